Context: an optimization exercise on an open-source flow, tuned for small area, a short achievable clock period and few clock cycles per item. The choices shown serve that exercise and are no tape-out recipe. RTL that was checked went through simulation tests only; none was proved equivalent to the original. Runs are listed by start time; runs that overlapped did not see each other's results, and the first one shown may already differ from the original design. The series may have gaps, and a smaller design here may also do less where the tests do not look. Function not checked in runs 1, 2, 4 and 5: the RTL went through the layout flow alone. Power and IR drop assume default switching activity.

==> design.v <==
module preamble_sync (
    input  wire              clk,
    input  wire              rst,         
    input  wire              pre_we,
    input  wire [3:0]        pre_idx,
    input  wire signed [7:0] pre_re,
    input  wire signed [7:0] pre_im,
    input  wire              in_valid,
    output wire              in_ready,
    input  wire signed [7:0] in_re,
    input  wire signed [7:0] in_im,
    input  wire              in_last,
    output reg               res_valid,
    input  wire              res_ready,
    output reg  [11:0]       res_start,
    output reg  [39:0]       res_power,
    output reg               res_nolag,
    output wire              idle
);
    localparam integer M = 16;
    localparam [1:0] S_IDLE = 2'd0,
                     S_MAC  = 2'd1,
                     S_PEAK = 2'd2,
                     S_RES  = 2'd3;
    reg signed [7:0] p_re [0:M-1];
    reg signed [7:0] p_im [0:M-1];
    reg signed [7:0] w_re [0:M-1];
    reg signed [7:0] w_im [0:M-1];
    integer i;
    always @(posedge clk) begin
        if (rst) begin
            for (i = 0; i < M; i = i + 1) begin
                p_re[i] <= 8'sd0;
                p_im[i] <= 8'sd0;
            end
        end else if (pre_we) begin
            p_re[pre_idx] <= pre_re;
            p_im[pre_idx] <= pre_im;
        end
    end
    reg [1:0]         state;
    reg [3:0]         m;
    reg [12:0]        n;           
    reg               f_last;
    reg signed [20:0] acc_re, acc_im;
    reg [11:0]        best_o;
    reg [39:0]        best_p;
    reg               have_lag;
    wire signed [7:0]  a = w_re[m];
    wire signed [7:0]  b = w_im[m];
    wire signed [7:0]  c = p_re[4'd15 - m];
    wire signed [7:0]  d = p_im[4'd15 - m];
    wire signed [20:0] prod_re = a * c + b * d;
    wire signed [20:0] prod_im = b * c - a * d;
    wire [39:0]        power  = acc_re * acc_re + acc_im * acc_im;
    wire [11:0]        offset = n - M;           
    wire               better = !have_lag || (power > best_p);
    assign in_ready = (state == S_IDLE);
    assign idle     = (state == S_IDLE);
    always @(posedge clk) begin
        if (rst) begin
            state     <= S_IDLE;
            m         <= 4'd0;
            n         <= 13'd0;
            f_last    <= 1'b0;
            acc_re    <= 21'sd0;
            acc_im    <= 21'sd0;
            best_o    <= 12'd0;
            best_p    <= 40'd0;
            have_lag  <= 1'b0;
            res_valid <= 1'b0;
            res_start <= 12'd0;
            res_power <= 40'd0;
            res_nolag <= 1'b0;
            for (i = 0; i < M; i = i + 1) begin
                w_re[i] <= 8'sd0;
                w_im[i] <= 8'sd0;
            end
        end else begin
            if (res_valid && res_ready)
                res_valid <= 1'b0;
            case (state)
                S_IDLE: begin
                    if (in_valid) begin
                        for (i = 0; i < M - 1; i = i + 1) begin
                            w_re[i] <= w_re[i + 1];
                            w_im[i] <= w_im[i + 1];
                        end
                        w_re[M - 1] <= in_re;
                        w_im[M - 1] <= in_im;
                        n      <= n + 13'd1;
                        f_last <= in_last;
                        m      <= 4'd0;
                        acc_re <= 21'sd0;
                        acc_im <= 21'sd0;
                        if (n + 13'd1 >= M)
                            state <= S_MAC;
                        else if (in_last)
                            state <= S_RES;
                    end
                end
                S_MAC: begin
                    acc_re <= acc_re + prod_re;
                    acc_im <= acc_im + prod_im;
                    m      <= m + 4'd1;
                    if (m == 4'd15)
                        state <= S_PEAK;
                end
                S_PEAK: begin
                    if (better) begin
                        best_o <= offset;
                        best_p <= power;
                    end
                    have_lag <= 1'b1;
                    state    <= f_last ? S_RES : S_IDLE;
                end
                S_RES: begin
                    if (!res_valid || res_ready) begin
                        res_valid <= 1'b1;
                        res_start <= have_lag ? best_o : 12'd0;
                        res_power <= have_lag ? best_p : 40'd0;
                        res_nolag <= !have_lag;
                        have_lag  <= 1'b0;
                        n         <= 13'd0;
                        state     <= S_IDLE;
                        for (i = 0; i < M; i = i + 1) begin
                            w_re[i] <= 8'sd0;
                            w_im[i] <= 8'sd0;
                        end
                    end
                end
                default: state <= S_IDLE;
            endcase
        end
    end
endmodule
==> run.sh <==
#!/bin/bash
# synth_recipe.tcl (not shown) runs the flow's synth.tcl, then flattens the netlist and writes it again
# the make line also repeats each setting of config.mk as NAME=value (left out here)
make -C /OpenROAD-flow-scripts/flow DESIGN_CONFIG=/design/flow/config.mk WORK_HOME=/design/flow/orfs CLKGATE_MAP_FILE= SYNTH_SCRIPT=/design/flow/synth_recipe.tcl finish
==> config.mk <==
export PLATFORM = sky130hd
export DESIGN_NAME = preamble_sync
export DESIGN_NICKNAME = preamble_sync
export VERILOG_FILES = /design/flow/design.v
export SDC_FILE = /design/flow/constraint.sdc
export NUM_CORES = 4
export LEC_CHECK = 0
export CAP_MARGIN = 20
export CORE_MARGIN = 2
export CORE_UTILIZATION = 40
export SLEW_MARGIN = 20
==> constraint.sdc <==
create_clock -name core_clock -period 12.5 [get_ports {clk}]
set_input_delay 2.5000 -clock core_clock [delete_from_list [all_inputs] [get_ports {clk}]]
set_output_delay 2.5000 -clock core_clock [all_outputs]
set_load 0.01 [all_outputs]
==> results of run 1 <==
layout make-up:
cell class,count,area [sq um]
timing repair buffer,213,1890
sequential,681,16200
multi-input combinational,4638,48100
inverter,1387,5210
clock buffer,98,2120
clock inverter,41,464
fill,16900,99200
antenna,1,2.50
tap,2340,2930
logic make-up (layout without fill, tap and decap cells):
kind of cell	after synthesis	after routing	share of synthesized area (%)
AOI/OAI and AO/OA	779	779	7.19
xor gates and xnor gates	134	134	1.65
adders and majority gates	1657	1657	42.3
buffers and inverters	1753	1739	9.42
DFF	681	681	22.8
muxes	136	136	3.19
other	0	1	0
and+or+nand+nor	1932	1932	13.4
worst max-delay path by stage:
| stage | from | end | slack [ns] |
|---|---|---|---|
| after floorplan | acc_im[20]$_SDFFE_PP0P_ | best_o[0]$_SDFFE_PP0P_ | 2.77 |
| after global placement | acc_re[0]$_SDFFE_PP0P_ | best_p[13]$_SDFFE_PP0P_ | 1.71 |
| after detailed placement | acc_im[12]$_SDFFE_PP0P_ | best_p[14]$_SDFFE_PP0P_ | 1.54 |
| after CTS | acc_im[12]$_SDFFE_PP0P_ | best_p[11]$_SDFFE_PP0P_ | 1.49 |
| after global routing | acc_im[12]$_SDFFE_PP0P_ | best_p[11]$_SDFFE_PP0P_ | 0.77 |
| final | acc_im[12]$_SDFFE_PP0P_ | best_p[11]$_SDFFE_PP0P_ | 1.50 |
routing by layer:
metal / GRT usage [%] / part of all wire (%) / vias up
met2: 37.5 / 50 / 1271
met1: 27.2 / 41 / 24900
met4: 7.79 / 4.0 / 2
li1: - / - / 22000
met5: 0 / 0.0069 / -
met3: 2.51 / 4.7 / 345
critical path: cells and delay by family, from the launching register on:
kind	cells	cell delay (ns)
multiplexers	1	0.21
AO/OA/AOI/OAI	7	1.92
AND/OR/NAND/NOR	9	2.08
adder cells (fa/ha/maj)	11	4.87
flip-flops	1	0.67
buffers and inverters	4	1.07
placed cells by master, fill, tap and decap left out, drive strengths merged, types with 12 or more instances in the layout:
master	n
and3	284
and2	412
mux4	71
inv	1387
dfxtp	425
nand2b	38
nand4	25
clkinv	35
nor2	609
clkdlybuf4s50	96
nor3	23
mux2i	55
fa	1235
a221oi	31
a21oi	355
o21a	22
ha	422
xor2	32
nand2	394
or2	25
a22o	83
edfxtp	256
nand3	41
a22oi	66
clkbuf	98
a211oi	16
a21o	45
nor2b	60
xnor2	102
a31oi	12
buf	117
o21ai	77
flip-flops by register name, summed over array words and instances, names as in the netlist, 13 cells and up:
register	cells
w_im	128
best_p	40
p_re	128
w_re	128
n	13
p_im	128
acc_re	21
acc_im	21
res_power	40
through the flow:
| step | utilization [%] | cells | setup WS, ns |
|---|---|---|---|
| 6_report | 43.7 | 9399 | 1.50 |
| 5_1_grt | 43.7 | 9398 | 0.772 |
| 4_1_cts | 43.7 | 9397 | 1.49 |
| 3_5_place_dp | 42.2 | 9258 | 1.54 |
| 3_3_place_gp | 42.2 | 9258 | 1.71 |
| 2_1_floorplan | - | 7072 | 2.77 |
==> run notes, run 1 <==
Hold Crit Class=flip-flop to flip-flop; outcome=complete, no violations; Finish-stage setup viols=0; Synth Flop Type=dfxtp_1; syn avg cell area=10.0 sq um; share of cells above drive strength 1=5.81%; Post-CTS Setup Inserts=0; crit end category=flip-flop; placed cell areas=74300 sq um; Worst-path clk slew=0.08 ns; post-synth top area cell=fa_1; core box area=176000 sq um; Mapped Area=70900 sq um; design area=77000 sq um; first-pass GRT wire length=301 mm; critical path type=flip-flop to flip-flop; io pins=98; routed len/inst=20.2 um; TNS Setup=0 ns; Final Critical Period=11.00 ns; GRT Overall Usage=21.4%; Hold WS=0.453 ns; reg2reg path depth=32; row count=154; hold path start=best_o[10]$_SDFFE_PP0P_; most common cell in the synthesized netlist=inv_1; max incr delay on CP=0.67 ns; Max-Cap Viols=0; DRT Pass-1 Iters=5; Worst-Margin Slew=1.15 ns; Worst-Skew Late Latency=0.71 ns; CTS tree=done; Worst path slowest cell=dfxtp_1; f_max=90.9 MHz; number of global-route vias before repair=52600; drt total wl=190 mm; Slew HR=22.9%; die area=181000 sq um; post-synth top area share=34.9%; fin crit share=88.0%; clk buf depth=3; grt ovf=0; #FFs+latches synth=681; Die Ht=425 um; most used cell, CP=fa_1; drt initial violations=3205; Register-to-Register Setup Slack=1.50 ns; CTS sink cnt=681; WHS Endpoint=res_start[10]$_SDFFE_PP0P_; initial antenna violation count=2; FFs w/ async S/R, synth=0%; Final #Nets=8697; ranking of synthesized cells by area=fa_1, dfxtp_1, edfxtp_1; Layout Area Growth over Synthesis=8.47%; crit path max fanout=31; root buf cell=clkbuf_16; total CTS buffers=77; RSZ-0062 raised after global routing=no; clock skew=0.0614 ns; Pins Over Slew Limit=0; Synth warnings=3; cts hold-fix bufs=0; most frequent cells after synthesis=inv_1, fa_1, nor2_1, dfxtp_1, ha_1; register area share after synthesis=22.8%; Starting Density=40.3%; HPWL Detailed=144 mm; largest net degree at the start of global routing=257; CTS H-tree lvls=3; post-synthesis cell count=7072; Die Wd=425 um; data arrival time of the worst path=11.54 ns; DR vias=48500; Residual DRC=0; vias per std cell=5.16; CP Launch Type=flip-flop; Port Buf Inserts=97; WP data required=13.04 ns; post-CTS sizing=0; Hold Vio Cnt, Final=0; Worst Hold Depth=2; routability congestion estimate=0.890; reg2reg start=acc_im[12]$_SDFFE_PP0P_; worst r2r dst=best_p[11]$_SDFFE_PP0P_; Post-synth EDFFs=256; DRT antenna net count=0; Synth cell types=80
Power of run 1 is not shown: the default activity estimate is doubtful for this run.
==> run 2: too many edits to list; what changed since run 1 <==
design.v: 136 -> 12546 lines; modules unchanged: 0
  fa: new, 4 lines
  ha: new, 4 lines
  preamble_sync: edited, 136 -> 12538 lines, shown in part
==> module fa as of run 2 <==
module fa (input wire a, input wire b, input wire ci, output wire s, output wire co);
    assign s  = a ^ b ^ ci;
    assign co = (a & b) | (a & ci) | (b & ci);
endmodule
==> module ha as of run 2 <==
module ha (input wire a, input wire b, output wire s, output wire co);
    assign s  = a ^ b;
    assign co = a & b;
endmodule
==> module preamble_sync, changes in run 2, first 56 of 12624 lines <==
@@ -15,122 +15,12524 @@
     output reg  [11:0]       res_start,
     output reg  [39:0]       res_power,
     output reg               res_nolag,
-    output wire              idle
+    output reg               idle
 );
-    localparam integer M = 16;
-    localparam [1:0] S_IDLE = 2'd0,
-                     S_MAC  = 2'd1,
-                     S_PEAK = 2'd2,
-                     S_RES  = 2'd3;
-    reg signed [7:0] p_re [0:M-1];
-    reg signed [7:0] p_im [0:M-1];
-    reg signed [7:0] w_re [0:M-1];
-    reg signed [7:0] w_im [0:M-1];
-    integer i;
+    reg signed [7:0] pc0;
+    reg signed [8:0] pe0, pg0;
+    reg signed [7:0] pc1;
+    reg signed [8:0] pe1, pg1;
+    reg signed [7:0] pc2;
+    reg signed [8:0] pe2, pg2;
+    reg signed [7:0] pc3;
+    reg signed [8:0] pe3, pg3;
+    reg signed [7:0] pc4;
+    reg signed [8:0] pe4, pg4;
+    reg signed [7:0] pc5;
+    reg signed [8:0] pe5, pg5;
+    reg signed [7:0] pc6;
+    reg signed [8:0] pe6, pg6;
+    reg signed [7:0] pc7;
+    reg signed [8:0] pe7, pg7;
+    reg signed [7:0] pc8;
+    reg signed [8:0] pe8, pg8;
+    reg signed [7:0] pc9;
+    reg signed [8:0] pe9, pg9;
+    reg signed [7:0] pc10;
+    reg signed [8:0] pe10, pg10;
+    reg signed [7:0] pc11;
+    reg signed [8:0] pe11, pg11;
+    reg signed [7:0] pc12;
+    reg signed [8:0] pe12, pg12;
+    reg signed [7:0] pc13;
+    reg signed [8:0] pe13, pg13;
+    reg signed [7:0] pc14;
+    reg signed [8:0] pe14, pg14;
+    reg signed [7:0] pc15;
+    reg signed [8:0] pe15, pg15;
+    wire signed [8:0] pre_e = pre_re - pre_im;
+    wire signed [8:0] pre_g = pre_re + pre_im;
     always @(posedge clk) begin
         if (rst) begin
-            for (i = 0; i < M; i = i + 1) begin
-                p_re[i] <= 8'sd0;
-                p_im[i] <= 8'sd0;
--- a/config.mk
+++ b/config.mk
@@ -9,3 +9,4 @@
 export CORE_MARGIN = 2
 export CORE_UTILIZATION = 40
 export SLEW_MARGIN = 20
+export SYNTH_HIERARCHICAL = 1
==> run notes, run 2 <==
placed cell areas=146000 sq um; #FFs+latches synth=1284; clk buf depth=4; Worst-Skew Late Latency=0.93 ns; Final Critical Period=7.13 ns; DR vias=97800; cts hold-fix bufs=0; Residual DRC=0; total CTS buffers=164; post-CTS sizing=0; data arrival time of the worst path=7.93 ns; most common cell in the synthesized netlist=fa_1; crit path max fanout=21; fin crit share=57.1%; Worst path slowest cell=dfxtp_1; Worst Hold Depth=0; Starting Density=40.3%; row count=218; number of cells on the critical path=18; largest net degree at the start of global routing=117; CTS sink cnt=1284; HPWL Detailed=480 mm; max incr delay on CP=0.94 ns; register area share after synthesis=20.9%; most frequent cells after synthesis=fa_1, nand2_1, clkbuf_1, dfxtp_1, and2_1; Final #Nets=16100; vias per std cell=5.80; drt total wl=584 mm; Hold Crit Class=flip-flop to flip-flop; Final Util=43.0%; post-synth top area cell=fa_1; Die Wd=600 um; syn avg cell area=11.3 sq um; core box area=353000 sq um; Buf/Inv on CP=1; DRT antenna net count=0; f_max=140 MHz; GRT Overall Usage=33.0%; Port Buf Inserts=96; Finish-stage setup viols=0; largest registers=csa_t: 63 flops, csa_u: 63 flops, csa_v: 63 flops; Die Ht=600 um; most used cell, CP=fa_1; share of cells above drive strength 1=3.58%; Worst-path clk slew=0.06 ns; design area=152000 sq um; WP data required=13.30 ns; Synth cell types=74; drt initial violations=12400; Hold WS=0.321 ns; first-pass GRT wire length=820 mm; most common cell after layout, fill and taps aside=fa_1; RSZ-0062 raised after global routing=no; CP Launch Type=flip-flop; post-synthesis cell count=12600; grt ovf=0; Post-CTS Setup Inserts=0; Layout Area Growth over Synthesis=6.85%; DRT Pass-1 Iters=6; cell family with most CP delay=adder cells; post-synth top area share=53.6%; TNS Setup=0 ns; initial antenna violation count=27; CTS tree=done; critical path type=flip-flop to flip-flop; crit end category=flip-flop; root buf cell=clkbuf_16; Synth warnings=7; Pins Over Slew Limit=0; Mapped Area=142000 sq um; Worst-Margin Slew=1.31 ns; commonest cells after routing, fill and taps aside=fa_1, nand2_1, dfxtp_1; outcome=complete, no violations; io pins=98; Slew HR=12.5%; clock skew=0.0759 ns; crit-path cells=nand2_1, fa_1, fa_1, fa_1, fa_1, fa_1, fa_1, fa_1, ha_1, inv_1, ha_1, nand2_1, nor2_1, nand3_1, or3_1, a21oi_1, nor2_1, o311ai_1; FFs w/ async S/R, synth=0%; CTS H-tree lvls=4; number of global-route vias before repair=103000; die area=360000 sq um; Synth Flop Type=dfxtp_1; Hold Vio Cnt, Final=0; routability congestion estimate=1.07; Post-synth EDFFs=400; Max-Cap Viols=0; reg2reg path depth=18; ranking of synthesized cells by area=fa_1, dfxtp_1, nand2_1; routed len/inst=34.6 um
-- run 2: cell types whose count changed after synthesis, sizes merged, moves of 144 or more --
cell | previous run | this run
dfxtp | 425 | 884
fa | 1235 | 3810
nand2 | 394 | 3703
clkbuf | 311 | 995
nor2 | 609 | 287
a211oi | 16 | 175
and2 | 412 | 762
ha | 422 | 263
and3 | 284 | 16
inv | 1382 | 256
edfxtp | 256 | 400
-- run 2: final timing paths --
path | endpoint | startpoint | slack (ns)
setup / recovery | pw_r[37]$_DFF_P_ | c_re[5]$_DFF_P_ | 5.37
hold / removal | o_c[9]$_DFF_P_ | o_b[9]$_DFF_P_ | 0.32
setup reg to reg | pw_r[37]$_DFF_P_ | c_re[5]$_DFF_P_ | 5.37
hold reg to reg | o_c[9]$_DFF_P_ | o_b[9]$_DFF_P_ | 0.32
-- run 2: metrics by stage --
stage	std cells	setup slack [ns]
CTS	16800	5.34
global placement	16500	5.40
global route	16800	4.96
detailed placement	16500	5.34
floorplan	12600	2.26
finish	16900	5.37
-- run 2: per-module statistics from Yosys (local to each module, per instance) --
module,copies in the design,cells,flip-flops and latches
fa,3804,1,0
ha,46,1,0
preamble_sync,1,8763,1284
-- run 2: cells by family after synthesis --
| group | synth area share, % |
|---|---|
| flops | 20.9 |
| xor+xnor | 0.480 |
| other cells | 0.00528 |
| simple gates | 15.2 |
| mux | 0.388 |
| fa+ha+maj | 56.0 |
| buf+inv | 3.47 |
| compound gates | 3.62 |
-- run 2: cell type report --
| type | count | area, sq um |
|---|---|---|
| clock buffers | 226 | 4740 |
| fillers | 33100 | 201000 |
| repair buffers | 198 | 1770 |
| inverters | 256 | 961 |
| multi-input cells | 10100 | 108000 |
| clock inverters | 75 | 910 |
| diodes | 11 | 27.5 |
| well taps | 4730 | 5920 |
| flip-flops and latches | 1284 | 29700 |
-- run 2: metal layers --
layer	vias to the layer above	global-route usage (%)	wire [um]
met5	-	0	90
met4	14	19.6	44300
met3	1222	9.14	65800
met2	6165	48.7	252000
met1	52800	43.5	221000
li1	37700	-	-
Power of run 2 is left out: the tool's default activity adds up to more than one toggle a clock period on the data nets, which glitch-free logic cannot reach.
--- run 3: outline of the changes from run 2 ---
design.v: 12546 -> 12989 lines; modules unchanged: 2
  preamble_sync: edited, 12538 -> 12981 lines, shown in part
==> module preamble_sync, changes in run 3, first 58 of 7625 lines <==
@@ -93,23 +93,19 @@
     reg        rdy;             
     reg  [1:0] nres;            
     reg  [4:0] cnt;             
-    reg [11:0] ocnt;            
     wire acc  = in_valid && rdy;
     wire take = res_valid && res_ready;
     wire full = cnt[4] || (cnt == 5'd15);      
     wire [1:0] nres_nx = nres + {1'b0, acc && in_last} - {1'b0, take};
     reg signed [7:0] in_a, in_b;
     reg              acc_i, v_i, l_i;
-    reg [11:0]       o_i;
     always @(posedge clk) begin
         in_a <= in_re;
         in_b <= in_im;
-        o_i  <= ocnt;
         if (rst) begin
             rdy   <= 1'b1;
             nres  <= 2'd0;
             cnt   <= 5'd0;
-            ocnt  <= 12'd0;
             acc_i <= 1'b0;
             v_i   <= 1'b0;
             l_i   <= 1'b0;
@@ -120,13 +116,10 @@
             v_i   <= acc && full;
             l_i   <= acc && in_last;
             if (acc) begin
-                if (in_last) begin
-                    cnt  <= 5'd0;
-                    ocnt <= 12'd0;
-                end else begin
-                    if (!cnt[4]) cnt <= cnt + 5'd1;
-                    if (full) ocnt <= ocnt + 12'd1;
-                end
+                if (in_last)
+                    cnt <= 5'd0;
+                else if (!cnt[4])
+                    cnt <= cnt + 5'd1;
             end
         end
     end
@@ -163,7 +156,6 @@
     reg signed [7:0] w_a15, w_b15;
     reg signed [8:0] w_s15;
     reg        v_w, l_w;
-    reg [11:0] o_w;
     always @(posedge clk) begin
         if (acc_i) begin
             w_a0 <= w_a1; w_b0 <= w_b1; w_s0 <= w_s1;
@@ -185,10 +177,7 @@
             w_b15 <= in_b;
             w_s15 <= in_a + in_b;
         end
-        o_w <= o_i;
     end
-    reg signed [20:0] c_re, c_im;
-    reg [38:0] pw_r;
==> run notes, run 3 <==
Worst-path clk slew=0.06 ns; critical path type=primary input to flip-flop; IR drop worst, VDD=0.414 mV; io pins=98; WP data required=13.26 ns; post-synthesis cell count=12800; Finish-stage setup viols=0; Post-synth EDFFs=400; share of cells above drive strength 1=3.85%; Final #Nets=16300; Biggest register=csa_p; cell family with most CP delay=compound AO/OA/AOI/OAI gates; root buf cell=clkbuf_16; post-synth top area share=51.6%; HPWL Detailed=455 mm; ranking of synthesized cells by area=fa_1, dfxtp_1, nand2_1; drt initial violations=11600; Starting Density=40.2%; design area=160000 sq um; most common cell after layout, fill and taps aside=fa_1; post-CTS sizing=0; first-pass GRT wire length=792 mm; Die Ht=613 um; RSZ-0062 raised after global routing=no; total CTS buffers=203; DP Worst Slack=6.27 ns; Slew HR=17.8%; Pins Over Slew Limit=0; Layout fillers=34400; routed len/inst=31.9 um; TNS Setup=0 ns; CTS tree=done; Synth cell types=73; DRT antenna net count=0; syn avg cell area=11.6 sq um; Worst-Skew Late Latency=0.98 ns; row count=223; leakage=46.0 nW; post-synth top area cell=fa_1; CTS H-tree lvls=4; placed cell areas=153000 sq um; crit end category=flip-flop; crit path max fanout=17; number of global-route vias before repair=106000; clk buf depth=4; routability congestion estimate=1.03; Die Wd=613 um; Mapped Area=148000 sq um; Synth Flop Type=dfxtp_1; cts hold-fix bufs=0; DR vias=99200; initial antenna violation count=50; outcome=complete, no violations; register area share after synthesis=24.7%; CP Launch Type=primary input; die area=376000 sq um; FFs w/ async S/R, synth=0%; overall power=38.3 mW; largest net degree at the start of global routing=104; clock skew=0.0775 ns; Final Util=43.4%; fin crit share=42.6%; commonest cells after routing, fill and taps aside=fa_1, nand2_1, dfxtp_1; GRT Overall Usage=30.1%; most frequent cells after synthesis=fa_1, nand2_1, dfxtp_1, clkbuf_1, and2_1; f_max=188 MHz; max incr delay on CP=0.83 ns; Synth warnings=7; Worst path slowest cell=clkdlybuf4s50_1; data arrival time of the worst path=6.08 ns; Port Buf Inserts=96; CTS sink cnt=1632; crit-path cells=clkdlybuf4s50_1, inv_1, ha_1, nor2b_1, o21ai_1, a21oi_1, o21ai_0, a21oi_1, o21ai_2, and2_1, o311ai_0; #FFs+latches synth=1632; Max-Cap Viols=0; Residual DRC=0; max reg flops=121; Layout Area Growth over Synthesis=7.86%; drt total wl=555 mm; Post-CTS Setup Inserts=0; Final Critical Period=5.32 ns; largest registers=csa_p: 121 flops, csa_u: 119 flops, csa_v: 119 flops; DRT Pass-1 Iters=6; most used cell, CP=a21oi_1; Hold Vio Cnt, Final=0; most common cell in the synthesized netlist=fa_1; grt ovf=0; PnR worst setup slack=7.18 ns; Buf/Inv on CP=2; core box area=369000 sq um; Hold Crit Class=flip-flop to flip-flop; PwrDens=239 nW/um^2; vias per std cell=5.70; Worst-Margin Slew=1.23 ns
run 3: cell types whose count changed after synthesis, sizes merged, moves of 10 or more:
cell and delta:
a211oi +49, inv -11, mux2i +50, nor2b +17, o21bai -21, a311oi +13
nor2 +81, xor2 +10, o211ai -103, dfxtp +348, ha -75, a31oi -12
fa +17, nand2 -112
run 3: final timing paths:
check                            from             endpoint  cells past startpoint  slack (ns)
hold / removal       csa_v[2]$_DFF_P_     row_v[2]$_DFF_P_                      0        0.33
setup reg to reg  pe3[0]$_SDFFE_PP0P_    csa_u[29]$_DFF_P_                      8        7.75
hold reg to reg      csa_v[2]$_DFF_P_     row_v[2]$_DFF_P_                      0        0.33
setup / recovery            pre_im[1]  pe8[7]$_SDFFE_PP0P_                     11        7.18
run 3: Yosys stat by module (local to each module, per instance):
module         flip-flops and latches  area [sq um]  copies in the design  cells
fa                                  0          20.0                  3821      1
ha                                  0          12.5                    48      1
preamble_sync                    1632         71300                     1   8975
run 3: layer usage:
layer / global-route usage [%] / vias up / share of wire [%]
met4: 19.4 / 28 / 8.1
met3: 8.82 / 1518 / 12
met1: 38.4 / 52600 / 36
met2: 44.7 / 6662 / 44
met5: 0 / - / 0.032
li1: - / 38400 / -
run 3: cell type report:
cell class / count / area [sq um] / share of cell area (%)
clock buffer: 281 / 5880 / 3.68
antenna: 64 / 160 / 0.100
timing repair buffer: 174 / 1660 / 1.04
sequential: 1632 / 36700 / 22.9
tap: 4950 / 6190 / 3.87
clock inverter: 94 / 1240 / 0.775
inverter: 245 / 920 / 0.574
multi-input combinational: 9984 / 107000 / 67.0
run 3: cell families after synthesis:
group	Yosys count	share of synthesized area (%)
buffers and inverters	1262	3.24
AOI/OAI and AO/OA	715	3.11
xor gates and xnor gates	84	0.496
and+or+nand+nor	5029	14.5
other	2	0.00506
DFF	1632	24.7
muxes	105	0.709
adders and majority gates	4015	53.2
run 3: power breakdown:
group | leakage, nW | internal [mW] | switching [mW]
clock network | 3.49 | 3.77 | 2.65
registers | 13.9 | 6.96 | 1.25
logic | 28.6 | 9.79 | 13.9
run 3: worst reg2reg max path, delay by kind of cell, from the launching register on:
| kind | cells | cell delay [ns] |
|---|---|---|
| fa+ha+maj | 6 | 3.21 |
| flops | 1 | 0.85 |
| buf+inv | 1 | 0.38 |
| simple gates | 1 | 0.17 |
run 3: per-stage QoR:
| stage | cells | hold slack (ns) |
|---|---|---|
| 2_1_floorplan | 12900 | 0.310 |
| 3_3_place_gp | 17000 | 0.311 |
| 3_5_place_dp | 17000 | 0.312 |
| 4_1_cts | 17400 | 0.297 |
| 5_1_grt | 17400 | 0.326 |
| 6_report | 17400 | 0.326 |
Testbench counts for the RTL of run 3, summed over its fixed seeds: cycles 4,160, samples 4,096.
==> run 4: too many edits to list; what changed since run 3 <==
design.v: 12989 -> 12927 lines; modules unchanged: 2
  preamble_sync: edited, 12981 -> 12919 lines, shown in part
==> module preamble_sync, changes in run 4, first 37 of 14064 lines <==
@@ -49,8 +49,17 @@
     reg signed [8:0] pe14, pg14;
     reg signed [7:0] pc15;
     reg signed [8:0] pe15, pg15;
-    wire signed [8:0] pre_e = pre_re - pre_im;
-    wire signed [8:0] pre_g = pre_re + pre_im;
+    reg              we_r;
+    reg        [3:0] idx_r;
+    reg signed [7:0] re_r, im_r;
+    wire signed [8:0] pre_e = re_r - im_r;
+    wire signed [8:0] pre_g = re_r + im_r;
+    always @(posedge clk) begin
+        idx_r <= pre_idx;
+        re_r  <= pre_re;
+        im_r  <= pre_im;
+        we_r  <= pre_we && !rst;
+    end
     always @(posedge clk) begin
         if (rst) begin
                 pc0 <= 8'sd0; pe0 <= 9'sd0; pg0 <= 9'sd0;
@@ -69,24 +78,24 @@
             pc13 <= 8'sd0; pe13 <= 9'sd0; pg13 <= 9'sd0;
             pc14 <= 8'sd0; pe14 <= 9'sd0; pg14 <= 9'sd0;
             pc15 <= 8'sd0; pe15 <= 9'sd0; pg15 <= 9'sd0;
-        end else if (pre_we) begin
-            case (pre_idx)
-                    4'd0: begin pc0 <= pre_re; pe0 <= pre_e; pg0 <= pre_g; end
-                4'd1: begin pc1 <= pre_re; pe1 <= pre_e; pg1 <= pre_g; end
-                4'd2: begin pc2 <= pre_re; pe2 <= pre_e; pg2 <= pre_g; end
-                4'd3: begin pc3 <= pre_re; pe3 <= pre_e; pg3 <= pre_g; end
-                4'd4: begin pc4 <= pre_re; pe4 <= pre_e; pg4 <= pre_g; end
-                4'd5: begin pc5 <= pre_re; pe5 <= pre_e; pg5 <= pre_g; end
-                4'd6: begin pc6 <= pre_re; pe6 <= pre_e; pg6 <= pre_g; end
-                4'd7: begin pc7 <= pre_re; pe7 <= pre_e; pg7 <= pre_g; end
-                4'd8: begin pc8 <= pre_re; pe8 <= pre_e; pg8 <= pre_g; end
-                4'd9: begin pc9 <= pre_re; pe9 <= pre_e; pg9 <= pre_g; end
-                4'd10: begin pc10 <= pre_re; pe10 <= pre_e; pg10 <= pre_g; end
==> run notes, run 4 <==
Die Ht=618 um; Mapped Area=151000 sq um; CTS H-tree lvls=4; critical path type=flip-flop to primary output; number of cells on the critical path=1; share of cells above drive strength 1=4.15%; Hold Crit Class=flip-flop to flip-flop; RSZ-0062 raised after global routing=no; row count=225; clk buf depth=4; post-synthesis cell count=12900; cts hold-fix bufs=0; DRT Pass-1 Iters=6; drt initial violations=11500; io pins=98; reg2reg start=re_r[1]$_DFF_P_; FFs w/ async S/R, synth=0%; core box area=375000 sq um; Starting Density=40.2%; post-synth top area cell=fa_1; Final Critical Period=4.44 ns; data arrival time of the worst path=1.94 ns; first-pass GRT wire length=780 mm; crit path capture=res_power[38]; hold path start=csa_u[1]$_DFF_P_; crit path max fanout=2; TNS Setup=0 ns; internal power component=20.4 mW; max incr delay on CP=0.58 ns; largest family of logic cells by synthesized area=adder cells; Clk pwr share=17.8%; Logic pwr share=59.5%; simple-gate share of the synthesized area=13.6%; Final #Nets=16300; adder-cell area share of the yosys netlist=52.3%; largest registers=csa_t: 169 flops, csa_u: 169 flops, csa_v: 169 flops; commonest cells after routing, fill and taps aside=fa_1, nand2_1, dfxtp_1; xor/xnor share of the synthesized area=0.552%; Residual DRC=0; CP Launch Type=flip-flop; CTS tree=done; number of global-route vias before repair=106000; Worst-Margin Slew=1.22 ns; ranking of synthesized cells by area=fa_1, dfxtp_1, nand2_1; design area=163000 sq um; crit-path cells=clkdlybuf4s50_1; Post-synth EDFFs=400; Worst Setup SP=res_power[38]$_SDFFE_PP0P_; placed cell areas=155000 sq um; #FFs+latches synth=1805; largest net degree at the start of global routing=121; mux cell area share after synthesis=0.698%; most frequent cells after synthesis=fa_1, nand2_1, dfxtp_1, clkbuf_1, and2_1; post-CTS sizing=0; Worst-path clk slew=0.06 ns; outcome=complete, no violations; final non-filler cell total=17500; grt ovf=0; routed len/inst=30.9 um; register area share after synthesis=26.6%; cell family with most CP delay=buffers and inverters; Buf/Inv on CP=1; Die Wd=618 um; CTS sink cnt=1805; vias per std cell=5.64; routability congestion estimate=1.02; post-synth top area share=50.7%; Reg power frac=22.7%; fin crit share=35.5%; clock skew=0.0653 ns; most common cell in the synthesized netlist=fa_1; Worst path slowest cell=clkdlybuf4s50_1; DR vias=98700; Synth Flop Type=dfxtp_1; reg2reg path depth=11; Hold Vio Cnt, Final=0; Hold WS=0.323 ns; leakage=47.5 nW; die area=382000 sq um; Layout Area Growth over Synthesis=7.89%; GRT Overall Usage=28.9%; PwrDens=231 nW/um^2; P_sw=17.2 mW; Synth warnings=7; WP data required=10.00 ns; post-synthesis compound-gate area fraction=3.06%; Sw Share=45.9%; dpl cells=17100; Finish-stage setup viols=0; Pins Over Slew Limit=0; root buf cell=clkbuf_16; Post-CTS Setup Inserts=0; Register-to-Register Setup Slack=8.32 ns; DRT antenna net count=0; initial antenna violation count=44; IR drop worst, VDD=0.565 mV; crit end category=primary output; total CTS buffers=217; most common cell after layout, fill and taps aside=fa_1; worst r2r dst=pe4[7]$_SDFFE_PP0P_; Slew HR=18.9%; drt total wl=541 mm; Port Buf Inserts=96; f_max=225 MHz; Synth cell types=75; syn avg cell area=11.7 sq um; Max-Cap Viols=0; Worst-Skew Late Latency=0.96 ns; HPWL Detailed=441 mm
==> run 4: changes by cell type in the layout (fill, tap and decap cells not counted), moves of 14 or more <==
cell and change:
a211oi_1 -58, a21oi_1 +59, a311oi_1 -18, clkbuf_16 +18, conb_1 -14, dfxtp_1 +177
diode_2 -35, nand2_1 -14, nand2b_1 -104, nand3b_1 -18, nor2_1 -36, o21ai_0 +67
o311ai_0 -20
==> run 4: cells by family (layout without fill, tap and decap cells) <==
family | Yosys count | after routing
and+or+nand+nor | 4849 | 4849
adders and majority gates | 4013 | 4013
DFF | 1805 | 1805
buffers and inverters | 1244 | 821
AOI/OAI and AO/OA | 758 | 758
muxes | 105 | 105
xor gates and xnor gates | 95 | 95
other | 2 | 51
==> run 4: cell type report <==
| class | instances | area, sq um |
|---|---|---|
| clock inverter | 97 | 980 |
| tap | 4994 | 6250 |
| timing repair buffer | 178 | 1630 |
| inverter | 244 | 918 |
| clock buffer | 302 | 6440 |
| fill | 34700 | 213000 |
| antenna | 29 | 72.6 |
| sequential | 1805 | 40100 |
| multi-input combinational | 9842 | 106000 |
==> run 4: worst min-delay path by stage <==
stage                  endpoint  slack (ns)  cells past startpoint
6_report       row_u[1]$_DFF_P_        0.32                      0
5_1_grt        row_u[0]$_DFF_P_        0.33                      0
4_1_cts        row_u[1]$_DFF_P_        0.32                      0
3_5_place_dp   row_u[1]$_DFF_P_        0.31                      0
3_3_place_gp   row_u[0]$_DFF_P_        0.31                      0
2_1_floorplan  row_t[0]$_DFF_P_        0.31                      0
==> run 4: routing by layer <==
layer	up-vias	part of all wire (%)	track usage, %
met1	52100	36	37.0
met5	-	0.028	0
li1	38400	-	-
met2	6745	44	43.9
met3	1438	11	7.02
met4	24	8.0	18.5
==> run 4: worst register-to-register path, stage by stage (launching register included) <==
cell and delay (ns):
dfxtp_1 0.30, buf_4 0.47, ha_1 0.37, nor2b_1 0.13, o21ai_1 0.18, a21oi_1 0.13
o21ai_0 0.22, a21oi_1 0.14, o21a_1 0.19, o21ai_0 0.66, nand3_1 0.83, o21ai_0 0.41
==> run 4: metrics by stage <==
step	utilization (%)	power (mW)	worst slack, ns
floorplan	-	21.7	2.36
global placement	41.3	30.3	7.66
detailed placement	41.3	30.5	7.62
CTS	43.3	37.2	7.96
global route	43.3	40.0	7.99
finish	43.3	37.6	8.06
==> run 4: per-module statistics from Yosys (local to each module, per instance) <==
module | flops+latches | cell area, sq um | copies in the design | cells
preamble_sync | 1805 | 73700 | 1 | 9004
fa | 0 | 20.0 | 3812 | 1
ha | 0 | 12.5 | 55 | 1
==> run 4: power groups by stage <==
| stage | Combinational (mW) | Clock, mW | Sequential (mW) |
|---|---|---|---|
| 6_report | 22.4 | 6.69 | 8.55 |
| 5_1_grt | 24.4 | 6.99 | 8.60 |
| 3_5_place_dp | 21.9 | 0 | 8.64 |
| 2_1_floorplan | 13.9 | 0 | 7.79 |
| 3_3_place_gp | 21.6 | 0 | 8.63 |
| 4_1_cts | 21.9 | 6.77 | 8.52 |
==> run 5, diff against run 4 <==
--- a/design.v
+++ b/design.v
@@ -59,13 +59,13 @@
     reg signed [8:0] pe15, pg15;
     reg              we_r;
     reg        [3:0] idx_r;
-    reg signed [7:0] re_r, im_r;
-    wire signed [8:0] pre_e = re_r - im_r;
-    wire signed [8:0] pre_g = re_r + im_r;
+    reg signed [7:0] re_r;
+    reg signed [8:0] pre_e, pre_g;
     always @(posedge clk) begin
         idx_r <= pre_idx;
         re_r  <= pre_re;
-        im_r  <= pre_im;
+        pre_e <= pre_re - pre_im;
+        pre_g <= pre_re + pre_im;
         we_r  <= pre_we && !rst;
     end
     always @(posedge clk) begin
@@ -114,6 +114,8 @@
     wire take = res_valid && res_ready;
     wire full = cnt[4] || (cnt == 5'd15);      
     wire [1:0] nres_nx = nres + {1'b0, acc && in_last} - {1'b0, take};
+    wire [4:0] cnt_nx  = !acc ? cnt : in_last ? 5'd0 : cnt[4] ? cnt : cnt + 5'd1;
+    wire       rdy_nx  = !(nres_nx == 2'd2 || (nres_nx != 2'd0 && (cnt_nx[4] || cnt_nx == 5'd15)));
     reg signed [7:0] in_a, in_b;
     reg              acc_i, v_i, l_i;
     always @(posedge clk) begin
@@ -128,16 +130,11 @@
             l_i   <= 1'b0;
         end else begin
             nres  <= nres_nx;
-            rdy   <= (nres_nx != 2'd2);
+            rdy   <= rdy_nx;
             acc_i <= acc;
             v_i   <= acc && full;
             l_i   <= acc && in_last;
-            if (acc) begin
-                if (in_last)
-                    cnt <= 5'd0;
-                else if (!cnt[4])
-                    cnt <= cnt + 5'd1;
-            end
+            cnt   <= cnt_nx;
         end
     end
     reg signed [7:0] w_a0, w_b0;
@@ -12867,22 +12864,14 @@
         end
     end
     reg [11:0] ocnt;        
-    reg [11:0] best_o;
-    reg [38:0] best_p;
     reg        have;        
-    reg        held;        
-    wire        upd   = v_e && (!have || pw_r > best_p);
-    wire [11:0] fin_o = upd ? ocnt : best_o;
-    wire [38:0] fin_p = upd ? pw_r : best_p;
-    wire        fin_h = have || v_e;
-    wire        out_free = !res_valid || res_ready;
+    reg        q_nolag;     
+    wire better = !have || pw_r > res_power[38:0];
     always @(posedge clk) begin
         if (rst) begin
             ocnt      <= 12'd0;
-            best_o    <= 12'd0;
-            best_p    <= 39'd0;
             have      <= 1'b0;
-            held      <= 1'b0;
+            q_nolag   <= 1'b0;
             res_valid <= 1'b0;
             res_start <= 12'd0;
             res_power <= 40'd0;
@@ -12892,34 +12881,34 @@
                 ocnt <= 12'd0;
             else if (v_e)
                 ocnt <= ocnt + 12'd1;
-            if (take)
-                res_valid <= 1'b0;
-            if (held) begin
-                if (take) begin
-                    res_valid <= 1'b1;
-                    res_start <= have ? best_o : 12'd0;
-                    res_power <= have ? {1'b0, best_p} : 40'd0;
-                    res_nolag <= !have;
-                    have      <= 1'b0;
-                    held      <= 1'b0;
+            if (take) begin
+                res_valid <= q_nolag;
+                if (q_nolag) begin
+                    res_nolag <= 1'b1;
+                    res_start <= 12'd0;
+                    res_power <= 40'd0;
+                    q_nolag   <= 1'b0;
                 end
-            end else if (l_e) begin
-                if (out_free) begin
-                    res_valid <= 1'b1;
-                    res_start <= fin_h ? fin_o : 12'd0;
-                    res_power <= fin_h ? {1'b0, fin_p} : 40'd0;
-                    res_nolag <= !fin_h;
-                    have      <= 1'b0;
+            end
+            if (v_e) begin
+                have <= 1'b1;
+                if (better) begin
+                    res_power <= {1'b0, pw_r};
+                    res_start <= ocnt;
+                end
+            end
+            if (l_e) begin
+                have <= 1'b0;
+                if (res_valid && !take) begin
+                    q_nolag <= 1'b1;
                 end else begin
-                    best_o <= fin_o;
-                    best_p <= fin_p;
-                    have   <= fin_h;
-                    held   <= 1'b1;
+                    res_valid <= 1'b1;
+                    res_nolag <= !(have || v_e);
+                    if (!(have || v_e)) begin
+                        res_start <= 12'd0;
+                        res_power <= 40'd0;
+                    end
                 end
-            end else if (upd) begin
-                best_o <= ocnt;
-                best_p <= pw_r;
-                have   <= 1'b1;
             end
         end
     end
==> flow/run.sh (new file) <==
#!/bin/bash
# Layout flow: the standard flow (standard.sh, all steps from the standard
# synthesis to the final layout), with two changes:
#  - the buffers that buffer_ports puts on every input and output port are
#    sky130_fd_sc_hd__buf_4 instead of the delay buffer it picks by default;
#  - timing repair aims at 4.0 ns (setup margin 8.5 ns below the 12.5 ns
#    clock), so that it sizes up the weak drivers on the longest paths.
# make's full output goes to standard_flow.log in the folder the flow runs
# in; the ORFS step logs stay under orfs/logs/.
set -euo pipefail
bash standard.sh "BUFFER_PORTS_ARGS=-buffer_cell sky130_fd_sc_hd__buf_4" SETUP_SLACK_MARGIN=8.5 finish > standard_flow.log 2>&1
==> standard.sh (new file) <==
#!/bin/bash
# synth_recipe.tcl (not shown) runs the flow's synth.tcl, then flattens the netlist and writes it again
# the make line also repeats each setting of config.mk as NAME=value (left out here)
make -C /OpenROAD-flow-scripts/flow DESIGN_CONFIG=/design/flow/config.mk WORK_HOME=/design/flow/orfs CLKGATE_MAP_FILE= SYNTH_SCRIPT=/design/flow/synth_recipe.tcl "${@:-finish}"
removed: run.sh
==> run notes, run 5 <==
outcome=complete, no violations; critical path type=flip-flop to flip-flop; WP data required=13.27 ns; core box area=372000 sq um; share of cells above drive strength 1=5.40%; crit-path cells=nand2_1, fa_1, fa_1, fa_1, fa_1, fa_1; cts hold-fix bufs=0; leakage=46.7 nW; syn avg cell area=11.6 sq um; Die Wd=615 um; f_max=249 MHz; drt total wl=570 mm; number of global-route vias before repair=106000; most common cell after layout, fill and taps aside=nand2_1; Worst Setup SP=w_b8[2]$_DFFE_PP_; P_sw=17.4 mW; row count=224; Final #Nets=16400; Pins Over Slew Limit=0; PwrDens=230 nW/um^2; register area share after synthesis=26.3%; Hold Crit Class=flip-flop to flip-flop; CTS H-tree lvls=4; Worst path slowest cell=edfxtp_1; largest registers=csa_t: 169 flops, csa_u: 169 flops, csa_v: 169 flops; Slew HR=17.4%; RSZ-0062 raised after global routing=no; post-synth top area cell=fa_1; Port Buf Inserts=97; DRT Pass-1 Iters=8; GRT Overall Usage=30.5%; post-synthesis cell count=12900; CTS tree=done; Layout Area Growth over Synthesis=8.32%; die area=378000 sq um; grt ovf=0; Sw Share=46.8%; vias per std cell=5.59; reg2reg path depth=6; Starting Density=40.1%; drt initial violations=11800; final non-filler cell total=17700; routed len/inst=32.1 um; Max-Cap Viols=0; CP Launch Type=flip-flop; crit path capture=csa_u[14]$_DFF_P_; Synth cell types=72; Die Ht=615 um; ranking of synthesized cells by area=fa_1, dfxtp_1, nand2_1; Mapped Area=149000 sq um; root buf cell=clkbuf_16; Register-to-Register Setup Slack=8.49 ns; CTS sink cnt=1764; DRT antenna net count=0; IR drop worst, VDD=0.363 mV; routability congestion estimate=1.03; reg2reg start=w_b8[2]$_DFFE_PP_; Synth warnings=7; Final Critical Period=4.01 ns; most frequent cells after synthesis=nand2_1, fa_1, dfxtp_1, clkbuf_1, and2_1; io pins=98; Finish-stage setup viols=0; crit end category=flip-flop; FFs w/ async S/R, synth=0%; clock skew=0.0877 ns; Residual DRC=0; most common cell in the synthesized netlist=nand2_1; TNS Setup=0 ns; Logic pwr share=59.9%; HPWL Detailed=463 mm; Synth Flop Type=dfxtp_1; max incr delay on CP=0.93 ns; Worst-path clk slew=0.06 ns; commonest cells after routing, fill and taps aside=nand2_1, fa_1, dfxtp_1; Post-synth EDFFs=400; post-synth top area share=51.2%; total CTS buffers=211; Worst-Skew Late Latency=0.98 ns; largest net degree at the start of global routing=93; most used cell, CP=fa_1; crit path max fanout=10; Worst-Margin Slew=1.23 ns; dpl cells=17100; data arrival time of the worst path=4.78 ns; fin crit share=32.1%; clk buf depth=4; initial antenna violation count=55; DR vias=99100; Reg power frac=22.5%; #FFs+latches synth=1764; first-pass GRT wire length=810 mm; Clk pwr share=17.5%; worst r2r dst=csa_u[14]$_DFF_P_; internal power component=19.8 mW; Hold Vio Cnt, Final=0
==> run 5: cell count changes after synthesis, sizes merged, moves of 8 or more <==
cell and delta:
a211oi -149, a21oi +133, dfxtp -41, mux2i -51, nand2 +495, nand3 -29
nor2 -250, nor2b -11, o21ai -82, xnor2 -11, xor2 +8
==> run 5: repair_timing <==
item | CTS | global route
resized for setup | 63 | 28
cloned | 1 | 0
endpoints found under the setup margin | 228 | 143
setup buffers | 2 | 17
pin swaps | 0 | 6
==> run 5: worst max-delay path, delay by kind of cell, from the launching register on <==
kind	cells	cell delay (ns)
simple gates	1	0.19
flops	1	0.93
fa+ha+maj	5	2.65
==> run 5: through the flow <==
step | total power [mW] | area [sq um] | utilization, % | setup slack, ns | hold slack [ns]
floorplan | 21.2 | 149000 | - | 8.53 | 0.310
global placement | 29.7 | 153000 | 41.3 | 6.85 | 0.311
detailed placement | 30.0 | 153000 | 41.3 | 6.84 | 0.312
CTS | 36.7 | 161000 | 43.2 | 8.50 | 0.326
global route | 39.7 | 162000 | 43.4 | 8.49 | 0.329
finish | 37.2 | 162000 | 43.5 | 8.49 | 0.326
==> run 5: power groups by stage <==
stage	registers [mW]	clock network, mW	logic, mW
floorplan	7.58	0	13.6
global placement	8.45	0	21.3
detailed placement	8.46	0	21.6
CTS	8.34	6.57	21.8
global route	8.42	6.78	24.5
finish	8.38	6.52	22.3
==> run 5: how the worst min path moves through the flow <==
stage / from / to / cells after the start / slack (ns)
final: csa_v[9]$_DFF_P_ / row_v[6]$_DFF_P_ / 0 / 0.33
after global routing: csa_u[4]$_DFF_P_ / row_u[4]$_DFF_P_ / 0 / 0.33
after CTS: csa_v[9]$_DFF_P_ / row_v[6]$_DFF_P_ / 0 / 0.33
after detailed placement: csa_u[4]$_DFF_P_ / row_u[4]$_DFF_P_ / 0 / 0.31
after global placement: csa_v[9]$_DFF_P_ / row_v[6]$_DFF_P_ / 0 / 0.31
after floorplan: csa_t[0]$_DFF_P_ / row_t[0]$_DFF_P_ / 0 / 0.31
==> run 5: logic make-up after synthesis <==
group	Yosys count	synth area share [%]
flip-flops	1764	26.3
AO/OA/AOI/OAI	672	2.55
AND/OR/NAND/NOR	5061	14.2
adder cells (fa/ha/maj)	4013	52.8
other	1	0.00251
XOR/XNOR	92	0.540
multiplexers	55	0.371
buffers and inverters	1232	3.11
==> run 5: metal layers <==
metal	part of all wire (%)	track usage, %	up-vias
met1	36	38.7	52400
met2	44	45.2	6754
met4	9.0	22.2	16
met5	0.024	0.101	-
met3	11	7.88	1401
li1	-	-	38500
==> run 5: Yosys stat by module (local to each module, per instance) <==
module	cells inside	times used	flops+latches
preamble_sync	9023	1	1764
ha	1	55	0
fa	1	3812	0
==> run 5: final cells by class <==
class / count / area (sq um)
fill: 34700 / 210000
multi-input combinational: 9915 / 106000
sequential: 1764 / 39400
clock buffer: 313 / 6270
tap: 4972 / 6220
timing repair buffer: 206 / 1660
inverter: 242 / 908
clock inverter: 82 / 847
antenna: 239 / 598
==> run 6, diff against run 5 <==
--- a/design.v
+++ b/design.v
@@ -58,6 +58,7 @@
     reg signed [7:0] pc15;
     reg signed [8:0] pe15, pg15;
     reg              we_r;
+    reg              rst_r;     
     reg        [3:0] idx_r;
     reg signed [7:0] re_r;
     reg signed [8:0] pre_e, pre_g;
@@ -67,9 +68,10 @@
         pre_e <= pre_re - pre_im;
         pre_g <= pre_re + pre_im;
         we_r  <= pre_we && !rst;
+        rst_r <= rst;
     end
     always @(posedge clk) begin
-        if (rst) begin
+        if (rst_r) begin
                 pc0 <= 8'sd0; pe0 <= 9'sd0; pg0 <= 9'sd0;
             pc1 <= 8'sd0; pe1 <= 9'sd0; pg1 <= 9'sd0;
             pc2 <= 8'sd0; pe2 <= 9'sd0; pg2 <= 9'sd0;
@@ -12873,8 +12875,6 @@
             have      <= 1'b0;
             q_nolag   <= 1'b0;
             res_valid <= 1'b0;
-            res_start <= 12'd0;
-            res_power <= 40'd0;
             res_nolag <= 1'b0;
         end else begin
             if (l_e)
==> run notes, run 6 <==
data arrival time of the worst path=1.66 ns; adder-cell area share of the yosys netlist=52.7%; Die Wd=616 um; Residual DRC=0; Worst-path clk slew=0.06 ns; largest family of logic cells by synthesized area=adder cells; root buf cell=clkbuf_16; ranking of synthesized cells by area=fa_1, dfxtp_1, nand2_1; routed len/inst=32.0 um; DR vias=98400; most common cell in the synthesized netlist=nand2_1; PnR worst setup slack=8.34 ns; Pins Over Slew Limit=0; DRT antenna net count=0; number of global-route vias before repair=105000; #FFs+latches synth=1765; crit path max fanout=2; CTS sink cnt=1765; crit-path cells=buf_6; Mapped Area=150000 sq um; Buf/Inv on CP=1; first-pass GRT wire length=800 mm; Hold Vio Cnt, Final=0; Layout Area Growth over Synthesis=8.48%; cell family with most CP delay=flip-flops; row count=224; WHS Endpoint=row_u[4]$_DFF_P_; CTS H-tree lvls=4; clock skew=0.0877 ns; outcome=complete, no violations; most frequent cells after synthesis=nand2_1, fa_1, dfxtp_1, clkbuf_1, and2_1; Synth cell types=70; register area share after synthesis=26.6%; RSZ-0062 raised after global routing=yes; most common cell after layout, fill and taps aside=nand2_1; post-synth top area cell=fa_1; Hold WS=0.313 ns; largest net degree at the start of global routing=113; Starting Density=40.2%; routability congestion estimate=1.02; GRT Overall Usage=30.1%; Port Buf Inserts=97; FFs w/ async S/R, synth=0%; Final Critical Period=4.16 ns; Max-Cap Viols=0; number of cells on the critical path=1; vias per std cell=5.60; Die Ht=616 um; Register-to-Register Setup Slack=8.48 ns; total CTS buffers=217; post-synthesis cell count=12900; CTS tree=done; largest registers=csa_t: 169 flops, csa_u: 169 flops, csa_v: 169 flops; Worst Hold Depth=0; Synth Flop Type=dfxtp_1; Worst-Skew Late Latency=0.99 ns; max incr delay on CP=0.52 ns; clk buf depth=4; post-synth top area share=51.1%; syn avg cell area=11.6 sq um; hold path start=csa_u[4]$_DFF_P_; Worst path slowest cell=edfxtp_1; drt total wl=562 mm; WP data required=10.00 ns; post-synthesis compound-gate area fraction=2.48%; worst r2r dst=csa_u[76]$_DFF_P_; simple-gate share of the synthesized area=14.1%; Hold Crit Class=flip-flop to flip-flop; DP Worst Slack=7.65 ns; PwrDens=219 nW/um^2; reg2reg path depth=6; initial antenna violation count=25; crit end category=primary output; IR drop worst, VDD=0.395 mV; commonest cells after routing, fill and taps aside=nand2_1, fa_1, dfxtp_1; xor/xnor share of the synthesized area=0.544%; core box area=372000 sq um; die area=379000 sq um; share of cells above drive strength 1=5.74%; Final Util=43.6%; leakage=47.8 nW; grt ovf=0; Synth warnings=7; critical path type=flip-flop to primary output; Final #Nets=16400; drt initial violations=12000; f_max=240 MHz; Finish-stage setup viols=0; dpl cells=17100; Post-synth EDFFs=452; HPWL Detailed=461 mm; DRT Pass-1 Iters=6; Worst-Margin Slew=1.20 ns; io pins=98; CP Launch Type=flip-flop; fin crit share=33.3%; final non-filler cell total=17600; Slew HR=19.6%; reg2reg start=w_b4[6]$_DFFE_PP_; mux cell area share after synthesis=0.362%; cts hold-fix bufs=0; TNS Setup=0 ns
[run 6: cell count changes in the layout (fill, tap and decap cells not counted), sizes merged, moves of 30 or more]
cell / before / now
buf: 206 / 257
nand2: 4074 / 4044
edfxtp: 400 / 452
inv: 257 / 287
dfxtp: 1364 / 1313
diode: 239 / 14
[run 6: power by group]
part	switching, mW	leakage (nW)	internal, mW
clock network	2.88	3.76	3.95
logic	11.7	29.0	8.63
registers	1.21	15.0	7.20
[run 6: repair_timing]
action	4_1_cts	5_1_grt
setup endpoints to repair	99	78
pin swaps	0	6
resized for setup	60	24
setup buffers	52	31
[run 6: Yosys stat by module, one instance, submodules excluded]
module	cell area, sq um	cells	flip-flops and latches	times used
ha	12.5	1	0	55
fa	20.0	1	0	3812
preamble_sync	72600	9007	1765	1
[run 6: worst max-delay path by stage]
stage	to	from	slack, ns
2_1_floorplan	pre_e[8]$_DFF_P_	pre_re[0]	8.53
3_3_place_gp	pre_e[7]$_DFF_P_	pre_im[1]	7.68
3_5_place_dp	pre_e[7]$_DFF_P_	pre_im[1]	7.65
4_1_cts	res_power[16]	res_power[16]$_DFFE_PN_	8.26
5_1_grt	res_power[15]	res_power[15]$_DFFE_PN_	8.29
6_report	res_power[16]	res_power[16]$_DFFE_PN_	8.34
[run 6: cells by family (layout without fill, tap and decap cells)]
family / Yosys count / in the layout
xor gates and xnor gates: 93 / 93
DFF: 1765 / 1765
buffers and inverters: 1252 / 928
adders and majority gates: 4013 / 4013
AOI/OAI and AO/OA: 663 / 663
other: 1 / 35
muxes: 54 / 54
and+or+nand+nor: 5033 / 5033
[run 6: layout make-up]
type                       instances  area (sq um)
tap                             4972          6220
timing repair buffer             257          2150
multi-input combinational       9877        105000
sequential                      1765         39900
clock inverter                   107          1130
fill                           34500        210000
antenna                           14          35.0
clock buffer                     300          6500
inverter                         264           995
[run 6: per-layer routing]
metal,GRT usage [%],wire length (um),up-vias
met3,8.75,68100,1182
met4,18.1,42200,16
met5,0.417,112,-
met1,39.9,211000,52400
met2,43.9,241000,6450
li1,-,-,38300
[run 6: through the flow]
step / cell area, sq um / power [mW]
2_1_floorplan: 150000 / 20.9
3_3_place_gp: 154000 / 28.1
3_5_place_dp: 154000 / 28.4
4_1_cts: 162000 / 35.3
5_1_grt: 162000 / 38.1
6_report: 162000 / 35.6
Testbench counts for the RTL of run 6, summed over its fixed seeds: cycles 4,160, samples 4,096.
==> run 7, diff against run 6 <==
==> flow/run.sh (replaced) <==
#!/bin/bash
# Layout flow: the standard flow (standard.sh, all steps from the standard
# synthesis to the final layout), with two changes:
#  - the buffers that buffer_ports puts on every input and output port are
#    sky130_fd_sc_hd__buf_4 instead of the delay buffer it picks by default;
#  - timing repair aims at 3.8 ns (setup margin 8.7 ns below the 12.5 ns
#    clock), so that it sizes up the weak drivers on the longest paths.
# make's full output goes to standard_flow.log in the folder the flow runs
# in; the ORFS step logs stay under orfs/logs/.
set -euo pipefail
bash standard.sh "BUFFER_PORTS_ARGS=-buffer_cell sky130_fd_sc_hd__buf_4" SETUP_SLACK_MARGIN=8.7 finish > standard_flow.log 2>&1
==> run notes, run 7 <==
outcome=complete, no violations; crit path max fanout=2; Die Wd=616 um; Worst-Skew Late Latency=0.96 ns; GRT Overall Usage=30.0%; share of cells above drive strength 1=8.47%; Sw Share=44.1%; Layout fillers=34400; HPWL Detailed=456 mm; WP data required=10.00 ns; largest registers=csa_t: 169 flops, csa_u: 169 flops, csa_v: 169 flops; CTS sink cnt=1765; most frequent cells after synthesis=nand2_1, fa_1, dfxtp_1, clkbuf_1, and2_1; FFs w/ async S/R, synth=0%; Residual DRC=0; multi-input logic area=106000 sq um; Logic pwr share=59.0%; ranking of synthesized cells by area=fa_1, dfxtp_1, nand2_1; most common cell in the synthesized netlist=nand2_1; io pins=98; drt total wl=560 mm; crit end category=primary output; IR drop worst, VDD=0.390 mV; clk buf depth=4; routed len/inst=31.5 um; clock skew=0.0564 ns; Starting Density=40.2%; DRT Pass-1 Iters=8; routing usage on met2=43.7%; Finish-stage setup viols=0; TNS Setup=0 ns; row count=224; DR vias=99700; Post-synth EDFFs=452; register area share after synthesis=26.6%; met1 Use GR=39.9%; fin crit share=33.2%; largest net degree at the start of global routing=132; critical path type=flip-flop to primary output; post-synth top area share=51.1%; Seq. cell area=40000 sq um; Reg power frac=22.9%; Worst path slowest cell=edfxtp_1; data arrival time of the worst path=1.65 ns; internal power component=20.4 mW; RSZ-0062 raised after global routing=yes; Synth Flop Type=dfxtp_1; vias per std cell=5.60; post-synthesis cell count=12900; first-pass GRT wire length=799 mm; Hold Crit Class=flip-flop to flip-flop; Final Util=44.3%; CTS H-tree lvls=4; grt ovf=0; Final #Nets=16700; Worst-path clk slew=0.06 ns; DRT antenna net count=0; #FFs+latches synth=1765; f_max=241 MHz; placed cell areas=154000 sq um; leakage=49.1 nW; initial antenna violation count=23; max incr delay on CP=0.51 ns; adder-cell area share of the yosys netlist=52.7%; Max-Cap Viols=0; crit-path cells=buf_6; drt initial violations=11800; total CTS buffers=212; root buf cell=clkbuf_16; cts hold-fix bufs=0; design area=165000 sq um; Port Buf Inserts=97; most common cell after layout, fill and taps aside=nand2_1; Clk pwr share=18.1%; Synth cell types=70; die area=379000 sq um; Synth warnings=7; Mapped Area=150000 sq um; post-synthesis compound-gate area fraction=2.48%; largest family of logic cells by synthesized area=adder cells; simple-gate share of the synthesized area=14.1%; cell family with most CP delay=flip-flops; syn avg cell area=11.6 sq um; Hold Vio Cnt, Final=0; Final Critical Period=4.15 ns; post-synth top area cell=fa_1; core box area=372000 sq um; number of global-route vias before repair=106000; PwrDens=221 nW/um^2; Slew HR=20.8%; Layout Area Growth over Synthesis=10.2%; mux cell area share after synthesis=0.362%; xor/xnor share of the synthesized area=0.544%; Die Ht=616 um; routability congestion estimate=1.03; CP Launch Type=flip-flop; Pins Over Slew Limit=0; gr busiest metal=met2; Buf/Inv on CP=1; met3 usage=8.39%; P_sw=16.1 mW; CTS tree=done; Worst-Margin Slew=1.19 ns; commonest cells after routing, fill and taps aside=nand2_1, fa_1, dfxtp_1
## run 7: worst paths after layout
path                           start            endpoint  slack (ns)  depth (start not counted)
max          res_power[16]$_DFFE_PN_       res_power[16]        8.35                          1
min                 csa_u[4]$_DFF_P_    row_u[4]$_DFF_P_        0.31                          0
max reg2reg        w_a8[7]$_DFFE_PP_  csa_v[156]$_DFF_P_        8.62                          6
min reg2reg         csa_u[4]$_DFF_P_    row_u[4]$_DFF_P_        0.31                          0
## run 7: worst register-to-register path, delay by kind of cell, from the launching register on
| kind | cells | cell delay [ns] |
|---|---|---|
| DFF | 1 | 0.62 |
| adders and majority gates | 5 | 2.85 |
| and+or+nand+nor | 1 | 0.26 |
## run 7: per-module statistics from Yosys, one instance, submodules excluded
module | flip-flops and latches | cells | cell area (sq um) | copies in the design
fa | 0 | 1 | 20.0 | 3812
ha | 0 | 1 | 12.5 | 55
preamble_sync | 1765 | 9007 | 72600 | 1
## run 7: cell type report
cell class	count	area share (%)
diodes	7	0.0106
clock buffers	300	3.81
clock inverters	95	0.609
inverters	264	0.615
multi-input cells	9877	64.1
flip-flops and latches	1765	24.2
well taps	4972	3.77
repair buffers	504	2.81
## run 7: timing repair
item	in CTS	in global routing
setup endpoints to repair	271	240
pin swaps	6	38
setup buffers	160	164
gates resized for setup	106	130
## run 7: cell families after synthesis
logic type                 after synthesis
DFF                                   1765
other                                    1
AOI/OAI and AO/OA                      663
muxes                                   54
xor gates and xnor gates                93
adders and majority gates             4013
buffers and inverters                 1252
and+or+nand+nor                       5033
## run 7: stage by stage
stage | power [mW] | cells | hold WS (ns) | worst slack (ns)
5_1_grt | 39.0 | 17800 | 0.324 | 8.31
4_1_cts | 35.6 | 17600 | 0.313 | 8.26
3_5_place_dp | 28.3 | 17100 | 0.313 | 7.71
6_report | 36.5 | 17800 | 0.315 | 8.35
2_1_floorplan | 20.9 | 12900 | 0.310 | 8.62
3_3_place_gp | 27.9 | 17100 | 0.313 | 7.66
## run 7: metal layers
metal,part of all wire (%),up-vias
li1,-,38800
met1,37,53100
met2,43,6560
met3,12,1183
met4,7.6,8
met5,0.0091,-
## run 7: power by group through the flow
stage	Sequential, mW	Combinational, mW	Clock [mW]
after floorplan	7.62	13.3	0
after global placement	8.48	19.5	0
after detailed placement	8.49	19.8	0
after CTS	8.35	20.5	6.71
after global routing	8.40	23.7	6.90
final	8.34	21.6	6.61
==> run 8, diff against run 7 <==
--- a/config.mk
+++ b/config.mk
@@ -8,5 +8,7 @@
 export CAP_MARGIN = 20
 export CORE_MARGIN = 2
 export CORE_UTILIZATION = 40
+export CTS_CLUSTER_DIAMETER = 100
+export CTS_CLUSTER_SIZE = 20
 export SLEW_MARGIN = 20
 export SYNTH_HIERARCHICAL = 1
==> run notes, run 8 <==
ranking of synthesized cells by area=fa_1, dfxtp_1, nand2_1; reg2reg start=w_b6[3]$_DFFE_PP_; Buf/Inv on CP=1; most common cell after layout, fill and taps aside=nand2_1; Logic pwr share=63.2%; total CTS buffers=118; CTS H-tree lvls=3; worst r2r dst=csa_u[76]$_DFF_P_; cts hold-fix bufs=0; Final #Nets=16700; row count=224; leakage=47.7 nW; Synth Flop Type=dfxtp_1; outcome=complete, no violations; multi-input logic area=106000 sq um; CTS tree=done; fin crit share=32.9%; first-pass GRT wire length=796 mm; reg2reg path depth=6; number of global-route vias before repair=105000; final non-filler cell total=17700; DRT antenna net count=0; share of cells above drive strength 1=7.87%; Synth warnings=7; Worst Setup SP=res_power[16]$_DFFE_PN_; CP Launch Type=flip-flop; routability congestion estimate=1.03; max incr delay on CP=0.51 ns; Clk pwr share=12.6%; Finish-stage setup viols=0; dpl cells=17100; clk buf depth=4; syn avg cell area=11.6 sq um; drt initial violations=12100; initial antenna violation count=22; design area=162000 sq um; Worst-path clk slew=0.09 ns; Hold WS=0.323 ns; Worst-Skew Late Latency=0.98 ns; IR drop worst, VDD=0.394 mV; CTS sink cnt=1765; Die Ht=616 um; cell family with most CP delay=flip-flops; Seq. cell area=40000 sq um; crit path max fanout=2; routed len/inst=31.6 um; Pins Over Slew Limit=0; grt ovf=0; crit end category=primary output; post-synth top area share=51.1%; critical path type=flip-flop to primary output; largest net degree at the start of global routing=132; Die Wd=616 um; DRT Pass-1 Iters=8; post-synthesis cell count=12900; clock skew=0.0733 ns; Synth cell types=70; Hold Crit Class=flip-flop to flip-flop; Sw Share=45.9%; internal power component=18.6 mW; crit path capture=res_power[16]; data arrival time of the worst path=1.61 ns; Mapped Area=150000 sq um; root buf cell=clkbuf_16; largest registers=csa_t: 169 flops, csa_u: 169 flops, csa_v: 169 flops; register area share after synthesis=26.6%; placed cell areas=154000 sq um; Worst path slowest cell=edfxtp_1; Post-synth EDFFs=452; core box area=372000 sq um; Max-Cap Viols=0; P_sw=15.7 mW; f_max=243 MHz; Hold Vio Cnt, Final=0; most common cell in the synthesized netlist=nand2_1; Layout fillers=34700; Starting Density=40.2%; Final Critical Period=4.11 ns; most frequent cells after synthesis=nand2_1, fa_1, dfxtp_1, clkbuf_1, and2_1; Worst-Margin Slew=1.26 ns; drt total wl=558 mm; vias per std cell=5.60; RSZ-0062 raised after global routing=yes; Residual DRC=0; io pins=98; PwrDens=212 nW/um^2; TNS Setup=0 ns; post-synth top area cell=fa_1; crit-path cells=buf_6; commonest cells after routing, fill and taps aside=nand2_1, fa_1, dfxtp_1; HPWL Detailed=456 mm; die area=379000 sq um; WP data required=10.00 ns; Port Buf Inserts=97; FFs w/ async S/R, synth=0%; Register-to-Register Setup Slack=8.65 ns; Reg power frac=24.3%; number of cells on the critical path=1; GRT Overall Usage=29.8%; Layout Area Growth over Synthesis=8.30%; #FFs+latches synth=1765; Slew HR=16.1%; DR vias=98900; overall power=34.3 mW
[run 8: what timing repair did]
| item | in CTS | in global routing |
|---|---|---|
| gates resized for setup | 114 | 153 |
| setup buffers | 205 | 187 |
| setup endpoints to repair | 256 | 237 |
| pin swaps | 16 | 26 |
[run 8: cell type report]
type	count	area share, %
Timing Repair Buffer	572	3.22
Tap cell	4972	3.84
Multi-Input combinational cell	9877	65.3
Inverter	264	0.626
Clock inverter	38	0.279
Sequential cell	1765	24.7
Antenna cell	10	0.0154
Clock buffer	171	2.06
[run 8: worst min-delay path by stage]
stage / endpoint / start / depth (start not counted) / slack [ns]
final: row_v[1]$_DFF_P_ / csa_v[1]$_DFF_P_ / 0 / 0.32
after global routing: row_v[1]$_DFF_P_ / csa_v[1]$_DFF_P_ / 0 / 0.33
after CTS: row_v[1]$_DFF_P_ / csa_v[1]$_DFF_P_ / 0 / 0.32
after detailed placement: row_t[2]$_DFF_P_ / csa_t[2]$_DFF_P_ / 0 / 0.31
after global placement: row_t[1]$_DFF_P_ / csa_t[1]$_DFF_P_ / 0 / 0.31
after floorplan: row_t[0]$_DFF_P_ / csa_t[0]$_DFF_P_ / 0 / 0.31
[run 8: metal layers]
metal	GRT usage (%)	wire length (um)	part of all wire [%]
met3	8.10	68000	12
met1	39.9	208000	37
met4	17.8	42200	7.6
met2	43.5	239000	43
met5	0	40	0.0072
[run 8: power groups by stage]
stage	registers, mW	logic (mW)	clock network (mW)
floorplan	7.62	13.3	0
global placement	8.48	19.5	0
detailed placement	8.49	19.8	0
CTS	8.32	20.6	4.38
global route	8.38	23.9	4.56
finish	8.32	21.7	4.32
[run 8: cell families (layout without fill, tap and decap cells)]
logic type,Yosys count,after routing,share of synthesized area (%)
and+or+nand+nor,5033,5033,14.1
adders and majority gates,4013,4013,52.7
DFF,1765,1765,26.6
buffers and inverters,1252,1045,3.15
AOI/OAI and AO/OA,663,663,2.48
xor gates and xnor gates,93,93,0.544
muxes,54,54,0.362
other,1,31,0.00251
[run 8: stage by stage]
step	setup WS [ns]	util, %
final	8.39	43.5
after global routing	8.34	43.5
after CTS	8.31	43.0
after floorplan	8.62	-
after global placement	7.66	41.3
after detailed placement	7.71	41.3
[run 8: modules after synthesis, one instance, submodules excluded]
module	area (sq um)	flops+latches	times used	cells inside
preamble_sync	72600	1765	1	9007
fa	20.0	0	3812	1
ha	12.5	0	55	1
==> run 9, diff against run 8 <==
--- a/design.v
+++ b/design.v
@@ -12875,6 +12875,8 @@
             have      <= 1'b0;
             q_nolag   <= 1'b0;
             res_valid <= 1'b0;
+            res_start <= 12'd0;
+            res_power <= 40'd0;
             res_nolag <= 1'b0;
         end else begin
             if (l_e)
==> run notes, run 9 <==
root buf cell=clkbuf_16; Worst-path clk slew=0.09 ns; RSZ-0062 raised after global routing=yes; Worst-Skew Late Latency=0.98 ns; crit path max fanout=2; Synth warnings=7; row count=224; grt ovf=0; Worst path slowest cell=dfxtp_4; overall power=33.9 mW; clock skew=0.0935 ns; FFs w/ async S/R, synth=0%; Synth Flop Type=dfxtp_1; Port Buf Inserts=97; Hold Crit Class=flip-flop to flip-flop; Logic pwr share=63.2%; P_sw=15.5 mW; crit end category=primary output; Seq. cell area=39600 sq um; commonest cells after routing, fill and taps aside=nand2_1, fa_1, dfxtp_1; largest net degree at the start of global routing=78; Sw Share=45.8%; Starting Density=40.1%; GRT Overall Usage=30.1%; IR drop worst, VDD=0.433 mV; Reg power frac=24.2%; clk buf depth=4; critical path type=flip-flop to primary output; CTS sink cnt=1765; DP Worst Slack=7.90 ns; routing usage on met2=43.7%; die area=378000 sq um; outcome=complete, no violations; initial antenna violation count=28; Die Wd=615 um; data arrival time of the worst path=1.42 ns; Worst Hold Depth=0; Max-Cap Viols=0; first-pass GRT wire length=802 mm; crit-path cells=buf_6; register area share after synthesis=26.4%; most common cell in the synthesized netlist=nand2_1; Final Critical Period=3.92 ns; Layout Area Growth over Synthesis=8.49%; Pins Over Slew Limit=0; cell family with most CP delay=flip-flops; core box area=372000 sq um; reg2reg path depth=6; PwrDens=209 nW/um^2; #FFs+latches synth=1765; routability congestion estimate=1.03; dpl cells=17100; DRT Pass-1 Iters=8; largest registers=csa_t: 169 flops, csa_u: 169 flops, csa_v: 169 flops; post-synthesis cell count=12900; post-synth top area cell=fa_1; cts hold-fix bufs=0; HPWL Detailed=460 mm; vias per std cell=5.65; most frequent cells after synthesis=nand2_1, fa_1, dfxtp_1, clkbuf_1, and2_1; multi-input logic area=106000 sq um; syn avg cell area=11.6 sq um; Slew HR=20.7%; DR vias=100000; TNS Setup=0 ns; DRT antenna net count=0; met1 Use GR=40.4%; Final #Nets=16600; post-synth top area share=51.3%; final non-filler cell total=17700; PnR worst setup slack=8.58 ns; CP Launch Type=flip-flop; fin crit share=31.3%; gr busiest metal=met2; Die Ht=615 um; Clk pwr share=12.6%; Residual DRC=0; Worst-Margin Slew=1.19 ns; Hold Vio Cnt, Final=0; number of cells on the critical path=1; CTS tree=done; max incr delay on CP=0.37 ns; io pins=98; WP data required=10.00 ns; Buf/Inv on CP=1; Finish-stage setup viols=0; number of global-route vias before repair=105000; drt total wl=565 mm; share of cells above drive strength 1=7.87%; ranking of synthesized cells by area=fa_1, dfxtp_1, nand2_1; Post-synth EDFFs=400; Synth cell types=68; leakage=47.1 nW; f_max=255 MHz; CTS H-tree lvls=3; Mapped Area=149000 sq um; internal power component=18.3 mW; Layout fillers=34700; met3 usage=8.61%; most common cell after layout, fill and taps aside=nand2_1; drt initial violations=12300; total CTS buffers=118; routed len/inst=31.9 um
## run 9: changes by cell type after synthesis, moves of 2 or more
cell | previous run | this run
a21oi_1 | 482 | 475
a31oi_1 | 13 | 15
buf_2 | 6 | 8
dfxtp_1 | 1313 | 1365
edfxtp_1 | 452 | 400
inv_1 | 264 | 241
nand2_1 | 4044 | 4069
nand3_1 | 22 | 18
o21ai_0 | 45 | 40
or2_2 | 4 | 6
xnor2_1 | 65 | 63
xor2_1 | 28 | 32
## run 9: power by group through the flow
stage                     logic (mW)  registers, mW  clock network, mW
after floorplan                 13.3           7.57                  0
after global placement          19.6           8.38                  0
after detailed placement        19.9           8.39                  0
after CTS                       20.6           8.24               4.34
after global routing            23.6           8.26               4.50
final                           21.4           8.21               4.26
## run 9: what timing repair did
item / in CTS / in global routing
pin swaps: 21 / 17
endpoints found under the setup margin: 191 / 216
setup buffers: 137 / 238
resized for setup: 173 / 113
## run 9: final cells by class
| cell class | instances | area share [%] |
|---|---|---|
| multi-input cells | 9890 | 65.4 |
| flip-flops and latches | 1765 | 24.5 |
| well taps | 4972 | 3.85 |
| repair buffers | 560 | 3.34 |
| clock buffers | 170 | 2.04 |
| inverters | 241 | 0.572 |
| clock inverters | 36 | 0.248 |
| diodes | 56 | 0.0866 |
## run 9: final timing paths
path	from	to	slack, ns
worst max-delay path	res_power[26]$_SDFF_PP0_	res_power[26]	8.58
worst min-delay path	csa_v[1]$_DFF_P_	row_v[1]$_DFF_P_	0.33
worst max register to register	w_b12[4]$_DFFE_PP_	csa_u[76]$_DFF_P_	8.65
worst min register to register	csa_v[1]$_DFF_P_	row_v[1]$_DFF_P_	0.33
## run 9: per-stage QoR
| stage | hold slack, ns | utilization (%) | instance area [sq um] |
|---|---|---|---|
| 2_1_floorplan | 0.310 | - | 149000 |
| 3_3_place_gp | 0.312 | 41.2 | 153000 |
| 3_5_place_dp | 0.318 | 41.3 | 153000 |
| 4_1_cts | 0.337 | 42.7 | 159000 |
| 5_1_grt | 0.345 | 43.5 | 162000 |
| 6_report | 0.333 | 43.5 | 162000 |
## run 9: cell families after synthesis
family / count (synthesis) / share of synthesized area, %
buffers and inverters: 1229 / 3.10
other: 1 / 0.00252
AOI/OAI and AO/OA: 655 / 2.48
adders and majority gates: 4013 / 52.9
and+or+nand+nor: 5050 / 14.2
muxes: 56 / 0.378
xor gates and xnor gates: 95 / 0.558
DFF: 1765 / 26.4
## run 9: routing by layer
| layer | vias up | routed length, um |
|---|---|---|
| li1 | 38600 | - |
| met1 | 53200 | 212000 |
| met2 | 6911 | 241000 |
| met3 | 1207 | 70800 |
| met4 | 16 | 40400 |
| met5 | - | 292 |
## run 9: worst reg2reg max path, stage by stage (launching register included)
cell and delay (ns):
edfxtp_1 0.77, nand2_1 0.17, fa_1 0.58, fa_1 0.45, fa_1 0.54, fa_1 0.65
fa_1 0.52
## run 9: per-module statistics from Yosys, one instance, submodules excluded
module	copies in the design	cells	area, sq um	flops+latches
preamble_sync	1	8997	72100	1765
fa	3812	1	20.0	0
ha	55	1	12.5	0
Testbench counts for the RTL of run 9, summed over its fixed seeds: cycles 4,160, samples 4,096.

what the ideal ports hide:
Ports are ideal in the flow. The routed layouts listed here were re-timed in OpenROAD. Step 1 (the two cells are an assumption about what drives the block):
set clk [get_ports {clk}]
set_driving_cell -lib_cell sky130_fd_sc_hd__clkbuf_16 $clk
set_driving_cell -lib_cell sky130_fd_sc_hd__buf_2 [delete_from_list [all_inputs] $clk]
Step 2 times the ports against the registers' clock, not the clock port: input delays grow and output delays shrink by t, the midpoint of the rising clock arrivals with the driver on. a / b / c = ideal / step 1 / step 2; a / b = the first two.
run	t, ns	setup WS [ns]	latest minus earliest clock arrival (ns)
run 1	0.766	1.501 / 1.501 / 1.501	0.068 / 0.067
run 2	1.002	5.367 / 5.367 / 5.367	0.081 / 0.081
run 3	1.049	7.177 / 7.260 / 6.211	0.081 / 0.082
run 4	1.042	8.062 / 7.949 / 7.476	0.071 / 0.071
run 5	1.031	8.490 / 8.455 / 7.637	0.100 / 0.100
run 6	1.051	8.337 / 8.229 / 7.714	0.090 / 0.091
run 7	1.043	8.350 / 8.243 / 7.809	0.059 / 0.058
run 8	1.060	8.389 / 8.268 / 7.921	0.084 / 0.084
run 9	1.044	8.583 / 8.470 / 7.975	0.099 / 0.100
After both steps setup and hold are still met in every run listed. The setup slack of run 3, which loses most, moves by +0.083 ns with the drivers and by -0.966 ns with both steps.
